From an optimization exercise on the open Yosys and OpenROAD flow, aimed at small area; shortcuts taken in it are not production practice. RTL that was checked went through simulation tests only; none was proved equivalent to the original. The runs stand in the order in which they began. Some may have run side by side, so a run need not build on the results above it, and the first need not be the original design. The series may have gaps, and a smaller design here may also do less where the tests do not look. Function not checked in run 4: the RTL went through the layout flow alone.

`design/flow/run.sh`:
```
#!/bin/bash
# synth_recipe.tcl (not shown) runs the flow's synth.tcl, then flattens the netlist and writes it again
# the make line also repeats each setting of config.mk as NAME=value (left out here)
make -C /OpenROAD-flow-scripts/flow DESIGN_CONFIG=/design/flow/config.mk WORK_HOME=/design/flow/orfs CLKGATE_MAP_FILE= SYNTH_SCRIPT=/design/flow/synth_recipe.tcl finish
```
`design/flow/config.mk`:
```
export PLATFORM = sky130hd
export DESIGN_NAME = tempmon_core
export DESIGN_NICKNAME = tempmon_core
export VERILOG_FILES = /design/flow/design.v
export SDC_FILE = /design/flow/constraint.sdc
export NUM_CORES = 4
export LEC_CHECK = 0
export CAP_MARGIN = 20
export CORE_MARGIN = 2
export CORE_UTILIZATION = 40
export PLACE_DENSITY = 0.6
export SLEW_MARGIN = 20
```
`design/flow/constraint.sdc`:
```
create_clock -name core_clock -period 8.0 [get_ports {clk}]
set_input_delay 1.6000 -clock core_clock [delete_from_list [all_inputs] [get_ports {clk}]]
set_output_delay 1.6000 -clock core_clock [all_outputs]
set_load 0.01 [all_outputs]
```
`design/flow/design.v`:
```
module tempmon_core (
    input  wire        clk,
    input  wire        rst,
    input  wire        cmd_valid,
    input  wire [15:0] cmd_word,
    input  wire        tick_valid,
    output wire        ready,
    output reg  [15:0] resp,
    input  wire [15:0] rx_avail,
    input  wire [7:0]  rx_data,
    output wire        rx_pop,
    output wire        tx_valid,
    output reg  [7:0]  tx_data,
    input  wire        tx_ready
);
    localparam [15:0] RX_CAP     = 16'd16;
    localparam [15:0] TX_CAP     = 16'd16;
    localparam [15:0] PACE_DELAY = 16'd1;
    localparam [2:0] S_START = 3'd0, S_CMD = 3'd1, S_LEN = 3'd2, S_DATA = 3'd3,
                     S_CRCL = 3'd4, S_CRCH = 3'd5, S_END = 3'd6, S_OVF = 3'd7;
    localparam [2:0] R_INCOMPLETE = 3'd0, R_FRAME = 3'd1, R_BADCRC = 3'd2,
                     R_NOTERM = 3'd3, R_OVERFLOW = 3'd4;
    localparam [2:0] F_NONE = 3'd0, F_TIMEOUT = 3'd1, F_MISMATCH = 3'd5;
    localparam [1:0] P_IDLE = 2'd0, P_WAIT = 2'd1, P_PACE = 2'd2, P_DONE = 2'd3;
    localparam [1:0] T_NONE = 2'd0, T_OK = 2'd1, T_NOREPLY = 2'd2;
    localparam [2:0] ST_OK = 3'd0, ST_BUSY = 3'd1, ST_FULL = 3'd2,
                     ST_ILLEGAL = 3'd3, ST_RANGE = 3'd4;
    function [15:0] crc_step(input [15:0] acc, input [7:0] b);
        integer i;
        reg [15:0] a;
        begin
            a = acc ^ {8'h00, b};
            for (i = 0; i < 8; i = i + 1)
                a = a[0] ? ((a >> 1) ^ 16'hA001) : (a >> 1);
            crc_step = a;
        end
    endfunction
    reg [15:0] crc_acc;
    reg [7:0]  req_cmd;
    reg [15:0] req_len;
    reg [7:0]  req_buf [0:15];
    reg [2:0]  dec_state;
    reg [1:0]  dec_lidx;
    reg [7:0]  dec_cmd;
    reg [15:0] dec_len;
    reg [15:0] dec_pcount;
    reg [15:0] dec_crc_run;
    reg [15:0] dec_crc_rx;
    reg [2:0]  dec_result;
    reg [7:0]  dec_buf [0:15];
    reg        frm_valid;
    reg [7:0]  frm_cmd;
    reg [15:0] frm_len;
    reg [15:0] frm_crc;
    reg [7:0]  frm_buf [0:15];
    reg [1:0]  txn_phase;
    reg [1:0]  txn_result;
    reg [2:0]  last_fail;
    reg [7:0]  attempts_left;
    reg [7:0]  attempt_cnt;
    reg [15:0] deadline_cnt;
    reg [15:0] poll_cnt;
    reg [15:0] pace_cnt;
    reg [7:0]  max_attempts;
    reg [15:0] timeout;
    reg [15:0] poll_interval;
    reg [15:0] idx;
    reg [2:0]  opst;
    reg        sending;
    reg [5:0]  tx_pos;
    reg [15:0] tx_crc;
    wire in_wait   = (txn_phase == P_WAIT);
    wire in_pace   = (txn_phase == P_PACE);
    wire txn_busy  = in_wait | in_pace;
    wire poll_open = in_wait && (poll_cnt == 16'd0);
    wire rx_any    = (rx_avail != 16'd0);
    wire ev_feed   = !sending && poll_open && rx_any;
    wire ev_close  = !sending && poll_open && !rx_any &&
                     ((deadline_cnt == 16'd0) || (poll_interval != 16'd0));
    wire ev_resend = !sending && in_pace && (pace_cnt == 16'd0);
    assign ready  = !sending && !ev_feed && !ev_close && !ev_resend;
    assign rx_pop = ev_feed;
    wire do_cmd  = ready && cmd_valid;
    wire do_tick = ready && !cmd_valid && tick_valid;
    wire [7:0] op  = cmd_word[15:8];
    wire [7:0] imm = cmd_word[7:0];
    reg op_known, op_zfmt, op_busy;
    always @* begin
        op_known = 1'b1;
        op_zfmt  = 1'b0;
        op_busy  = 1'b0;
        case (op)
            8'h00: op_zfmt = 1'b1;                          
            8'h01: op_zfmt = 1'b1;                          
            8'h02: ;                                        
            8'h10: begin op_zfmt = 1'b1; op_busy = 1'b1; end  
            8'h11: op_busy = 1'b1;                          
            8'h12: op_busy = 1'b1;                          
            8'h13: begin op_zfmt = 1'b1; op_busy = 1'b1; end  
            8'h20: begin op_zfmt = 1'b1; op_busy = 1'b1; end  
            8'h21: op_busy = 1'b1;                          
            8'h30: ;                                        
            8'h31: ;                                        
            8'h32: ;                                        
            8'h40, 8'h41, 8'h42, 8'h43, 8'h44: op_busy = 1'b1;  
            8'h48: begin op_zfmt = 1'b1; op_busy = 1'b1; end  
            default: op_known = 1'b0;
        endcase
    end
    reg        sel_known;
    reg        sel_buf;
    reg [15:0] sel_len;
    reg [7:0]  sel_byte;
    reg [15:0] sel_value;
    always @* begin
        sel_known = 1'b1;
        sel_buf   = 1'b0;
        sel_len   = 16'd0;
        sel_byte  = 8'h00;
        sel_value = 16'h0000;
        case (imm)
            8'h00: sel_value = {5'b0, opst, txn_result, txn_phase, frm_valid, dec_state};
            8'h01: sel_value = crc_acc;
            8'h02: sel_value = {8'h00, req_cmd};
            8'h03: sel_value = req_len;
            8'h04: begin sel_buf = 1'b1; sel_len = req_len; sel_byte = req_buf[idx[3:0]]; end
            8'h08: sel_value = {13'b0, dec_state};
            8'h09: sel_value = {13'b0, dec_result};
            8'h0A: sel_value = {8'h00, dec_cmd};
            8'h0B: sel_value = dec_len;
            8'h0C: sel_value = dec_pcount;
            8'h0D: sel_value = dec_crc_run;
            8'h0E: sel_value = dec_crc_rx;
            8'h0F: begin sel_buf = 1'b1; sel_len = dec_pcount; sel_byte = dec_buf[idx[3:0]]; end
            8'h10: sel_value = {15'b0, frm_valid};
            8'h11: sel_value = {8'h00, frm_cmd};
            8'h12: sel_value = frm_len;
            8'h13: begin sel_buf = 1'b1; sel_len = frm_len; sel_byte = frm_buf[idx[3:0]]; end
            8'h14: sel_value = frm_crc;
            8'h18: sel_value = {14'b0, txn_phase};
            8'h19: sel_value = {14'b0, txn_result};
            8'h1A: sel_value = {13'b0, last_fail};
            8'h1B: sel_value = {8'h00, attempts_left};
            8'h1C: sel_value = {8'h00, attempt_cnt};
            8'h1D: sel_value = deadline_cnt;
            8'h1E: sel_value = poll_cnt;
            8'h1F: sel_value = pace_cnt;
            8'h20: sel_value = {8'h00, max_attempts};
            8'h21: sel_value = timeout;
            8'h22: sel_value = poll_interval;
            8'h23: sel_value = idx;
            8'h24: sel_value = rx_avail;
            8'h25: sel_value = {14'b0, dec_lidx};
            8'h28: sel_value = RX_CAP;
            8'h29: sel_value = TX_CAP;
            8'h2A: sel_value = PACE_DELAY;
            default: sel_known = 1'b0;
        endcase
    end
    reg [2:0] cmd_status;
    always @* begin
        if (!op_known)
            cmd_status = ST_ILLEGAL;
        else if (op_zfmt && imm != 8'h00)
            cmd_status = ST_ILLEGAL;
        else if (op_busy && txn_busy)
            cmd_status = ST_BUSY;
        else if (op == 8'h12 && req_len == TX_CAP)
            cmd_status = ST_FULL;
        else if (op == 8'h32 && !sel_known)
            cmd_status = ST_ILLEGAL;
        else if (op == 8'h32 && sel_buf && !(idx < sel_len))
            cmd_status = ST_RANGE;
        else
            cmd_status = ST_OK;
    end
    wire cmd_ok = do_cmd && (cmd_status == ST_OK);
    wire       dec_do   = ev_feed || (cmd_ok && op == 8'h21);
    wire [7:0] dec_byte = ev_feed ? rx_data : imm;
    reg [2:0]  n_state;
    reg [1:0]  n_lidx;
    reg [7:0]  n_cmd;
    reg [15:0] n_len;
    reg [15:0] n_pcount;
    reg [15:0] n_crc_run;
    reg [15:0] n_crc_rx;
    reg [2:0]  n_result;
    reg        n_buf_we;
    reg        n_frame;
    always @* begin
        n_state   = dec_state;
        n_lidx    = dec_lidx;
        n_cmd     = dec_cmd;
        n_len     = dec_len;
        n_pcount  = dec_pcount;
        n_crc_run = dec_crc_run;
        n_crc_rx  = dec_crc_rx;
        n_result  = R_INCOMPLETE;
        n_buf_we  = 1'b0;
        n_frame   = 1'b0;
        case (dec_state)
            S_START: begin
                if (dec_byte == 8'h55) begin
                    n_cmd     = 8'h00;
                    n_len     = 16'd0;
                    n_lidx    = 2'd0;
                    n_pcount  = 16'd0;
                    n_crc_rx  = 16'h0000;
                    n_crc_run = 16'hFFFF;
                    n_state   = S_CMD;
                end
            end
            S_CMD: begin
                n_cmd     = dec_byte;
                n_crc_run = crc_step(dec_crc_run, dec_byte);
                n_state   = S_LEN;
            end
            S_LEN: begin
                n_crc_run = crc_step(dec_crc_run, dec_byte);
                if (dec_lidx == 2'd0) begin
                    n_len  = {8'h00, dec_byte};
                    n_lidx = 2'd1;
                end else begin
                    n_len   = {dec_byte, dec_len[7:0]};
                    n_lidx  = 2'd2;
                    n_state = (n_len != 16'd0) ? S_DATA : S_CRCL;
                end
            end
            S_DATA: begin
                if (dec_pcount == RX_CAP) begin
                    n_state = S_OVF;
                end else begin
                    n_buf_we  = 1'b1;
                    n_pcount  = dec_pcount + 16'd1;
                    n_crc_run = crc_step(dec_crc_run, dec_byte);
                    if (n_pcount == dec_len)
                        n_state = S_CRCL;
                end
            end
            S_CRCL: begin
                n_crc_rx = {8'h00, dec_byte};
                n_state  = S_CRCH;
            end
            S_CRCH: begin
                n_crc_rx = {dec_byte, dec_crc_rx[7:0]};
                n_state  = S_END;
            end
            S_END: begin
                if (dec_byte == 8'hAA && dec_crc_rx == dec_crc_run) begin
                    n_result = R_FRAME;
                    n_frame  = 1'b1;
                end else if (dec_byte == 8'hAA) begin
                    n_result = R_BADCRC;
                end else begin
                    n_result = R_NOTERM;
                end
                n_state = S_START;
            end
            default: begin  
                n_result = R_OVERFLOW;
                n_state  = S_START;
            end
        endcase
    end
    wire [5:0] tx_len6 = req_len[5:0];
    wire [5:0] tx_last = tx_len6 + 6'd6;
    assign tx_valid = sending;
    always @* begin
        if (tx_pos == 6'd0)
            tx_data = 8'h55;
        else if (tx_pos == 6'd1)
            tx_data = req_cmd;
        else if (tx_pos == 6'd2)
            tx_data = req_len[7:0];
        else if (tx_pos == 6'd3)
            tx_data = req_len[15:8];
        else if (tx_pos < tx_len6 + 6'd4)
            tx_data = req_buf[tx_pos[3:0] - 4'd4];
        else if (tx_pos == tx_len6 + 6'd4)
            tx_data = tx_crc[7:0];
        else if (tx_pos == tx_len6 + 6'd5)
            tx_data = tx_crc[15:8];
        else
            tx_data = 8'hAA;
    end
    integer k;
    wire start_send_cmd = cmd_ok && (op == 8'h13 || (op == 8'h48 && max_attempts != 8'd0));
    wire txn_send       = (cmd_ok && op == 8'h48 && max_attempts != 8'd0) || ev_resend;
    wire feed_frame_ok = ev_feed && n_frame && (dec_cmd == req_cmd);
    wire feed_fail     = ev_feed && (n_result != R_INCOMPLETE) && !feed_frame_ok;
    wire [2:0] feed_reason = n_frame ? F_MISMATCH : n_result;
    wire close_fail    = ev_close && (deadline_cnt == 16'd0);
    wire do_fail       = feed_fail || close_fail;
    wire [2:0] fail_reason = close_fail ? F_TIMEOUT : feed_reason;
    always @(posedge clk) begin
        if (rst) begin
            crc_acc       <= 16'hFFFF;
            req_cmd       <= 8'h00;
            req_len       <= 16'd0;
            dec_state     <= S_START;
            dec_lidx      <= 2'd0;
            dec_cmd       <= 8'h00;
            dec_len       <= 16'd0;
            dec_pcount    <= 16'd0;
            dec_crc_run   <= 16'hFFFF;
            dec_crc_rx    <= 16'h0000;
            dec_result    <= R_INCOMPLETE;
            frm_valid     <= 1'b0;
            frm_cmd       <= 8'h00;
            frm_len       <= 16'd0;
            frm_crc       <= 16'h0000;
            txn_phase     <= P_IDLE;
            txn_result    <= T_NONE;
            last_fail     <= F_NONE;
            attempts_left <= 8'd0;
            attempt_cnt   <= 8'd0;
            deadline_cnt  <= 16'd0;
            poll_cnt      <= 16'd0;
            pace_cnt      <= 16'd0;
            max_attempts  <= 8'd0;
            timeout       <= 16'd0;
            poll_interval <= 16'd0;
            idx           <= 16'd0;
            resp          <= 16'h0000;
            opst          <= ST_OK;
            sending       <= 1'b0;
            tx_pos        <= 6'd0;
            tx_crc        <= 16'hFFFF;
        end else begin
            if (do_cmd)
                opst <= cmd_status;
            if (cmd_ok) begin
                case (op)
                    8'h01: crc_acc <= 16'hFFFF;
                    8'h02: crc_acc <= crc_step(crc_acc, imm);
                    8'h10: req_len <= 16'd0;
                    8'h11: req_cmd <= imm;
                    8'h12: begin
                        req_buf[req_len[3:0]] <= imm;
                        req_len <= req_len + 16'd1;
                    end
                    8'h30: idx[7:0]  <= imm;
                    8'h31: idx[15:8] <= imm;
                    8'h32: resp <= sel_buf ? {8'h00, sel_byte} : sel_value;
                    8'h40: max_attempts <= imm;
                    8'h41: timeout[7:0]  <= imm;
                    8'h42: timeout[15:8] <= imm;
                    8'h43: poll_interval[7:0]  <= imm;
                    8'h44: poll_interval[15:8] <= imm;
                    8'h48: begin
                        frm_valid     <= 1'b0;
                        txn_result    <= T_NONE;
                        last_fail     <= F_NONE;
                        attempt_cnt   <= 8'd0;
                        attempts_left <= max_attempts;
                        if (max_attempts == 8'd0) begin
                            txn_phase  <= P_DONE;
                            txn_result <= T_NOREPLY;
                        end
                    end
                    default: ;
                endcase
            end
            if (dec_do) begin
                dec_state   <= n_state;
                dec_lidx    <= n_lidx;
                dec_cmd     <= n_cmd;
                dec_len     <= n_len;
                dec_pcount  <= n_pcount;
                dec_crc_run <= n_crc_run;
                dec_crc_rx  <= n_crc_rx;
                dec_result  <= n_result;
                if (n_buf_we)
                    dec_buf[dec_pcount[3:0]] <= dec_byte;
                if (n_frame) begin
                    frm_valid <= 1'b1;
                    frm_cmd   <= dec_cmd;
                    frm_len   <= dec_len;
                    frm_crc   <= dec_crc_rx;
                    for (k = 0; k < 16; k = k + 1)
                        frm_buf[k] <= dec_buf[k];
                end
            end
            if ((cmd_ok && op == 8'h20) || txn_send) begin
                dec_state   <= S_START;
                dec_lidx    <= 2'd0;
                dec_cmd     <= 8'h00;
                dec_len     <= 16'd0;
                dec_pcount  <= 16'd0;
                dec_crc_run <= 16'hFFFF;
                dec_crc_rx  <= 16'h0000;
                dec_result  <= R_INCOMPLETE;
            end
            if (txn_send) begin
                attempts_left <= (ev_resend ? attempts_left : max_attempts) - 8'd1;
                attempt_cnt   <= (ev_resend ? attempt_cnt : 8'd0) + 8'd1;
                deadline_cnt  <= timeout;
                poll_cnt      <= 16'd0;
                txn_phase     <= P_WAIT;
            end
            if (feed_frame_ok) begin
                txn_phase  <= P_DONE;
                txn_result <= T_OK;
            end
            if (do_fail) begin
                last_fail <= fail_reason;
                if (attempts_left != 8'd0) begin
                    txn_phase <= P_PACE;
                    pace_cnt  <= PACE_DELAY;
                end else begin
                    txn_phase  <= P_DONE;
                    txn_result <= T_NOREPLY;
                end
            end
            if (ev_close && deadline_cnt != 16'd0)
                poll_cnt <= poll_interval;
            if (do_tick) begin
                if (in_wait) begin
                    if (deadline_cnt != 16'd0) deadline_cnt <= deadline_cnt - 16'd1;
                    if (poll_cnt != 16'd0)     poll_cnt     <= poll_cnt - 16'd1;
                end else if (in_pace) begin
                    if (pace_cnt != 16'd0)     pace_cnt     <= pace_cnt - 16'd1;
                end
            end
            if (start_send_cmd || ev_resend) begin
                sending <= 1'b1;
                tx_pos  <= 6'd0;
                tx_crc  <= 16'hFFFF;
            end else if (sending && tx_ready) begin
                if (tx_pos != 6'd0 && tx_pos < tx_len6 + 6'd4)
                    tx_crc <= crc_step(tx_crc, tx_data);
                tx_pos <= tx_pos + 6'd1;
                if (tx_pos == tx_last)
                    sending <= 1'b0;
            end
        end
    end
endmodule
```
==> impl_metrics.ini, run 1 <==
[critical_path]
slowest_delay_ns = 0.67
critPathKind = reg2out
endpoint_kind = primary output
crit_slowest_cell = clkdlybuf4s50_1
worst_path_most_repeated_cell = buf_4
path_buf_inv = 4
start_kind = flop
worstPathRequired_ns = 6.40
path_delay_family = buffers and inverters
crit_chain = buf_4 -> clkinv_1 -> ha_1 -> buf_4 -> mux4_2 -> o22ai_1 -> nor4_1 -> nor3_1 -> a211oi_1 -> clkdlybuf4s50_1
critical_path_arrival_ns = 4.72
crit_path_max_fanout = 31

[routing]
drtIter0Drc = 4443
wl_met2_um = 61110
drcViolationCount = 0
drtPass1Iterations = 9
ant_nets = 0
wl_met3_um = 15070
wl_met1_um = 56710
routed.top_layer = met5
via_count = 29817
vias_per_cell = 6.465
wl_um = 140300
wl_per_cell_um = 30.41

[sta]
maxSlewHeadroom = 0.2095
fmax_mhz = 158.1
drv_slew = 0
fin_setup_tns_ns = 0
setup_viol = 0
worstMarginPinSlew_ns = 1.182
finalHoldViolations = 0
rsz0062_at_grt = no
fin_skew_ns = 0.05754
fin_crit_ns = 6.324
post-route-period-util = 0.7905

[placed_design]
io_buffers = 71
place_congestion = 1.029
hpwl_um = 99450

[global_route]
grt_pass1_wl_um = 201300
grt_pass1_vias = 27844
grt_max_degree = 82
overflow = 0
antenna_found_initial = 7
track_usage = 0.2950

[clock_network]
cts_root_buf = clkbuf_16
cts_hold_buffers = 0
cts_max_level = 3
cts_buffer_depth = 3
cts_setup_buffers = 0
cts_tree = done
cts_inserted_buffers = 82
clk_pin_slew_ns = 0.06
clock_sink_count = 718
cts_resized = 0
worst_skew_pair.late_latency_ns = 0.69

[synthesis]
synth_top_area_frac = 0.3191
synth_compound_area_frac = 0.1423
synth_edf_count = 384
avgSynthCellArea_um2 = 10.82
synth.net_count = 3434
synth_adder_area_share = 0.01696
synthXorXnorAreaFrac = 0.03867
synth_seq_cells = 718
yosysWarnings = 2
synth-simple-area-share = 0.1556
synthMuxAreaShare = 0.1085
async_flop_share = 0
synth_area_leaders = edfxtp_1, dfxtp_1, mux4_2
syn_inst = 3340
yosys.area.top_type = edfxtp_1
yosysUniqueCellTypes = 102
seq_area_frac_synth = 0.5041
synth_comb_area_leader = simple AND/OR/NAND/NOR gates
synth_area_um2 = 36140
ys.flop_type = edfxtp_1

[die]
dieArea_um2 = 92770
fp.dieH_um = 304.6
die_x_um = 304.6
pin_count = 72
row_count = 110
start_util = 0.4027
core_area_um2 = 89740

[job]
maxCapViolations = 0

[worst_hold_path]
hold_path_class = reg2reg

[outcome]
status = no timing/DRC/antenna violations

[cells_and_area]
nets = 3463
synthToLayoutAreaGrowth_pct = 14.07
seq_area_um2 = 18230
multiInputGateArea_um2 = 16830
layout-drive-gt1-share = 0.1377
fillers = 8309
cells in the mapped netlist (all sizes together), types with 57 or more instances:
master,count
dfxtp,334
xnor2,78
clkbuf,174
nor2,361
mux2i,120
edfxtp,384
a21oi,228
nand2,195
buf,68
nor3,124
a22oi,62
mux4,114
nor4,57
xor2,61
o21ai,130
nand3,103
final timing paths:
check	startpoint	slack, ns	cells after the start	to
max	tx_pos[2]	1.68	10	tx_data[6]
min	dec_buf[5][0]	0.42	0	frm_buf[5][0]
max reg2reg	req_len[2]	2.83	12	req_buf[0][2]
min reg2reg	dec_buf[5][0]	0.42	0	frm_buf[5][0]
worst reg2reg max path: cells and delay by family (launching register included):
family / cells / cell delay (ns)
AOI/OAI and AO/OA: 1 / 0.29
adders and majority gates: 1 / 0.38
buffers and inverters: 2 / 0.49
DFF: 1 / 0.85
and+or+nand+nor: 8 / 2.81
layout by cell type (no fill, tap or decap), drive strengths merged, types with 21 or more instances in the layout:
cell	count
nor2b	22
nand2	195
nand3b	21
a211oi	33
buf	121
mux2i	120
and2	25
and3	46
nor2	361
nor4	57
a221oi	49
o22ai	30
a222oi	30
xor2	61
dfxtp	334
nand2b	28
a21oi	228
ha	49
a21o	23
clkbuf	105
a22oi	62
a31oi	27
edfxtp	384
nand4	37
o21ai	130
inv	56
a22o	31
nand3	103
clkdlybuf4s50	65
or3	36
clkinv	29
mux4	114
nor3	124
xnor2	78
stage by stage:
| step | setup WS [ns] | std cells | hold WS [ns] | util | instance area [µm²] |
|---|---|---|---|---|---|
| 2_1_floorplan | 0.4274 | 3340 | 0.4207 | - | 36140 |
| 3_3_place_gp | 0.7526 | 4461 | 0.4243 | 0.4270 | 38310 |
| 3_5_place_dp | 0.9968 | 4461 | 0.4292 | 0.4271 | 38320 |
| 4_1_cts | 1.664 | 4611 | 0.4202 | 0.4593 | 41220 |
| 5_1_grt | 1.449 | 4611 | 0.4316 | 0.4594 | 41220 |
| 6_report | 1.676 | 4612 | 0.4227 | 0.4594 | 41220 |
logic make-up (layout without fill, tap and decap cells):
family | count (synthesis) | count (layout)
DFF | 718 | 718
xor gates and xnor gates | 144 | 144
AOI/OAI and AO/OA | 762 | 762
and+or+nand+nor | 1126 | 1126
adders and majority gates | 49 | 49
other | 0 | 1
buffers and inverters | 295 | 390
muxes | 246 | 246
area by class of cell:
cell class,instances,share of cell area
Clock inverter,46,0.01536
Multi-Input combinational cell,2327,0.4083
Tap cell,1176,0.03569
Clock buffer,104,0.05487
Antenna cell,1,0.00006070
Inverter,53,0.004826
Sequential cell,718,0.4422
Timing Repair Buffer,187,0.03876
metal layers:
metal	GRT usage	up-vias
li1	-	12832
met1	0.4078	14713
met2	0.4420	1893
met3	0.06328	371
met4	0.1380	8
met5	0	-
Power of run 1 is not shown: the default activity estimate is doubtful for this run.
==> run 2: changes to the inputs <==
==> design/flow/design.v (replaced) <==
module tempmon_core (
    input  wire        clk,
    input  wire        rst,
    input  wire        cmd_valid,
    input  wire [15:0] cmd_word,
    input  wire        tick_valid,
    output wire        ready,
    output reg  [15:0] resp,
    input  wire [15:0] rx_avail,
    input  wire [7:0]  rx_data,
    output wire        rx_pop,
    output wire        tx_valid,
    output reg  [7:0]  tx_data,
    input  wire        tx_ready
);
    localparam [2:0] S_START = 3'd0, S_CMD = 3'd1, S_LEN = 3'd2, S_DATA = 3'd3,
                     S_CRCL = 3'd4, S_CRCH = 3'd5, S_END = 3'd6, S_OVF = 3'd7;
    localparam [2:0] R_INCOMPLETE = 3'd0, R_FRAME = 3'd1, R_BADCRC = 3'd2,
                     R_NOTERM = 3'd3, R_OVERFLOW = 3'd4;
    localparam [2:0] F_NONE = 3'd0, F_TIMEOUT = 3'd1, F_MISMATCH = 3'd5;
    localparam [1:0] P_IDLE = 2'd0, P_WAIT = 2'd1, P_PACE = 2'd2, P_DONE = 2'd3;
    localparam [1:0] T_NONE = 2'd0, T_OK = 2'd1, T_NOREPLY = 2'd2;
    localparam [2:0] ST_OK = 3'd0, ST_BUSY = 3'd1, ST_FULL = 3'd2,
                     ST_ILLEGAL = 3'd3, ST_RANGE = 3'd4;
    function [15:0] crc_step(input [15:0] acc, input [7:0] b);
        integer i;
        reg [15:0] a;
        begin
            a = acc ^ {8'h00, b};
            for (i = 0; i < 8; i = i + 1)
                a = a[0] ? ((a >> 1) ^ 16'hA001) : (a >> 1);
            crc_step = a;
        end
    endfunction
    reg [15:0] crc_acc;
    reg [7:0]  req_cmd;
    reg [4:0]  req_len;           
    reg [2:0]  dec_state;
    reg [1:0]  dec_lidx;
    reg [7:0]  dec_cmd;
    reg [15:0] dec_len;
    reg [4:0]  dec_pcount;        
    reg [15:0] dec_crc_run;
    reg [15:0] dec_crc_rx;
    reg [2:0]  dec_result;
    reg        frm_valid;
    reg [7:0]  frm_cmd;
    reg [4:0]  frm_len;           
    reg [15:0] frm_crc;
    reg [1:0]  txn_phase;
    reg [1:0]  txn_result;
    reg [2:0]  last_fail;
    reg [7:0]  attempts_left;
    reg [7:0]  attempt_cnt;
    reg [15:0] deadline_cnt;
    reg [15:0] poll_cnt;
    reg        pace_cnt;          
    reg [7:0]  max_attempts;
    reg [15:0] timeout;
    reg [15:0] poll_interval;
    reg [15:0] idx;
    reg [2:0]  opst;
    reg [3:0]   rot;
    reg [127:0] rq;               
    reg [127:0] rdb;              
    reg [127:0] rfb;              
    wire [7:0]  rq_t  = rq[127:120];
    wire [7:0]  rdb_t = rdb[127:120];
    wire [7:0]  rfb_t = rfb[127:120];
    reg [7:0]  pbyte;             
    reg        ppush;             
    reg        pfeed;             
    reg [1:0]  prd;               
    reg        cp_arm, cp_run;    
    reg        sending;
    reg [4:0]  tx_pos;
    reg        tx_have;
    reg [15:0] tx_crc;
    wire pend = ppush | pfeed | (prd != 2'd0) | cp_arm | cp_run;
    wire in_wait   = (txn_phase == P_WAIT);
    wire in_pace   = (txn_phase == P_PACE);
    wire txn_busy  = in_wait | in_pace;
    wire poll_open = in_wait && (poll_cnt == 16'd0);
    wire rx_any    = (rx_avail != 16'd0);
    wire idle_int  = !sending && !pend;
    wire ev_feed   = idle_int && poll_open && rx_any;
    wire ev_close  = idle_int && poll_open && !rx_any &&
                     ((deadline_cnt == 16'd0) || (poll_interval != 16'd0));
    wire ev_resend = idle_int && in_pace && !pace_cnt;
    assign ready = idle_int && !ev_feed && !ev_close && !ev_resend;
    wire do_cmd  = ready && cmd_valid;
    wire do_tick = ready && !cmd_valid && tick_valid;
    wire [7:0] op  = cmd_word[15:8];
    wire [7:0] imm = cmd_word[7:0];
    reg op_known, op_zfmt, op_busy;
    always @* begin
        op_known = 1'b1;
        op_zfmt  = 1'b0;
        op_busy  = 1'b0;
        case (op)
            8'h00: op_zfmt = 1'b1;
            8'h01: op_zfmt = 1'b1;
            8'h02: ;
            8'h10: begin op_zfmt = 1'b1; op_busy = 1'b1; end
            8'h11: op_busy = 1'b1;
            8'h12: op_busy = 1'b1;
            8'h13: begin op_zfmt = 1'b1; op_busy = 1'b1; end
            8'h20: begin op_zfmt = 1'b1; op_busy = 1'b1; end
            8'h21: op_busy = 1'b1;
            8'h30: ;
            8'h31: ;
            8'h32: ;
            8'h40, 8'h41, 8'h42, 8'h43, 8'h44: op_busy = 1'b1;
            8'h48: begin op_zfmt = 1'b1; op_busy = 1'b1; end
            default: op_known = 1'b0;
        endcase
    end
    reg        sel_known;
    reg        sel_buf;
    reg [4:0]  sel_len;
    reg [15:0] sel_value;
    always @* begin
        sel_known = 1'b1;
        sel_buf   = 1'b0;
        sel_len   = 5'd0;
        sel_value = 16'h0000;
        case (imm)
            8'h00: sel_value = {5'b0, opst, txn_result, txn_phase, frm_valid, dec_state};
            8'h01: sel_value = crc_acc;
            8'h02: sel_value = {8'h00, req_cmd};
            8'h03: sel_value = {11'b0, req_len};
            8'h04: begin sel_buf = 1'b1; sel_len = req_len; end
            8'h08: sel_value = {13'b0, dec_state};
            8'h09: sel_value = {13'b0, dec_result};
            8'h0A: sel_value = {8'h00, dec_cmd};
            8'h0B: sel_value = dec_len;
            8'h0C: sel_value = {11'b0, dec_pcount};
            8'h0D: sel_value = dec_crc_run;
            8'h0E: sel_value = dec_crc_rx;
            8'h0F: begin sel_buf = 1'b1; sel_len = dec_pcount; end
            8'h10: sel_value = {15'b0, frm_valid};
            8'h11: sel_value = {8'h00, frm_cmd};
            8'h12: sel_value = {11'b0, frm_len};
            8'h13: begin sel_buf = 1'b1; sel_len = frm_len; end
            8'h14: sel_value = frm_crc;
            8'h18: sel_value = {14'b0, txn_phase};
            8'h19: sel_value = {14'b0, txn_result};
            8'h1A: sel_value = {13'b0, last_fail};
            8'h1B: sel_value = {8'h00, attempts_left};
            8'h1C: sel_value = {8'h00, attempt_cnt};
            8'h1D: sel_value = deadline_cnt;
            8'h1E: sel_value = poll_cnt;
            8'h1F: sel_value = {15'b0, pace_cnt};
            8'h20: sel_value = {8'h00, max_attempts};
            8'h21: sel_value = timeout;
            8'h22: sel_value = poll_interval;
            8'h23: sel_value = idx;
            8'h24: sel_value = rx_avail;
            8'h25: sel_value = {14'b0, dec_lidx};
            8'h28: sel_value = 16'd16;
            8'h29: sel_value = 16'd16;
            8'h2A: sel_value = 16'd1;
            default: sel_known = 1'b0;
        endcase
    end
    wire idx_in = (idx[15:5] == 11'd0) && (idx[4:0] < sel_len);
    reg [2:0] cmd_status;
    always @* begin
        if (!op_known)
            cmd_status = ST_ILLEGAL;
        else if (op_zfmt && imm != 8'h00)
            cmd_status = ST_ILLEGAL;
        else if (op_busy && txn_busy)
            cmd_status = ST_BUSY;
        else if (op == 8'h12 && req_len[4])
            cmd_status = ST_FULL;
        else if (op == 8'h32 && !sel_known)
            cmd_status = ST_ILLEGAL;
        else if (op == 8'h32 && sel_buf && !idx_in)
            cmd_status = ST_RANGE;
        else
            cmd_status = ST_OK;
    end
    wire cmd_ok = do_cmd && (cmd_status == ST_OK);
    wire dec_al      = !(dec_state == S_DATA && !dec_pcount[4]) || (rot == dec_pcount[3:0]);
    wire feed_go     = ev_feed && dec_al;
    wire dec_do      = feed_go || (pfeed && dec_al);
    wire [7:0] dec_byte = pfeed ? pbyte : rx_data;
    assign rx_pop = feed_go;
    reg [2:0]  n_state;
    reg [1:0]  n_lidx;
    reg [7:0]  n_cmd;
    reg [15:0] n_len;
    reg [4:0]  n_pcount;
    reg [15:0] n_crc_run;
    reg [15:0] n_crc_rx;
    reg [2:0]  n_result;
    reg        n_buf_we;
    reg        n_frame;
    always @* begin
        n_state   = dec_state;
        n_lidx    = dec_lidx;
        n_cmd     = dec_cmd;
        n_len     = dec_len;
        n_pcount  = dec_pcount;
        n_crc_run = dec_crc_run;
        n_crc_rx  = dec_crc_rx;
        n_result  = R_INCOMPLETE;
        n_buf_we  = 1'b0;
        n_frame   = 1'b0;
        case (dec_state)
            S_START: begin
                if (dec_byte == 8'h55) begin
                    n_cmd     = 8'h00;
                    n_len     = 16'd0;
                    n_lidx    = 2'd0;
                    n_pcount  = 5'd0;
                    n_crc_rx  = 16'h0000;
                    n_crc_run = 16'hFFFF;
                    n_state   = S_CMD;
                end
            end
            S_CMD: begin
                n_cmd     = dec_byte;
                n_crc_run = crc_step(dec_crc_run, dec_byte);
                n_state   = S_LEN;
            end
            S_LEN: begin
                n_crc_run = crc_step(dec_crc_run, dec_byte);
                if (dec_lidx == 2'd0) begin
                    n_len  = {8'h00, dec_byte};
                    n_lidx = 2'd1;
                end else begin
                    n_len   = {dec_byte, dec_len[7:0]};
                    n_lidx  = 2'd2;
                    n_state = (n_len != 16'd0) ? S_DATA : S_CRCL;
                end
            end
            S_DATA: begin
                if (dec_pcount[4]) begin
                    n_state = S_OVF;
                end else begin
                    n_buf_we  = 1'b1;
                    n_pcount  = dec_pcount + 5'd1;
                    n_crc_run = crc_step(dec_crc_run, dec_byte);
                    if ({11'd0, n_pcount} == dec_len)
                        n_state = S_CRCL;
                end
            end
            S_CRCL: begin
                n_crc_rx = {8'h00, dec_byte};
                n_state  = S_CRCH;
            end
            S_CRCH: begin
                n_crc_rx = {dec_byte, dec_crc_rx[7:0]};
                n_state  = S_END;
            end
            S_END: begin
                if (dec_byte == 8'hAA && dec_crc_rx == dec_crc_run) begin
                    n_result = R_FRAME;
                    n_frame  = 1'b1;
                end else if (dec_byte == 8'hAA) begin
                    n_result = R_BADCRC;
                end else begin
                    n_result = R_NOTERM;
                end
                n_state = S_START;
            end
            default: begin
                n_result = R_OVERFLOW;
                n_state  = S_START;
            end
        endcase
    end
    wire [4:0] pl_end = req_len + 5'd4;           
    wire       tx_pay = (tx_pos >= 5'd4) && (tx_pos < pl_end);
    wire [3:0] tx_slot = tx_pos[3:0] - 4'd4;
    assign tx_valid = sending && (!tx_pay || tx_have);
    always @* begin
        if (tx_pos == 5'd0)
            tx_data = 8'h55;
        else if (tx_pos == 5'd1)
            tx_data = req_cmd;
        else if (tx_pos == 5'd2)
            tx_data = {3'b000, req_len};
        else if (tx_pos == 5'd3)
            tx_data = 8'h00;
        else if (tx_pay)
            tx_data = pbyte;
        else if (tx_pos == pl_end)
            tx_data = tx_crc[7:0];
        else if (tx_pos == pl_end + 5'd1)
            tx_data = tx_crc[15:8];
        else
            tx_data = 8'hAA;
    end
    wire tx_load = sending && tx_pay && !tx_have && (rot == tx_slot);
    wire tx_go   = sending && tx_valid && tx_ready;
    wire push_go = ppush && (rot == req_len[3:0]);
    always @(posedge clk) begin
        rq  <= {rq[119:0],  push_go ? pbyte : rq_t};
        rdb <= {rdb[119:0], (dec_do && n_buf_we) ? dec_byte : rdb_t};
        rfb <= {rfb[119:0], cp_run ? rdb_t : rfb_t};
    end
    reg [7:0] rd_tap;
    always @* begin
        case (prd)
            2'd1:    rd_tap = rq_t;
            2'd2:    rd_tap = rdb_t;
            default: rd_tap = rfb_t;
        endcase
    end
    wire rd_go = (prd != 2'd0) && (rot == idx[3:0]);
    wire start_send_cmd = cmd_ok && (op == 8'h13 || (op == 8'h48 && max_attempts != 8'd0));
    wire txn_send       = (cmd_ok && op == 8'h48 && max_attempts != 8'd0) || ev_resend;
    wire feed_frame_ok = feed_go && n_frame && (dec_cmd == req_cmd);
    wire feed_fail     = feed_go && (n_result != R_INCOMPLETE) && !feed_frame_ok;
    wire [2:0] feed_reason = n_frame ? F_MISMATCH : n_result;
    wire close_fail    = ev_close && (deadline_cnt == 16'd0);
    wire do_fail       = feed_fail || close_fail;
    wire [2:0] fail_reason = close_fail ? F_TIMEOUT : feed_reason;
    always @(posedge clk) begin
        if (rst) begin
            rot           <= 4'd0;
            crc_acc       <= 16'hFFFF;
            req_cmd       <= 8'h00;
            req_len       <= 5'd0;
            dec_state     <= S_START;
            dec_lidx      <= 2'd0;
            dec_cmd       <= 8'h00;
            dec_len       <= 16'd0;
            dec_pcount    <= 5'd0;
            dec_crc_run   <= 16'hFFFF;
            dec_crc_rx    <= 16'h0000;
            dec_result    <= R_INCOMPLETE;
            frm_valid     <= 1'b0;
            frm_cmd       <= 8'h00;
            frm_len       <= 5'd0;
            frm_crc       <= 16'h0000;
            txn_phase     <= P_IDLE;
            txn_result    <= T_NONE;
            last_fail     <= F_NONE;
            attempts_left <= 8'd0;
            attempt_cnt   <= 8'd0;
            deadline_cnt  <= 16'd0;
            poll_cnt      <= 16'd0;
            pace_cnt      <= 1'b0;
            max_attempts  <= 8'd0;
            timeout       <= 16'd0;
            poll_interval <= 16'd0;
            idx           <= 16'd0;
            resp          <= 16'h0000;
            opst          <= ST_OK;
            ppush         <= 1'b0;
            pfeed         <= 1'b0;
            prd           <= 2'd0;
            cp_arm        <= 1'b0;
            cp_run        <= 1'b0;
            sending       <= 1'b0;
            tx_pos        <= 5'd0;
            tx_have       <= 1'b0;
            tx_crc        <= 16'hFFFF;
        end else begin
            rot <= rot + 4'd1;
            if (do_cmd)
                opst <= cmd_status;
            if (cmd_ok) begin
                case (op)
                    8'h01: crc_acc <= 16'hFFFF;
                    8'h02: crc_acc <= crc_step(crc_acc, imm);
                    8'h10: req_len <= 5'd0;
                    8'h11: req_cmd <= imm;
                    8'h12: begin pbyte <= imm; ppush <= 1'b1; end
                    8'h21: begin pbyte <= imm; pfeed <= 1'b1; end
                    8'h30: idx[7:0]  <= imm;
                    8'h31: idx[15:8] <= imm;
                    8'h32: begin
                        if (sel_buf)
                            prd <= (imm == 8'h04) ? 2'd1 : (imm == 8'h0F) ? 2'd2 : 2'd3;
                        else
                            resp <= sel_value;
                    end
                    8'h40: max_attempts <= imm;
                    8'h41: timeout[7:0]  <= imm;
                    8'h42: timeout[15:8] <= imm;
                    8'h43: poll_interval[7:0]  <= imm;
                    8'h44: poll_interval[15:8] <= imm;
                    8'h48: begin
                        frm_valid     <= 1'b0;
                        txn_result    <= T_NONE;
                        last_fail     <= F_NONE;
                        attempt_cnt   <= 8'd0;
                        attempts_left <= max_attempts;
                        if (max_attempts == 8'd0) begin
                            txn_phase  <= P_DONE;
                            txn_result <= T_NOREPLY;
                        end
                    end
                    default: ;
                endcase
            end
            if (push_go) begin
                req_len <= req_len + 5'd1;
                ppush   <= 1'b0;
            end
            if (rd_go) begin
                resp <= {8'h00, rd_tap};
                prd  <= 2'd0;
            end
            if (cp_arm && rot == 4'd15) begin
                cp_arm <= 1'b0;
                cp_run <= 1'b1;
            end
            if (cp_run && rot == 4'd15)
                cp_run <= 1'b0;
            if (dec_do) begin
                pfeed       <= 1'b0;
                dec_state   <= n_state;
                dec_lidx    <= n_lidx;
                dec_cmd     <= n_cmd;
                dec_len     <= n_len;
                dec_pcount  <= n_pcount;
                dec_crc_run <= n_crc_run;
                dec_crc_rx  <= n_crc_rx;
                dec_result  <= n_result;
                if (n_frame) begin
                    frm_valid <= 1'b1;
                    frm_cmd   <= dec_cmd;
                    frm_len   <= dec_len[4:0];
                    frm_crc   <= dec_crc_rx;
                    cp_arm    <= 1'b1;
                end
            end
            if ((cmd_ok && op == 8'h20) || txn_send) begin
                dec_state   <= S_START;
                dec_lidx    <= 2'd0;
                dec_cmd     <= 8'h00;
                dec_len     <= 16'd0;
                dec_pcount  <= 5'd0;
                dec_crc_run <= 16'hFFFF;
                dec_crc_rx  <= 16'h0000;
                dec_result  <= R_INCOMPLETE;
            end
            if (txn_send) begin
                attempts_left <= (ev_resend ? attempts_left : max_attempts) - 8'd1;
                attempt_cnt   <= (ev_resend ? attempt_cnt : 8'd0) + 8'd1;
                deadline_cnt  <= timeout;
                poll_cnt      <= 16'd0;
                txn_phase     <= P_WAIT;
            end
            if (feed_frame_ok) begin
                txn_phase  <= P_DONE;
                txn_result <= T_OK;
            end
            if (do_fail) begin
                last_fail <= fail_reason;
                if (attempts_left != 8'd0) begin
                    txn_phase <= P_PACE;
                    pace_cnt  <= 1'b1;
                end else begin
                    txn_phase  <= P_DONE;
                    txn_result <= T_NOREPLY;
                end
            end
            if (ev_close && deadline_cnt != 16'd0)
                poll_cnt <= poll_interval;
            if (do_tick) begin
                if (in_wait) begin
                    if (deadline_cnt != 16'd0) deadline_cnt <= deadline_cnt - 16'd1;
                    if (poll_cnt != 16'd0)     poll_cnt     <= poll_cnt - 16'd1;
                end else if (in_pace) begin
                    pace_cnt <= 1'b0;
                end
            end
            if (tx_load) begin
                pbyte   <= rq_t;
                tx_have <= 1'b1;
            end
            if (start_send_cmd || ev_resend) begin
                sending <= 1'b1;
                tx_pos  <= 5'd0;
                tx_crc  <= 16'hFFFF;
            end else if (tx_go) begin
                if (tx_pos != 5'd0 && tx_pos < pl_end)
                    tx_crc <= crc_step(tx_crc, tx_data);
                tx_pos  <= tx_pos + 5'd1;
                tx_have <= 1'b0;
                if (tx_pos == pl_end + 5'd2)
                    sending <= 1'b0;
            end
        end
    end
endmodule
==> run 2 against run 1 <==
Compared with the run above:
- area after synthesis decreased by 29%
- sequential share of layout area up 2.4 points
- die area shrank 29%
- clock skew shrank 0.035 ns
- hold slack got worse by 0.10 ns
==> impl_metrics.ini, run 2 <==
[cells_and_area]
seq_area_um2 = 13770
layout_commonest_cell = dfxtp_1
layout_common_cells = dfxtp_1, nor2_1, nand2_1
nets = 2695
fillers = 5863
layout-drive-gt1-share = 0.08754
multiInputGateArea_um2 = 11170
synthToLayoutAreaGrowth_pct = 15.18
instances_no_fill = 3520

[clock_network]
cts_tree = done
clock_sink_count = 684
cts_buffer_depth = 3
cts_resized = 0
worst_skew_pair.late_latency_ns = 0.62
cts_inserted_buffers = 72
cts_root_buf = clkbuf_16
cts_max_level = 3
cts_setup_buffers = 0
clk_pin_slew_ns = 0.06
cts_hold_buffers = 0

[synthesis]
synth.net_count = 2662
seq_area_frac_synth = 0.5370
synth_top_cells_by_count = dfxtp_1, nor2_1, nand2_1, a21oi_1, mux2i_1
ys.flop_type = dfxtp_1
avgSynthCellArea_um2 = 9.926
syn_inst = 2584
synth_seq_cells = 684
yosysUniqueCellTypes = 91
yosysMostFrequentCell = dfxtp_1
synth_edf_count = 8
synth_area_um2 = 25650
yosys.area.top_type = dfxtp_1
synth_top_area_frac = 0.5276
synth_area_leaders = dfxtp_1, mux2i_1, nor2_1
yosysWarnings = 1
async_flop_share = 0

[routing]
ant_nets = 0
vias_per_cell = 5.803
wl_per_cell_um = 23.81
drcViolationCount = 0
via_count = 20427
drtPass1Iterations = 8
wl_um = 83830
drtIter0Drc = 2359

[global_route]
grt_max_degree = 74
grt_pass1_wl_um = 125100
overflow = 0
track_usage = 0.2488
grt_pass1_vias = 19185
antenna_found_initial = 3

[job]
maxCapViolations = 0

[critical_path]
endpoint_kind = primary output
crit_path_max_fanout = 11
reg2reg_slack_ns = 2.54
start_kind = flop
worstPathRequired_ns = 6.40
rr_worst_depth = 9
r2r-end = dec_len[5]
critPathKind = reg2out
critical_path_arrival_ns = 4.54
r2r-start = cp_run

[die]
pin_count = 72
fp.dieH_um = 257.2
die_x_um = 257.2
dieArea_um2 = 66160
start_util = 0.4059
row_count = 92
core_area_um2 = 63200

[sta]
setup_viol = 0
hold_slack_ns = 0.3186
fin_skew_ns = 0.02207
fmax_mhz = 162.8
drv_slew = 0
setup_ws_ns = 1.857
finalHoldViolations = 0
post-route-period-util = 0.7678
fin_crit_ns = 6.143
worstMarginPinSlew_ns = 1.143
maxSlewHeadroom = 0.2311
fin_setup_tns_ns = 0
rsz0062_at_grt = no

[outcome]
status = no timing/DRC/antenna violations

[worst_hold_path]
holdPathEnd = rfb[11]
hold_path_depth = 0
hold_start = rfb[3]
hold_path_class = reg2reg

[placed_design]
hpwl_um = 62190
place_congestion = 0.9632
placed_cells = 3388
dpl_worst_slack_ns = 1.412
io_buffers = 71
[run 2: cell types whose count changed after synthesis, moves of 45 or more]
cell      previous run  this run
edfxtp_1           384         8
a21oi_1            227       157
dfxtp_1            334       676
o21ai_0            121        76
clkbuf_1           174       111
mux4_2             114         1
nor2_1             360       298
[run 2: worst max-delay path by stage]
stage / start / end / slack [ns]
2_1_floorplan: cmd_word[4] / pbyte[0] / 3.01
3_3_place_gp: cmd_word[6] / pbyte[0] / 1.49
3_5_place_dp: cmd_word[6] / pbyte[2] / 1.41
4_1_cts: req_len[2] / tx_data[5] / 1.94
5_1_grt: cmd_word[6] / pbyte[6] / 1.61
6_report: cp_run / rx_pop / 1.86
[run 2: kinds of logic after synthesis]
logic type,synth area share
AOI/OAI and AO/OA,0.1426
buffers and inverters,0.02927
xor gates and xnor gates,0.04907
and+or+nand+nor,0.1650
adders and majority gates,0.01649
muxes,0.06059
DFF,0.5370
[run 2: metal layers]
layer / wire length [µm] / GRT usage
met1: 36640 / 0.3463
met2: 36890 / 0.3816
met3: 6853 / 0.04196
met4: 3422 / 0.1037
met5: 23 / 0
[run 2: worst max-delay path, cell delays in order, from the launching register on]
cell and delay, ns:
dfxtp_1 0.57, nor4_1 0.98, nand3_1 0.49, nor4b_2 0.80, nand2_1 0.24, inv_1 0.25, clkdlybuf4s50_1 0.59
[run 2: stage by stage]
stage,instance area [µm²],util
final,29540,0.4675
after global routing,29540,0.4674
after CTS,29510,0.4670
after detailed placement,27080,0.4285
after global placement,27070,0.4284
after floorplan,25650,-
[run 2: final cells by class]
type / count / share of cell area
Multi-Input combinational cell: 1719 / 0.3780
Tap cell: 846 / 0.03583
Inverter: 32 / 0.004066
Antenna cell: 1 / 0.00008471
Sequential cell: 684 / 0.4662
Timing Repair Buffer: 108 / 0.03346
Clock inverter: 24 / 0.01093
Clock buffer: 106 / 0.07145
Power of run 2 is not shown: the default activity estimate is doubtful for this run.
==> run 3: changes to the inputs <==
--- a/design/flow/config.mk
+++ b/design/flow/config.mk
@@ -5,6 +5,7 @@
 export SDC_FILE = /design/flow/constraint.sdc
 export NUM_CORES = 4
 export LEC_CHECK = 0
+export ABC_AREA = 1
 export CAP_MARGIN = 20
 export CORE_MARGIN = 2
 export CORE_UTILIZATION = 40
==> run 3 against run 2 <==
Compared with the run above:
- synthesized cell count grew 22%
- still clean
- via count grew 7.2%
- non-clock buffer count shrank 13
- final area grew 1.3%
==> impl_metrics.ini, run 3 <==
[clock_network]
cts_hold_buffers = 0
cts_max_level = 3
cts_buffer_depth = 3
cts_root_buf = clkbuf_16
clock_sink_count = 684
cts_setup_buffers = 0
cts_tree = done
cts_inserted_buffers = 72
worst_skew_pair.late_latency_ns = 0.65
clk_pin_slew_ns = 0.07
cts_resized = 0

[critical_path]
reg2reg_slack_ns = 3.28
start_kind = primary input
critPathKind = in2out
crit_path_max_fanout = 3
path_delay_family = simple AND/OR/NAND/NOR gates
crit_slowest_cell = nor4_1
slowest_delay_ns = 0.88
crit_chain = clkdlybuf4s50_1 -> nor2_1 -> nand2_1 -> nor2_1 -> nand2_1 -> inv_1 -> nor4_1 -> nor2_1 -> nand3_1 -> inv_1 -> clkdlybuf4s50_1
worst_path_most_repeated_cell = nor2_1
endpoint_kind = primary output
worstPathRequired_ns = 6.40
path_buf_inv = 4
critical_path_arrival_ns = 4.34

[routing]
wl_per_cell_um = 20.09
drtPass1Iterations = 7
wl_um = 82670
drtIter0Drc = 2228
ant_nets = 0
via_count = 21904
drcViolationCount = 0
vias_per_cell = 5.323

[sta]
fin_crit_ns = 5.943
maxSlewHeadroom = 0.2330
drv_slew = 0
fmax_mhz = 168.3
worstMarginPinSlew_ns = 1.148
fin_skew_ns = 0.02730
post-route-period-util = 0.7428
finalHoldViolations = 0
fin_setup_tns_ns = 0
rsz0062_at_grt = no
setup_viol = 0

[die]
core_area_um2 = 64460
die_x_um = 259.4
pin_count = 72
fp.dieH_um = 259.4
dieArea_um2 = 67280
row_count = 93
start_util = 0.4047

[cells_and_area]
layout-drive-gt1-share = 0.06810
layout_common_cells = dfxtp_1, nand2_1, inv_1
layout_commonest_cell = dfxtp_1
seq_area_um2 = 13770
postLayoutCellArea_um2 = 29910
fillers = 6383
nets = 3284
multiInputGateArea_um2 = 10330
diodes = 0
synthToLayoutAreaGrowth_pct = 14.66

[worst_hold_path]
hold_path_class = reg2reg

[synthesis]
synth_top_cells_by_count = dfxtp_1, nand2_1, inv_1, nor2_1, o21ai_0
yosysMostFrequentCell = dfxtp_1
ys.flop_type = dfxtp_1
yosysUniqueCellTypes = 60
synth_edf_count = 8
async_flop_share = 0
yosysWarnings = 1
synth_area_um2 = 26090
avgSynthCellArea_um2 = 8.296
yosys.area.top_type = dfxtp_1
synth_top_area_frac = 0.5187
syn_inst = 3145
synth_seq_cells = 684
synth.net_count = 3223
synth_area_leaders = dfxtp_1, nand2_1, inv_1
seq_area_frac_synth = 0.5279

[global_route]
grt_max_degree = 70
grt_pass1_vias = 19673
track_usage = 0.2415
antenna_found_initial = 0
overflow = 0
grt_pass1_wl_um = 122400

[outcome]
status = no timing/DRC/antenna violations

[placed_design]
hpwl_um = 60900
place_area_um2 = 27540
io_buffers = 71
place_congestion = 1.021

[job]
maxCapViolations = 0
-- run 3: changes by cell type after synthesis, moves of 32 or more --
| cell | delta |
|---|---|
| a22oi_1 | -82 |
| clkbuf_1 | -47 |
| inv_1 | +330 |
| mux2_2 | -32 |
| mux2i_1 | -117 |
| nand2_1 | +404 |
| nand2b_1 | -33 |
| nand3_1 | +64 |
| nor3_1 | -47 |
| o21ai_0 | +187 |
| o22ai_1 | +44 |
-- run 3: cell type report --
class | instances | area share
flip-flops and latches | 684 | 0.4604
multi-input cells | 1959 | 0.3455
clock buffers | 96 | 0.06630
inverters | 394 | 0.04961
well taps | 855 | 0.03576
repair buffers | 95 | 0.02961
clock inverters | 32 | 0.01284
-- run 3: stage by stage --
stage / setup slack, ns / instances / hold slack, ns / utilization
floorplan: 3.585 / 3145 / 0.3096 / -
global placement: 1.708 / 3987 / 0.3095 / 0.4272
detailed placement: 1.610 / 3987 / 0.3121 / 0.4273
CTS: 2.258 / 4115 / 0.3130 / 0.4640
global route: 1.774 / 4115 / 0.3165 / 0.4640
finish: 2.057 / 4115 / 0.3132 / 0.4640
-- run 3: metal layers --
layer,global-route usage,vias up,share of wire
met4,0.1202,0,0.048
li1,-,10543,-
met2,0.3538,992,0.42
met1,0.3376,10187,0.44
met5,0,-,0
met3,0.04784,182,0.093
-- run 3: worst paths after layout --
check / start / endpoint / cells past startpoint
min reg2reg: rdb[53] / rdb[61] / 0
min: rdb[53] / rdb[61] / 0
max: rx_avail[11] / ready / 11
max reg2reg: prd[0] / dec_pcount[0] / 18
-- run 3: cell families after synthesis --
family | count (synthesis) | synth area share
and+or+nand+nor | 1150 | 0.1884
AOI/OAI and AO/OA | 676 | 0.1577
xor gates and xnor gates | 100 | 0.03357
DFF | 684 | 0.5279
adders and majority gates | 33 | 0.01583
buffers and inverters | 502 | 0.07659
Power of run 3 is not shown: the default activity estimate is doubtful for this run.
==> run 4: changes to the inputs <==
==> design/flow/design.v (replaced) <==
module tempmon_core (
    input  wire        clk,
    input  wire        rst,
    input  wire        cmd_valid,
    input  wire [15:0] cmd_word,
    input  wire        tick_valid,
    output wire        ready,
    output reg  [15:0] resp,
    input  wire [15:0] rx_avail,
    input  wire [7:0]  rx_data,
    output wire        rx_pop,
    output wire        tx_valid,
    output wire [7:0]  tx_data,
    input  wire        tx_ready
);
    localparam [2:0] S_START = 3'd0, S_CMD = 3'd1, S_LEN = 3'd2, S_DATA = 3'd3,
                     S_CRCL = 3'd4, S_CRCH = 3'd5, S_END = 3'd6, S_OVF = 3'd7;
    localparam [2:0] R_INCOMPLETE = 3'd0, R_FRAME = 3'd1, R_BADCRC = 3'd2,
                     R_NOTERM = 3'd3, R_OVERFLOW = 3'd4;
    localparam [2:0] F_NONE = 3'd0, F_TIMEOUT = 3'd1, F_MISMATCH = 3'd5;
    localparam [1:0] P_IDLE = 2'd0, P_WAIT = 2'd1, P_PACE = 2'd2, P_DONE = 2'd3;
    localparam [1:0] T_NONE = 2'd0, T_OK = 2'd1, T_NOREPLY = 2'd2;
    localparam [2:0] ST_OK = 3'd0, ST_BUSY = 3'd1, ST_FULL = 3'd2,
                     ST_ILLEGAL = 3'd3, ST_RANGE = 3'd4;
    localparam [3:0] K_RUN = 4'd0,    
                     K_RX  = 4'd1,    
                     K_FC  = 4'd2,    
                     K_P1  = 4'd3,    
                     K_P2  = 4'd4,    
                     K_P3  = 4'd5,    
                     K_ACC = 4'd6,    
                     K_TXC = 4'd7,    
                     K_TMO = 4'd8,    
                     K_DL  = 4'd9,    
                     K_PI  = 4'd10,   
                     K_PC  = 4'd11,   
                     K_IDX = 4'd12;   
    localparam [4:0] E_NONE = 5'd0,  E_RST = 5'd1,   E_CINIT = 5'd2,  E_CBYTE = 5'd3,
                     E_RCMD = 5'd4,  E_DRST = 5'd5,  E_HFEED = 5'd6,  E_FEED = 5'd7,
                     E_IDXL = 5'd8,  E_IDXH = 5'd9,  E_RD = 5'd10,    E_ATT = 5'd11,
                     E_TMOL = 5'd12, E_TMOH = 5'd13, E_PIL = 5'd14,   E_PIH = 5'd15,
                     E_START = 5'd16, E_RESEND = 5'd17, E_CLOSE = 5'd18, E_TICK = 5'd19;
    localparam [1:0] X_LOAD = 2'd0, X_FOLD = 2'd1, X_SEND = 2'd2;
    function [15:0] crc_step(input [15:0] acc, input [7:0] b);
        integer i;
        reg [15:0] a;
        begin
            a = acc ^ {8'h00, b};
            for (i = 0; i < 8; i = i + 1)
                a = a[0] ? ((a >> 1) ^ 16'hA001) : (a >> 1);
            crc_step = a;
        end
    endfunction
    reg [4:0]  req_len;           
    reg [2:0]  dec_state;
    reg [1:0]  dec_lidx;
    reg [15:0] dec_len;
    reg [4:0]  dec_pcount;        
    reg [2:0]  dec_result;
    reg        frm_valid;
    reg [4:0]  frm_len;           
    reg [1:0]  txn_phase;
    reg [1:0]  txn_result;
    reg [2:0]  last_fail;
    reg        pace_cnt;          
    reg [2:0]  opst;
    reg        dl_z;              
    reg        pc_z;              
    reg        pi_nz;             
    reg        ma_nz;             
    reg        al_nz;             
    reg [4:0]  idx_lo;            
    reg        idx_hnz;           
    reg [3:0]   rot;
    reg [127:0] rq;               
    reg [127:0] rdb;              
    reg [127:0] rfb;              
    wire [7:0]  rq_t  = rq[127:120];
    wire [7:0]  rdb_t = rdb[127:120];
    wire [7:0]  rfb_t = rfb[127:120];
    reg [3:0]   wrot;
    reg [207:0] wr;
    wire [15:0] tap = wr[207:192];    
    wire [15:0] w0  = wr[15:0];       
    reg [4:0]  ev;
    reg        run;
    reg [7:0]  pbyte;             
    reg        frame_f;           
    reg        match_f;           
    reg        ppush;             
    reg        pdw;               
    reg [1:0]  prd;               
    reg        cp_arm, cp_run;    
    reg        sending;
    reg [4:0]  tx_pos;
    reg [1:0]  tx_st;
    wire busy = (ev != E_NONE) | sending | ppush | pdw | (prd != 2'd0) | cp_arm | cp_run;
    wire in_wait   = (txn_phase == P_WAIT);
    wire in_pace   = (txn_phase == P_PACE);
    wire txn_busy  = in_wait | in_pace;
    wire poll_open = in_wait && pc_z;
    wire rx_any    = (rx_avail != 16'd0);
    wire ev_feed   = !busy && poll_open && rx_any;
    wire ev_close  = !busy && poll_open && !rx_any && (dl_z || pi_nz);
    wire ev_resend = !busy && in_pace && !pace_cnt;
    assign ready  = !busy && !ev_feed && !ev_close && !ev_resend;
    assign rx_pop = ev_feed;
    wire do_cmd  = ready && cmd_valid;
    wire do_tick = ready && !cmd_valid && tick_valid;
    wire [7:0] op  = cmd_word[15:8];
    wire [7:0] imm = cmd_word[7:0];
    reg op_known, op_zfmt, op_busy;
    always @* begin
        op_known = 1'b1;
        op_zfmt  = 1'b0;
        op_busy  = 1'b0;
        case (op)
            8'h00: op_zfmt = 1'b1;
            8'h01: op_zfmt = 1'b1;
            8'h02: ;
            8'h10: begin op_zfmt = 1'b1; op_busy = 1'b1; end
            8'h11: op_busy = 1'b1;
            8'h12: op_busy = 1'b1;
            8'h13: begin op_zfmt = 1'b1; op_busy = 1'b1; end
            8'h20: begin op_zfmt = 1'b1; op_busy = 1'b1; end
            8'h21: op_busy = 1'b1;
            8'h30: ;
            8'h31: ;
            8'h32: ;
            8'h40, 8'h41, 8'h42, 8'h43, 8'h44: op_busy = 1'b1;
            8'h48: begin op_zfmt = 1'b1; op_busy = 1'b1; end
            default: op_known = 1'b0;
        endcase
    end
    reg        sel_known;
    reg        sel_ring;
    reg        sel_buf;
    reg [4:0]  sel_len;
    reg [15:0] sel_value;
    always @* begin
        sel_known = 1'b1;
        sel_ring  = 1'b0;
        sel_buf   = 1'b0;
        sel_len   = 5'd0;
        sel_value = 16'h0000;
        case (imm)
            8'h00: sel_value = {5'b0, opst, txn_result, txn_phase, frm_valid, dec_state};
            8'h03: sel_value = {11'b0, req_len};
            8'h04: begin sel_buf = 1'b1; sel_len = req_len; end
            8'h08: sel_value = {13'b0, dec_state};
            8'h09: sel_value = {13'b0, dec_result};
            8'h0B: sel_value = dec_len;
            8'h0C: sel_value = {11'b0, dec_pcount};
            8'h0F: begin sel_buf = 1'b1; sel_len = dec_pcount; end
            8'h10: sel_value = {15'b0, frm_valid};
            8'h12: sel_value = {11'b0, frm_len};
            8'h13: begin sel_buf = 1'b1; sel_len = frm_len; end
            8'h18: sel_value = {14'b0, txn_phase};
            8'h19: sel_value = {14'b0, txn_result};
            8'h1A: sel_value = {13'b0, last_fail};
            8'h1F: sel_value = {15'b0, pace_cnt};
            8'h24: sel_value = rx_avail;
            8'h25: sel_value = {14'b0, dec_lidx};
            8'h28: sel_value = 16'd16;
            8'h29: sel_value = 16'd16;
            8'h2A: sel_value = 16'd1;
            8'h01, 8'h02, 8'h0A, 8'h0D, 8'h0E, 8'h11, 8'h14, 8'h1B, 8'h1C,
            8'h1D, 8'h1E, 8'h20, 8'h21, 8'h22, 8'h23: sel_ring = 1'b1;
            default: sel_known = 1'b0;
        endcase
    end
    wire idx_in = !idx_hnz && (idx_lo < sel_len);
    reg [2:0] cmd_status;
    always @* begin
        if (!op_known)
            cmd_status = ST_ILLEGAL;
        else if (op_zfmt && imm != 8'h00)
            cmd_status = ST_ILLEGAL;
        else if (op_busy && txn_busy)
            cmd_status = ST_BUSY;
        else if (op == 8'h12 && req_len[4])
            cmd_status = ST_FULL;
        else if (op == 8'h32 && !sel_known)
            cmd_status = ST_ILLEGAL;
        else if (op == 8'h32 && sel_buf && !idx_in)
            cmd_status = ST_RANGE;
        else
            cmd_status = ST_OK;
    end
    wire cmd_ok = do_cmd && (cmd_status == ST_OK);
    reg [4:0] cmd_ev;
    always @* begin
        case (op)
            8'h01: cmd_ev = E_CINIT;
            8'h02: cmd_ev = E_CBYTE;
            8'h11: cmd_ev = E_RCMD;
            8'h20: cmd_ev = E_DRST;
            8'h21: cmd_ev = E_HFEED;
            8'h30: cmd_ev = E_IDXL;
            8'h31: cmd_ev = E_IDXH;
            8'h32: cmd_ev = sel_ring ? E_RD : E_NONE;
            8'h40: cmd_ev = E_ATT;
            8'h41: cmd_ev = E_TMOL;
            8'h42: cmd_ev = E_TMOH;
            8'h43: cmd_ev = E_PIL;
            8'h44: cmd_ev = E_PIH;
            8'h48: cmd_ev = E_START;
            default: cmd_ev = E_NONE;
        endcase
    end
    wire dec_wr = (dec_state == S_DATA) && !dec_pcount[4];
    wire act = (ev != E_NONE) && !pdw && (run || wrot == 4'd0);
    wire fin = act && (wrot == 4'd12);
    wire is_feed = (ev == E_HFEED) || (ev == E_FEED);
    wire is_send = (ev == E_RESEND);
    wire dreset  = (ev == E_DRST) || is_send ||
                   (is_feed && dec_state == S_START && pbyte == 8'h55);
    wire [15:0] crc_o = crc_step(tap, pbyte);
    wire [15:0] dec_o = tap - 16'd1;
    wire        tap_1 = (tap == 16'd1);
    reg [3:0] rd_k;
    reg [1:0] rd_part;
    always @* begin
        rd_k = K_ACC; rd_part = 2'd0;
        case (pbyte)
            8'h01: begin rd_k = K_ACC; rd_part = 2'd0; end
            8'h02: begin rd_k = K_P1;  rd_part = 2'd1; end
            8'h0A: begin rd_k = K_P1;  rd_part = 2'd2; end
            8'h0D: begin rd_k = K_RUN; rd_part = 2'd0; end
            8'h0E: begin rd_k = K_RX;  rd_part = 2'd0; end
            8'h11: begin rd_k = K_P2;  rd_part = 2'd1; end
            8'h14: begin rd_k = K_FC;  rd_part = 2'd0; end
            8'h1B: begin rd_k = K_P3;  rd_part = 2'd1; end
            8'h1C: begin rd_k = K_P3;  rd_part = 2'd2; end
            8'h1D: begin rd_k = K_DL;  rd_part = 2'd0; end
            8'h1E: begin rd_k = K_PC;  rd_part = 2'd0; end
            8'h20: begin rd_k = K_P2;  rd_part = 2'd2; end
            8'h21: begin rd_k = K_TMO; rd_part = 2'd0; end
            8'h22: begin rd_k = K_PI;  rd_part = 2'd0; end
            8'h23: begin rd_k = K_IDX; rd_part = 2'd0; end
            default: ;
        endcase
    end
    wire [15:0] rd_val = (rd_part == 2'd1) ? {8'h00, tap[15:8]} :
                         (rd_part == 2'd2) ? {8'h00, tap[7:0]} : tap;
    wire [4:0] pl_end  = req_len + 5'd4;           
    wire       tx_pay  = (tx_pos >= 5'd4) && (tx_pos < pl_end);
    wire [3:0] tx_slot = tx_pos[3:0] - 4'd4;
    wire       tx_crcb = (tx_pos == pl_end) || (tx_pos == pl_end + 5'd1);
    wire       tx_fold = sending && (tx_st == X_FOLD) && (wrot == K_TXC);
    assign tx_valid = sending && (tx_st == X_SEND);
    assign tx_data  = pbyte;
    reg       tx_ld;           
    reg [7:0] tx_b;
    always @* begin
        tx_ld = 1'b1;
        tx_b  = 8'hAA;
        if (tx_pos == 5'd0)
            tx_b = 8'h55;
        else if (tx_pos == 5'd1) begin
            tx_ld = (wrot == K_P1);
            tx_b  = tap[15:8];
        end else if (tx_pos == 5'd2)
            tx_b = {3'b000, req_len};
        else if (tx_pos == 5'd3)
            tx_b = 8'h00;
        else if (tx_pay) begin
            tx_ld = (rot == tx_slot);
            tx_b  = rq_t;
        end else if (tx_crcb) begin
            tx_ld = (wrot == K_TXC);
            tx_b  = (tx_pos == pl_end) ? tap[7:0] : tap[15:8];
        end
    end
    wire tx_load = sending && (tx_st == X_LOAD) && tx_ld;
    localparam [3:0] M_TAP = 4'd0, M_FF = 4'd1, M_00 = 4'd2, M_CRC = 4'd3, M_PB = 4'd4,
                     M_W0 = 4'd5, M_W0L = 4'd6, M_DEC = 4'd7, M_ADJ = 4'd8, M_01 = 4'd9;
    reg [3:0] hsel, lsel;
    always @* begin
        hsel = M_TAP;
        lsel = M_TAP;
        if (tx_fold) begin
            hsel = (tx_pos == 5'd0) ? M_FF : M_CRC;
            lsel = hsel;
        end
        if (act) begin
            case (ev)
                E_RST: begin
                    hsel = (wrot == K_ACC || wrot == K_RUN) ? M_FF : M_00;
                    lsel = hsel;
                end
                E_CINIT: if (wrot == K_ACC) begin hsel = M_FF;  lsel = M_FF;  end
                E_CBYTE: if (wrot == K_ACC) begin hsel = M_CRC; lsel = M_CRC; end
                E_RCMD:  if (wrot == K_P1)  hsel = M_PB;
                E_IDXL:  if (wrot == K_IDX) lsel = M_PB;
                E_IDXH:  if (wrot == K_IDX) hsel = M_PB;
                E_ATT:   if (wrot == K_P2)  lsel = M_PB;
                E_TMOL:  if (wrot == K_TMO) lsel = M_PB;
                E_TMOH:  if (wrot == K_TMO) hsel = M_PB;
                E_PIL:   if (wrot == K_PI)  lsel = M_PB;
                E_PIH:   if (wrot == K_PI)  hsel = M_PB;
                E_CLOSE: if (wrot == K_PC && !dl_z) begin hsel = M_W0; lsel = M_W0; end
                E_TICK: begin
                    if ((wrot == K_DL && !dl_z) || (wrot == K_PC && !pc_z)) begin
                        hsel = M_DEC; lsel = M_DEC;
                    end
                end
                E_START: if (wrot == K_P3) begin hsel = M_W0L; lsel = M_00; end    
                E_RESEND: begin
                    if (wrot == K_P3) begin hsel = M_ADJ; lsel = M_ADJ; end
                    if (wrot == K_DL) begin hsel = M_W0;  lsel = M_W0;  end      
                    if (wrot == K_PC) begin hsel = M_00;  lsel = M_00;  end
                end
                default: ;
            endcase
            if (is_feed) begin
                case (dec_state)
                    S_CMD: begin
                        if (wrot == K_P1)  lsel = M_PB;
                        if (wrot == K_RUN) begin hsel = M_CRC; lsel = M_CRC; end
                    end
                    S_LEN, S_DATA:
                        if (wrot == K_RUN && !dec_pcount[4]) begin hsel = M_CRC; lsel = M_CRC; end
                    S_CRCL: if (wrot == K_RX) begin hsel = M_00; lsel = M_PB; end
                    S_CRCH: if (wrot == K_RX) hsel = M_PB;
                    S_END: begin
                        if (wrot == K_FC && frame_f) begin hsel = M_W0; lsel = M_W0; end   
                        if (wrot == K_P2 && frame_f) hsel = M_W0L;                        
                    end
                    default: ;
                endcase
            end
            if (dreset) begin
                if (wrot == K_RX)  begin hsel = M_00; lsel = M_00; end
                if (wrot == K_RUN) begin hsel = M_FF; lsel = M_FF; end
                if (wrot == K_P1)  lsel = M_00;
            end
        end
    end
    function [7:0] pick(input [3:0] m, input [7:0] t, input [7:0] c, input [7:0] w,
                        input [7:0] d, input [7:0] a);
        begin
            case (m)
                M_FF:  pick = 8'hFF;
                M_00:  pick = 8'h00;
                M_CRC: pick = c;
                M_PB:  pick = pbyte;
                M_W0:  pick = w;
                M_W0L: pick = w0[7:0];
                M_DEC: pick = d;
                M_ADJ: pick = a;
                default: pick = t;
            endcase
        end
    endfunction
    wire [15:0] win = {pick(hsel, tap[15:8], crc_o[15:8], w0[15:8], dec_o[15:8], tap[15:8] - 8'd1),
                       pick(lsel, tap[7:0],  crc_o[7:0],  w0[7:0],  dec_o[7:0],  tap[7:0] + 8'd1)};
    reg [2:0]  n_state;
    reg [1:0]  n_lidx;
    reg [15:0] n_len;
    reg [4:0]  n_pcount;
    reg [2:0]  n_result;
    always @* begin
        n_state  = dec_state;
        n_lidx   = dec_lidx;
        n_len    = dec_len;
        n_pcount = dec_pcount;
        n_result = R_INCOMPLETE;
        case (dec_state)
            S_START: begin
                if (pbyte == 8'h55) begin
                    n_len    = 16'd0;
                    n_lidx   = 2'd0;
                    n_pcount = 5'd0;
                    n_state  = S_CMD;
                end
            end
            S_CMD: n_state = S_LEN;
            S_LEN: begin
                if (dec_lidx == 2'd0) begin
                    n_len  = {8'h00, pbyte};
                    n_lidx = 2'd1;
                end else begin
                    n_len   = {pbyte, dec_len[7:0]};
                    n_lidx  = 2'd2;
                    n_state = (n_len != 16'd0) ? S_DATA : S_CRCL;
                end
            end
            S_DATA: begin
                if (dec_pcount[4]) begin
                    n_state = S_OVF;
                end else begin
                    n_pcount = dec_pcount + 5'd1;
                    if ({11'd0, n_pcount} == dec_len)
                        n_state = S_CRCL;
                end
            end
            S_CRCL: n_state = S_CRCH;
            S_CRCH: n_state = S_END;
            S_END: begin
                n_result = frame_f ? R_FRAME : (pbyte == 8'hAA) ? R_BADCRC : R_NOTERM;
                n_state  = S_START;
            end
            default: begin
                n_result = R_OVERFLOW;
                n_state  = S_START;
            end
        endcase
    end
    wire feed_ok   = frame_f && match_f;
    wire feed_fail = (n_result != R_INCOMPLETE) && !feed_ok;
    wire [2:0] feed_reason = frame_f ? F_MISMATCH : n_result;
    wire push_go = ppush && (rot == req_len[3:0]);
    wire dw_go   = pdw && (rot == dec_pcount[3:0]);
    reg [7:0] rd_tap;
    always @* begin
        case (prd)
            2'd1:    rd_tap = rq_t;
            2'd2:    rd_tap = rdb_t;
            default: rd_tap = rfb_t;
        endcase
    end
    wire rd_go = (prd != 2'd0) && (rot == idx_lo[3:0]);
    always @(posedge clk) begin
        rq  <= {rq[119:0],  push_go ? pbyte : rq_t};
        rdb <= {rdb[119:0], dw_go ? pbyte : rdb_t};
        rfb <= {rfb[119:0], cp_run ? rdb_t : rfb_t};
        wr  <= {wr[191:0],  win};
    end
    always @(posedge clk) begin
        if (rst) begin
            rot        <= 4'd0;
            wrot       <= 4'd0;
            ev         <= E_RST;
            run        <= 1'b0;
            frame_f    <= 1'b0;
            match_f    <= 1'b0;
            req_len    <= 5'd0;
            dec_state  <= S_START;
            dec_lidx   <= 2'd0;
            dec_len    <= 16'd0;
            dec_pcount <= 5'd0;
            dec_result <= R_INCOMPLETE;
            frm_valid  <= 1'b0;
            frm_len    <= 5'd0;
            txn_phase  <= P_IDLE;
            txn_result <= T_NONE;
            last_fail  <= F_NONE;
            pace_cnt   <= 1'b0;
            resp       <= 16'h0000;
            opst       <= ST_OK;
            dl_z       <= 1'b1;
            pc_z       <= 1'b1;
            pi_nz      <= 1'b0;
            ma_nz      <= 1'b0;
            al_nz      <= 1'b0;
            idx_lo     <= 5'd0;
            idx_hnz    <= 1'b0;
            ppush      <= 1'b0;
            pdw        <= 1'b0;
            prd        <= 2'd0;
            cp_arm     <= 1'b0;
            cp_run     <= 1'b0;
            sending    <= 1'b0;
            tx_pos     <= 5'd0;
            tx_st      <= X_LOAD;
        end else begin
            rot  <= rot + 4'd1;
            wrot <= (wrot == 4'd12) ? 4'd0 : wrot + 4'd1;
            if (do_cmd) begin
                opst  <= cmd_status;
                pbyte <= imm;
            end
            if (cmd_ok) begin
                ev <= cmd_ev;
                case (op)
                    8'h10: req_len <= 5'd0;
                    8'h12: ppush <= 1'b1;
                    8'h13: begin sending <= 1'b1; tx_pos <= 5'd0; tx_st <= X_LOAD; end
                    8'h21: pdw <= dec_wr;
                    8'h32: begin
                        if (sel_buf)
                            prd <= (imm == 8'h04) ? 2'd1 : (imm == 8'h0F) ? 2'd2 : 2'd3;
                        else if (!sel_ring)
                            resp <= sel_value;
                    end
                    8'h40: ma_nz <= (imm != 8'h00);
                    default: ;
                endcase
            end
            if (do_tick) begin
                if (in_wait)
                    ev <= E_TICK;
                else if (in_pace)
                    pace_cnt <= 1'b0;
            end
            if (ev_feed) begin
                ev    <= E_FEED;
                pbyte <= rx_data;
                pdw   <= dec_wr;
            end
            if (ev_close)
                ev <= E_CLOSE;
            if (ev_resend)
                ev <= E_RESEND;
            if (push_go) begin
                req_len <= req_len + 5'd1;
                ppush   <= 1'b0;
            end
            if (dw_go)
                pdw <= 1'b0;
            if (rd_go) begin
                resp <= {8'h00, rd_tap};
                prd  <= 2'd0;
            end
            if (cp_arm && rot == 4'd15) begin
                cp_arm <= 1'b0;
                cp_run <= 1'b1;
            end
            if (cp_run && rot == 4'd15)
                cp_run <= 1'b0;
            if (act) begin
                run <= !fin;
                if (wrot == K_RX)
                    frame_f <= is_feed && dec_state == S_END && pbyte == 8'hAA && tap == w0;
                if (wrot == K_P1)
                    match_f <= (tap[15:8] == tap[7:0]);
                if (ev == E_RD && wrot == rd_k)
                    resp <= rd_val;
                if (wrot == K_IDX) begin
                    idx_lo  <= win[4:0];
                    idx_hnz <= (win[15:5] != 11'd0);
                end
                if (wrot == K_PI)
                    pi_nz <= (win != 16'd0);
                if (ev == E_TICK && wrot == K_DL && !dl_z)
                    dl_z <= tap_1;
                if (ev == E_TICK && wrot == K_PC && !pc_z)
                    pc_z <= tap_1;
                if (is_send && wrot == K_DL)
                    dl_z <= (w0 == 16'd0);
                if (is_send && wrot == K_PC)
                    pc_z <= 1'b1;
                if (ev == E_CLOSE && wrot == K_PC && !dl_z)
                    pc_z <= 1'b0;
                if (ev == E_RESEND && wrot == K_P3)
                    al_nz <= (tap[15:8] != 8'd1);
            end
            if (fin) begin
                ev <= E_NONE;
                if (is_feed) begin
                    dec_state  <= n_state;
                    dec_lidx   <= n_lidx;
                    dec_len    <= n_len;
                    dec_pcount <= n_pcount;
                    dec_result <= n_result;
                    if (frame_f) begin
                        frm_valid <= 1'b1;
                        frm_len   <= dec_len[4:0];
                        cp_arm    <= 1'b1;
                    end
                end
                if (ev == E_DRST || is_send) begin
                    dec_state  <= S_START;
                    dec_lidx   <= 2'd0;
                    dec_len    <= 16'd0;
                    dec_pcount <= 5'd0;
                    dec_result <= R_INCOMPLETE;
                end
                if (ev == E_FEED) begin
                    if (feed_ok) begin
                        txn_phase  <= P_DONE;
                        txn_result <= T_OK;
                    end
                end
                if ((ev == E_FEED && feed_fail) || (ev == E_CLOSE && dl_z)) begin
                    last_fail <= (ev == E_CLOSE) ? F_TIMEOUT : feed_reason;
                    if (al_nz) begin
                        txn_phase <= P_PACE;
                        pace_cnt  <= 1'b1;
                    end else begin
                        txn_phase  <= P_DONE;
                        txn_result <= T_NOREPLY;
                    end
                end
                if (ev == E_START) begin
                    frm_valid  <= 1'b0;
                    txn_result <= ma_nz ? T_NONE : T_NOREPLY;
                    last_fail  <= F_NONE;
                    if (ma_nz)
                        ev <= E_RESEND;             
                    else
                        txn_phase <= P_DONE;
                end
                if (is_send) begin
                    txn_phase <= P_WAIT;
                    sending   <= 1'b1;
                    tx_pos    <= 5'd0;
                    tx_st     <= X_LOAD;
                end
            end
            if (tx_load) begin
                pbyte <= tx_b;
                tx_st <= (tx_pos < pl_end) ? X_FOLD : X_SEND;
            end
            if (tx_fold)
                tx_st <= X_SEND;
            if (tx_valid && tx_ready) begin
                tx_pos <= tx_pos + 5'd1;
                tx_st  <= X_LOAD;
                if (tx_pos == pl_end + 5'd2)
                    sending <= 1'b0;
            end
        end
    end
endmodule
==> design/flow/config.mk (replaced) <==
export PLATFORM = sky130hd
export DESIGN_NAME = tempmon_core
export DESIGN_NICKNAME = tempmon_core
export VERILOG_FILES = /design/flow/design.v
export SDC_FILE = /design/flow/constraint.sdc
export NUM_CORES = 4
export LEC_CHECK = 0
export CAP_MARGIN = 20
export CORE_MARGIN = 2
export CORE_UTILIZATION = 60
export CTS_BUF_LIST = sky130_fd_sc_hd__clkbuf_4
export CTS_CLUSTER_SIZE = 30
export PLACE_DENSITY = 0.75
export SLEW_MARGIN = 20
==> run 4 against run 3 <==
Compared with the run above:
- final area is 8.1% lower
- cell count is 26% lower
- maximum frequency is 6.8% higher
- clock skew is 0.044 ns higher
- critical path depth is 2 higher
- area after synthesis is 7.3% lower
- synthesized cell count is 28% lower
- non-clock buffer count is 17 higher
- global-route usage is 11 points higher
- die area is 38% lower
- hold slack worse by 0.018 ns
- register-to-register slack worse by 0.85 ns
==> impl_metrics.ini, run 4 <==
[synthesis]
synth_adder_area_share = 0.02381
syn_inst = 2279
synth_edf_count = 8
ys.flop_type = dfxtp_1
synth_seq_cells = 714
avgSynthCellArea_um2 = 10.61
synth_compound_area_frac = 0.1444
synthXorXnorAreaFrac = 0.04006
yosysUniqueCellTypes = 84
synth_top_area_frac = 0.5846
synthMuxAreaShare = 0.02339
seq_area_frac_synth = 0.5946
yosysMostFrequentCell = dfxtp_1
synth_top_cells_by_count = dfxtp_1, nand2_1, nor2_1, clkbuf_1, a21oi_1
async_flop_share = 0
synth.net_count = 2370
synth-simple-area-share = 0.1422
yosys.area.top_type = dfxtp_1
synth_comb_area_leader = compound AO/OA/AOI/OAI gates
synth_area_um2 = 24180
synth_area_leaders = dfxtp_1, xnor2_1, ha_1
yosysWarnings = 1

[clock_network]
cts_inserted_buffers = 164
cts_buffer_depth = 3
clk_pin_slew_ns = 0.08
worst_skew_pair.late_latency_ns = 0.92
cts_hold_buffers = 0
cts_tree = done
cts_max_level = 4
clock_sink_count = 714
cts_resized = 0
cts_setup_buffers = 0
cts_root_buf = clkbuf_4

[routing]
vias_per_cell = 6.210
wl_um = 74410
via_count = 19020
drtIter0Drc = 2355
drcViolationCount = 0
ant_nets = 0
wl_per_cell_um = 24.29
drtPass1Iterations = 7

[critical_path]
worstPathRequired_ns = 8.77
path_delay_family = simple AND/OR/NAND/NOR gates
crit_path_max_fanout = 16
slowest_delay_ns = 0.60
endpoint_kind = flop
start_kind = flop
crit_chain = inv_1 -> ha_1 -> or3b_1 -> a221oi_4 -> o211ai_4 -> or3_4 -> or3_1 -> a211oi_4 -> nor3_2 -> a221oi_1 -> o221ai_1 -> nor4_2 -> a31oi_1
critPathKind = reg2reg
crit_slowest_cell = or3b_1
path_buf_inv = 1
critical_path_arrival_ns = 6.34

[sta]
fin_setup_tns_ns = 0
worstMarginPinSlew_ns = 1.160
fin_skew_ns = 0.07090
finalHoldViolations = 0
drv_slew = 0
fmax_mhz = 179.6
fin_crit_ns = 5.567
rsz0062_at_grt = no
setup_viol = 0
post-route-period-util = 0.6958
maxSlewHeadroom = 0.2194

[die]
core_area_um2 = 39730
pin_count = 72
row_count = 73
fp.dieH_um = 204.7
start_util = 0.6085
dieArea_um2 = 41910
die_x_um = 204.7

[placed_design]
place_congestion = 0.9748
hpwl_um = 50330
io_buffers = 71

[job]
maxCapViolations = 0

[cells_and_area]
nets = 2508
layout-drive-gt1-share = 0.1443
largest_register_ffs = 208
layout_commonest_cell = dfxtp_1
fillers = 2904
layout_common_cells = dfxtp_1, clkbuf_4, nand2_1
synthToLayoutAreaGrowth_pct = 13.68
top_register = wr

[global_route]
grt_pass1_vias = 18465
grtUsageMet2 = 0.5521
track_usage = 0.3560
overflow = 0
grt_max_degree = 81
use_met1 = 0.4600
grt_pass1_wl_um = 111600
grtUsageMet3 = 0.08479
grt_busiest_layer = met2
antenna_found_initial = 3

[outcome]
status = no timing/DRC/antenna violations

[worst_hold_path]
hold_path_class = reg2reg
[run 4: path summary, 6_finish.rpt]
path	start	slack [ns]	cells past startpoint	end
worst max register to register	wrot[0]	2.43	13	pi_nz
worst max-delay path	wrot[0]	2.43	13	pi_nz
worst min register to register	rfb[106]	0.30	0	rfb[114]
worst min-delay path	rfb[106]	0.30	0	rfb[114]
[run 4: layout make-up]
cell class | count | area, µm² | share of cell area
Antenna cell | 2 | 5.005 | 0.0001821
Clock buffer | 241 | 1809 | 0.06583
Clock inverter | 44 | 314.1 | 0.01143
Inverter | 62 | 232.7 | 0.008468
Multi-Input combinational cell | 1363 | 9077 | 0.3303
Sequential cell | 714 | 14370 | 0.5230
Tap cell | 525 | 656.9 | 0.02390
Timing Repair Buffer | 112 | 1013 | 0.03688
[run 4: stage by stage]
stage	utilization	hold slack, ns	setup slack, ns	area [µm²]	instances
finish	0.6917	0.2954	2.433	27480	3063
global route	0.6917	0.2996	2.284	27480	3063
CTS	0.6914	0.2937	2.507	27470	3061
detailed placement	0.6380	0.3121	2.027	25350	2776
global placement	0.6380	0.3098	2.134	25350	2776
floorplan	-	0.3096	2.990	24180	2279
[run 4: layer usage]
layer	up-vias	part of all wire
met1	9000	0.39
met2	1216	0.45
met4	2	0.056
met3	277	0.10
met5	-	0.00015
li1	8525	-
[run 4: cells by family after synthesis]
logic type | count (synthesis)
buffers and inverters | 202
flip-flops | 714
AO/OA/AOI/OAI | 497
XOR/XNOR | 109
multiplexers | 53
AND/OR/NAND/NOR | 658
adder cells (fa/ha/maj) | 46
Power of run 4 is not shown: the default activity estimate is doubtful for this run.
==> run 5: changes to the inputs <==
--- a/design/flow/design.v
+++ b/design/flow/design.v
@@ -34,7 +34,9 @@
                      K_DL  = 4'd9,    
                      K_PI  = 4'd10,   
                      K_PC  = 4'd11,   
-                     K_IDX = 4'd12;   
+                     K_IDX = 4'd12,   
+                     K_LEN = 4'd13;   
+    localparam [3:0] K_LAST = 4'd13;
     localparam [4:0] E_NONE = 5'd0,  E_RST = 5'd1,   E_CINIT = 5'd2,  E_CBYTE = 5'd3,
                      E_RCMD = 5'd4,  E_DRST = 5'd5,  E_HFEED = 5'd6,  E_FEED = 5'd7,
                      E_IDXL = 5'd8,  E_IDXH = 5'd9,  E_RD = 5'd10,    E_ATT = 5'd11,
@@ -51,10 +53,42 @@
             crc_step = a;
         end
     endfunction
+    function [15:0] dec16(input [15:0] a);
+        integer i;
+        reg b;
+        begin
+            b = 1'b1;
+            for (i = 0; i < 16; i = i + 1) begin
+                dec16[i] = a[i] ^ b;
+                b = b & ~a[i];
+            end
+        end
+    endfunction
+    function [7:0] dec8(input [7:0] a);
+        integer i;
+        reg b;
+        begin
+            b = 1'b1;
+            for (i = 0; i < 8; i = i + 1) begin
+                dec8[i] = a[i] ^ b;
+                b = b & ~a[i];
+            end
+        end
+    endfunction
+    function [7:0] inc8(input [7:0] a);
+        integer i;
+        reg c;
+        begin
+            c = 1'b1;
+            for (i = 0; i < 8; i = i + 1) begin
+                inc8[i] = a[i] ^ c;
+                c = c & a[i];
+            end
+        end
+    endfunction
     reg [4:0]  req_len;           
     reg [2:0]  dec_state;
     reg [1:0]  dec_lidx;
-    reg [15:0] dec_len;
     reg [4:0]  dec_pcount;        
     reg [2:0]  dec_result;
     reg        frm_valid;
@@ -79,8 +113,8 @@
     wire [7:0]  rdb_t = rdb[127:120];
     wire [7:0]  rfb_t = rfb[127:120];
     reg [3:0]   wrot;
-    reg [207:0] wr;
-    wire [15:0] tap = wr[207:192];    
+    reg [223:0] wr;
+    wire [15:0] tap = wr[223:208];    
     wire [15:0] w0  = wr[15:0];       
     reg [4:0]  ev;
     reg        run;
@@ -149,7 +183,6 @@
             8'h04: begin sel_buf = 1'b1; sel_len = req_len; end
             8'h08: sel_value = {13'b0, dec_state};
             8'h09: sel_value = {13'b0, dec_result};
-            8'h0B: sel_value = dec_len;
             8'h0C: sel_value = {11'b0, dec_pcount};
             8'h0F: begin sel_buf = 1'b1; sel_len = dec_pcount; end
             8'h10: sel_value = {15'b0, frm_valid};
@@ -164,7 +197,7 @@
             8'h28: sel_value = 16'd16;
             8'h29: sel_value = 16'd16;
             8'h2A: sel_value = 16'd1;
-            8'h01, 8'h02, 8'h0A, 8'h0D, 8'h0E, 8'h11, 8'h14, 8'h1B, 8'h1C,
+            8'h01, 8'h02, 8'h0A, 8'h0B, 8'h0D, 8'h0E, 8'h11, 8'h14, 8'h1B, 8'h1C,
             8'h1D, 8'h1E, 8'h20, 8'h21, 8'h22, 8'h23: sel_ring = 1'b1;
             default: sel_known = 1'b0;
         endcase
@@ -210,13 +243,13 @@
     end
     wire dec_wr = (dec_state == S_DATA) && !dec_pcount[4];
     wire act = (ev != E_NONE) && !pdw && (run || wrot == 4'd0);
-    wire fin = act && (wrot == 4'd12);
+    wire fin = act && (wrot == K_LAST);
     wire is_feed = (ev == E_HFEED) || (ev == E_FEED);
     wire is_send = (ev == E_RESEND);
     wire dreset  = (ev == E_DRST) || is_send ||
                    (is_feed && dec_state == S_START && pbyte == 8'h55);
     wire [15:0] crc_o = crc_step(tap, pbyte);
-    wire [15:0] dec_o = tap - 16'd1;
+    wire [15:0] dec_o = dec16(tap);
     wire        tap_1 = (tap == 16'd1);
     reg [3:0] rd_k;
     reg [1:0] rd_part;
@@ -226,6 +259,7 @@
             8'h01: begin rd_k = K_ACC; rd_part = 2'd0; end
             8'h02: begin rd_k = K_P1;  rd_part = 2'd1; end
             8'h0A: begin rd_k = K_P1;  rd_part = 2'd2; end
+            8'h0B: begin rd_k = K_LEN; rd_part = 2'd0; end
             8'h0D: begin rd_k = K_RUN; rd_part = 2'd0; end
             8'h0E: begin rd_k = K_RX;  rd_part = 2'd0; end
             8'h11: begin rd_k = K_P2;  rd_part = 2'd1; end
@@ -319,8 +353,13 @@
                         if (wrot == K_P1)  lsel = M_PB;
                         if (wrot == K_RUN) begin hsel = M_CRC; lsel = M_CRC; end
                     end
-                    S_LEN, S_DATA:
+                    S_LEN, S_DATA: begin
                         if (wrot == K_RUN && !dec_pcount[4]) begin hsel = M_CRC; lsel = M_CRC; end
+                        if (wrot == K_LEN && dec_state == S_LEN) begin
+                            hsel = (dec_lidx == 2'd0) ? M_00 : M_PB;
+                            if (dec_lidx == 2'd0) lsel = M_PB;
+                        end
+                    end
                     S_CRCL: if (wrot == K_RX) begin hsel = M_00; lsel = M_PB; end
                     S_CRCH: if (wrot == K_RX) hsel = M_PB;
                     S_END: begin
@@ -334,6 +373,7 @@
                 if (wrot == K_RX)  begin hsel = M_00; lsel = M_00; end
                 if (wrot == K_RUN) begin hsel = M_FF; lsel = M_FF; end
                 if (wrot == K_P1)  lsel = M_00;
+                if (wrot == K_LEN) begin hsel = M_00; lsel = M_00; end
             end
         end
     end
@@ -353,23 +393,20 @@
             endcase
         end
     endfunction
-    wire [15:0] win = {pick(hsel, tap[15:8], crc_o[15:8], w0[15:8], dec_o[15:8], tap[15:8] - 8'd1),
-                       pick(lsel, tap[7:0],  crc_o[7:0],  w0[7:0],  dec_o[7:0],  tap[7:0] + 8'd1)};
+    wire [15:0] win = {pick(hsel, tap[15:8], crc_o[15:8], w0[15:8], dec_o[15:8], dec8(tap[15:8])),
+                       pick(lsel, tap[7:0],  crc_o[7:0],  w0[7:0],  dec_o[7:0],  inc8(tap[7:0]))};
     reg [2:0]  n_state;
     reg [1:0]  n_lidx;
-    reg [15:0] n_len;
     reg [4:0]  n_pcount;
     reg [2:0]  n_result;
     always @* begin
         n_state  = dec_state;
         n_lidx   = dec_lidx;
-        n_len    = dec_len;
         n_pcount = dec_pcount;
         n_result = R_INCOMPLETE;
         case (dec_state)
             S_START: begin
                 if (pbyte == 8'h55) begin
-                    n_len    = 16'd0;
                     n_lidx   = 2'd0;
                     n_pcount = 5'd0;
                     n_state  = S_CMD;
@@ -378,12 +415,10 @@
             S_CMD: n_state = S_LEN;
             S_LEN: begin
                 if (dec_lidx == 2'd0) begin
-                    n_len  = {8'h00, pbyte};
                     n_lidx = 2'd1;
                 end else begin
-                    n_len   = {pbyte, dec_len[7:0]};
                     n_lidx  = 2'd2;
-                    n_state = (n_len != 16'd0) ? S_DATA : S_CRCL;
+                    n_state = (pbyte != 8'h00 || tap[7:0] != 8'h00) ? S_DATA : S_CRCL;
                 end
             end
             S_DATA: begin
@@ -391,7 +426,7 @@
                     n_state = S_OVF;
                 end else begin
                     n_pcount = dec_pcount + 5'd1;
-                    if ({11'd0, n_pcount} == dec_len)
+                    if ({11'd0, n_pcount} == tap)
                         n_state = S_CRCL;
                 end
             end
@@ -425,7 +460,7 @@
         rq  <= {rq[119:0],  push_go ? pbyte : rq_t};
         rdb <= {rdb[119:0], dw_go ? pbyte : rdb_t};
         rfb <= {rfb[119:0], cp_run ? rdb_t : rfb_t};
-        wr  <= {wr[191:0],  win};
+        wr  <= {wr[207:0],  win};
     end
     always @(posedge clk) begin
         if (rst) begin
@@ -438,7 +473,6 @@
             req_len    <= 5'd0;
             dec_state  <= S_START;
             dec_lidx   <= 2'd0;
-            dec_len    <= 16'd0;
             dec_pcount <= 5'd0;
             dec_result <= R_INCOMPLETE;
             frm_valid  <= 1'b0;
@@ -466,7 +500,7 @@
             tx_st      <= X_LOAD;
         end else begin
             rot  <= rot + 4'd1;
-            wrot <= (wrot == 4'd12) ? 4'd0 : wrot + 4'd1;
+            wrot <= (wrot == K_LAST) ? 4'd0 : wrot + 4'd1;
             if (do_cmd) begin
                 opst  <= cmd_status;
                 pbyte <= imm;
@@ -551,19 +585,17 @@
                 if (is_feed) begin
                     dec_state  <= n_state;
                     dec_lidx   <= n_lidx;
-                    dec_len    <= n_len;
                     dec_pcount <= n_pcount;
                     dec_result <= n_result;
                     if (frame_f) begin
                         frm_valid <= 1'b1;
-                        frm_len   <= dec_len[4:0];
+                        frm_len   <= tap[4:0];
                         cp_arm    <= 1'b1;
                     end
                 end
                 if (ev == E_DRST || is_send) begin
                     dec_state  <= S_START;
                     dec_lidx   <= 2'd0;
-                    dec_len    <= 16'd0;
                     dec_pcount <= 5'd0;
                     dec_result <= R_INCOMPLETE;
                 end
==> design/flow/config.mk (replaced) <==
export PLATFORM = sky130hd
export DESIGN_NAME = tempmon_core
export DESIGN_NICKNAME = tempmon_core
export VERILOG_FILES = /design/flow/design.v
export SDC_FILE = /design/flow/constraint.sdc
export NUM_CORES = 4
export LEC_CHECK = 0
export CAP_MARGIN = 20
export CORE_MARGIN = 2
export CORE_UTILIZATION = 40
export PLACE_DENSITY = 0.6
export SLEW_MARGIN = 20
==> run 5 against run 4 <==
Compared with the run above:
- register-to-register slack better by 0.18 ns
- non-clock buffer count down 2
- largest cell class unchanged
- final area increased by 1.6%
- critical path depth fell by 7
- via count decreased by 9.8%
- synthesized cell count fell by 3.4%
- still clean on timing, DRC and antenna
- maximum frequency fell by 7.2%
- clock-buffer cell count down 148
- sequential share of layout area down 0.80 points
- area after synthesis down 1.1%
==> impl_metrics.ini, run 5 <==
[cells_and_area]
top_register = wr
synthToLayoutAreaGrowth_pct = 16.77
fillers = 5367
largest_register_ffs = 224
layout_commonest_cell = dfxtp_1
nets = 2354
layout_common_cells = dfxtp_1, nor2_1, nand2_1
layout-drive-gt1-share = 0.1062

[sta]
worstMarginPinSlew_ns = 1.027
maxSlewHeadroom = 0.3058
finalHoldViolations = 0
fin_skew_ns = 0.05013
post-route-period-util = 0.7497
fin_setup_tns_ns = 0
fmax_mhz = 166.7
fin_crit_ns = 5.998
drv_slew = 0
rsz0062_at_grt = no
setup_viol = 0

[synthesis]
ys.flop_type = dfxtp_1
synth_comb_area_leader = compound AO/OA/AOI/OAI gates
synth_edf_count = 8
synth_compound_area_frac = 0.1378
yosysWarnings = 1
synth-simple-area-share = 0.1371
yosysUniqueCellTypes = 106
yosysMostFrequentCell = dfxtp_1
synth_top_area_frac = 0.5913
synth_top_cells_by_count = dfxtp_1, nor2_1, nand2_1, a21oi_1, clkbuf_1
synth_area_um2 = 23900
synthMuxAreaShare = 0.03162
synthXorXnorAreaFrac = 0.03868
syn_inst = 2202
async_flop_share = 0
avgSynthCellArea_um2 = 10.86
seq_area_frac_synth = 0.6013
synth_adder_area_share = 0.02408
synth_area_leaders = dfxtp_1, nor2_1, ha_1
synth_seq_cells = 714
synth.net_count = 2293
yosys.area.top_type = dfxtp_1

[die]
die_x_um = 248.5
pin_count = 72
start_util = 0.4050
fp.dieH_um = 248.5
row_count = 89
core_area_um2 = 59020
dieArea_um2 = 61730

[clock_network]
clock_sink_count = 714
cts_tree = done
cts_resized = 0
cts_inserted_buffers = 72
clk_pin_slew_ns = 0.07
cts_buffer_depth = 3
cts_hold_buffers = 0
worst_skew_pair.late_latency_ns = 0.63
cts_root_buf = clkbuf_16
cts_max_level = 3
cts_setup_buffers = 0

[routing]
drtPass1Iterations = 6
ant_nets = 0
wl_per_cell_um = 22.71
drcViolationCount = 0
vias_per_cell = 5.551
drtIter0Drc = 1662
via_count = 17157
wl_um = 70190

[global_route]
grtUsageMet3 = 0.03842
track_usage = 0.2228
grt_pass1_wl_um = 105300
grt_busiest_layer = met2
antenna_found_initial = 4
use_met1 = 0.3154
grt_pass1_vias = 16371
grtUsageMet2 = 0.3433
overflow = 0
grt_max_degree = 54

[critical_path]
start_kind = flop
crit_chain = or2_1 -> nor2_1 -> and4_1 -> nand4_1 -> inv_1 -> clkdlybuf4s50_1
crit_path_max_fanout = 19
endpoint_kind = primary output
crit_slowest_cell = nand4_1
slowest_delay_ns = 0.68
worstPathRequired_ns = 6.40
r2r-end = pi_nz
critPathKind = reg2out
rr_worst_depth = 12
r2r-start = wrot[0]
reg2reg_slack_ns = 2.61
critical_path_arrival_ns = 4.40

[worst_hold_path]
hold_start = wr[100]
hold_path_class = reg2reg
holdPathEnd = wr[116]
hold_path_depth = 0

[placed_design]
place_congestion = 0.9485
hpwl_um = 49860
io_buffers = 71

[job]
maxCapViolations = 0

[outcome]
status = no timing/DRC/antenna violations
==> run 5: cell count changes in the layout (fill, tap and decap cells not counted), sizes merged, moves of 11 or more <==
cell    delta
o21ai     -22
clkinv    -14
a22o      -13
a222oi    -15
clkbuf   -148
inv       -11
xnor2     -16
nand2     -18
nand3     -16
nor4      -13
mux2i     +13
nor2      +25
xor2      +11
==> run 5: stage by stage <==
step | std cells | util | hold WS, ns | cell area, µm² | setup slack, ns
floorplan | 2202 | - | 0.3096 | 23900 | 3.475
global placement | 2961 | 0.4298 | 0.3096 | 25370 | 2.189
detailed placement | 2961 | 0.4300 | 0.3121 | 25380 | 1.997
CTS | 3089 | 0.4728 | 0.2724 | 27900 | 2.031
global route | 3090 | 0.4729 | 0.2895 | 27910 | 1.813
finish | 3091 | 0.4729 | 0.2770 | 27910 | 2.002
==> run 5: layer usage <==
layer	vias up	part of all wire
li1	7964	-
met1	8379	0.46
met2	681	0.44
met3	131	0.070
met4	2	0.028
met5	-	0.00013
==> run 5: kinds of logic after synthesis <==
family,after synthesis
flops,714
xor+xnor,104
buf+inv,174
simple gates,627
fa+ha+maj,46
compound gates,466
mux,71
==> run 5: worst max-delay path: cells and delay by family, from the launching register on <==
family | cells | cell delay [ns]
buffers and inverters | 2 | 1.13
AND/OR/NAND/NOR | 4 | 2.04
flip-flops | 1 | 0.58
==> run 5: area by class of cell <==
| class | count | area (µm²) | share of cell area |
|---|---|---|---|
| inverter | 51 | 191.4 | 0.006859 |
| tap | 773 | 967.2 | 0.03465 |
| clock inverter | 35 | 525.5 | 0.01883 |
| clock buffer | 93 | 2002 | 0.07172 |
| multi-input combinational | 1314 | 8853 | 0.3172 |
| timing repair buffer | 110 | 996.0 | 0.03568 |
| antenna | 1 | 2.502 | 0.00008965 |
| sequential | 714 | 14370 | 0.5150 |
==> run 5: worst max-delay path by stage <==
stage	startpoint	to	slack, ns	cells past startpoint
2_1_floorplan	cmd_word[15]	resp[3]	3.47	12
3_3_place_gp	cmd_word[4]	ev[4]	2.19	13
3_5_place_dp	rx_avail[4]	flop	2.00	13
4_1_cts	ev[3]	rx_pop	2.03	6
5_1_grt	ev[2]	rx_pop	1.81	6
6_report	ev[3]	rx_pop	2.00	6
Power of run 5 is not shown: the default activity estimate is doubtful for this run.
==> run 6: changes to the inputs <==
==> design/flow/flow/run.sh (new file) <==
#!/bin/bash
# Standard layout, with two changes to how it is built:
#  - the port buffers that placement inserts are the smallest buffer, buf_1;
#  - clock tree synthesis inserts no dummy loads.
# make's output goes to flow_make.log; each ORFS step keeps its own log
# under orfs/logs/.
set -euo pipefail
bash standard.sh \
  'BUFFER_PORTS_ARGS=-buffer_cell sky130_fd_sc_hd__buf_1' \
  'CTS_ARGS=-sink_clustering_enable -repair_clock_nets -dont_use_dummy_load' \
  finish > flow_make.log 2>&1
==> design/flow/standard.sh (new file) <==
#!/bin/bash
# synth_recipe.tcl (not shown) runs the flow's synth.tcl, then flattens the netlist and writes it again
# the make line also repeats each setting of config.mk as NAME=value (left out here)
make -C /OpenROAD-flow-scripts/flow DESIGN_CONFIG=/design/flow/config.mk WORK_HOME=/design/flow/orfs CLKGATE_MAP_FILE= SYNTH_SCRIPT=/design/flow/synth_recipe.tcl "${@:-finish}"
--- a/design/flow/config.mk
+++ b/design/flow/config.mk
@@ -7,6 +7,6 @@
 export LEC_CHECK = 0
 export CAP_MARGIN = 20
 export CORE_MARGIN = 2
-export CORE_UTILIZATION = 40
-export PLACE_DENSITY = 0.6
+export CORE_UTILIZATION = 55
+export PLACE_DENSITY = 0.7
 export SLEW_MARGIN = 20
removed: design/flow/run.sh
==> run 6 against run 5 <==
Compared with the run above:
- register-to-register slack improved by 0.05 ns
- hold slack worse by 0.0026 ns
- largest cell class unchanged
- maximum frequency grew 11%
- clock-buffer cell count down 25
- still clean
==> impl_metrics.ini, run 6 <==
[outcome]
status = no timing/DRC/antenna violations

[clock_network]
cts_inserted_buffers = 68
worst_skew_pair.late_latency_ns = 0.62
cts_setup_buffers = 0
cts_tree = done
cts_buffer_depth = 3
cts_max_level = 3
cts_resized = 0
cts_root_buf = clkbuf_16
cts_hold_buffers = 0
clk_pin_slew_ns = 0.07
clock_sink_count = 714

[global_route]
antenna_found_initial = 3
grt_max_degree = 68
overflow = 0
grtUsageMet2 = 0.4735
use_met1 = 0.4055
grt_pass1_wl_um = 101000
grt_pass1_vias = 16424
track_usage = 0.3020
grt_busiest_layer = met2
grtUsageMet3 = 0.06337

[cells_and_area]
synthToLayoutAreaGrowth_pct = 10.43
layout_common_cells = dfxtp_1, nor2_1, nand2_1
top_register = wr
layout_commonest_cell = dfxtp_1
largest_register_ffs = 224
diodes = 0
nets = 2348
layout-drive-gt1-share = 0.08603

[placed_design]
hpwl_um = 46930
io_buffers = 71
place_congestion = 0.9995
dpl_worst_slack_ns = 2.508

[synthesis]
synth_seq_cells = 714
yosysMostFrequentCell = dfxtp_1
synth_top_cells_by_count = dfxtp_1, nor2_1, nand2_1, a21oi_1, clkbuf_1
yosysUniqueCellTypes = 106
avgSynthCellArea_um2 = 10.86
synth_top_area_frac = 0.5913
seq_area_frac_synth = 0.6013
synth.net_count = 2293
synth_area_um2 = 23900
async_flop_share = 0
yosys.area.top_type = dfxtp_1
ys.flop_type = dfxtp_1
synth_area_leaders = dfxtp_1, nor2_1, ha_1
yosysWarnings = 1
syn_inst = 2202
synth_edf_count = 8

[sta]
post-route-period-util = 0.6736
hold_slack_ns = 0.2744
maxSlewHeadroom = 0.3147
rsz0062_at_grt = no
setup_ws_ns = 2.611
fin_skew_ns = 0.06866
fmax_mhz = 185.6
fin_setup_tns_ns = 0
setup_viol = 0
finalHoldViolations = 0
drv_slew = 0
worstMarginPinSlew_ns = 1.028
fin_crit_ns = 5.389

[critical_path]
rr_worst_depth = 11
worstPathRequired_ns = 6.40
start_kind = flop
crit_path_max_fanout = 20
path_delay_family = simple AND/OR/NAND/NOR gates
path_buf_inv = 2
endpoint_kind = primary output
critical_path_arrival_ns = 3.79
path_depth = 6
critPathKind = reg2out
crit_slowest_cell = nand4_1
slowest_delay_ns = 0.60
crit_chain = or2_1 -> nor2_1 -> and4_1 -> nand4_1 -> inv_1 -> buf_1

[routing]
via_count = 17210
wl_um = 68330
vias_per_cell = 6.060
drcViolationCount = 0
ant_nets = 0
wl_per_cell_um = 24.06
drtPass1Iterations = 7
drtIter0Drc = 1991

[die]
pin_count = 72
core_area_um2 = 42980
dieArea_um2 = 45140
fp.dieH_um = 212.5
row_count = 76
start_util = 0.5561
die_x_um = 212.5

[worst_hold_path]
hold_path_depth = 0
hold_path_class = reg2reg

[job]
maxCapViolations = 0
==> run 6: cell counts after synthesis <==
Identical to the previous run, type by type.
==> run 6: worst paths after layout <==
check        startpoint  endpoint  slack (ns)
max               ev[2]    rx_pop        2.61
min reg2reg     rq[110]   rq[118]        0.27
min             rq[110]   rq[118]        0.27
max reg2reg     wrot[0]   idx_hnz        2.66
==> run 6: cell families (layout without fill, tap and decap cells) <==
family          after synthesis  count (layout)  share of synthesized area
flops                       714             714                     0.6013
simple gates                627             627                     0.1371
compound gates              466             466                     0.1378
buf+inv                     174             227                    0.02937
xor+xnor                    104             104                    0.03868
mux                          71              71                    0.03162
fa+ha+maj                    46              46                    0.02408
==> run 6: per-stage QoR <==
step	utilization	instance area (µm²)	instances
after floorplan	-	23900	2202
after global placement	0.5742	24680	2771
after detailed placement	0.5742	24680	2771
after CTS	0.6138	26380	2839
after global routing	0.6141	26400	2840
final	0.6141	26400	2840
==> run 6: worst reg2reg max path, cell delays in order (launching register included) <==
cell and delay, ns:
dfxtp_1 0.40, ha_1 0.47, and4b_1 0.44, and2_1 0.41, a221oi_1 0.57, nand4_2 0.32, o31ai_2 0.61, nand4_1 0.50
or2_0 0.39, a2111oi_2 0.38, nand4bb_1 0.36, o31a_1 0.39
==> run 6: metal layers <==
layer  routed length (µm)  share of wire
met1                29200           0.43
met2                30250           0.44
met3                 5788          0.085
met4                 3063          0.045
met5                   20        0.00029
==> run 6: layout make-up <==
class                      instances  area [µm²]
timing repair buffer             108       543.0
tap                              585       732.0
sequential                       714       14370
multi-input combinational       1314        8853
fill                            3505       16590
clock buffer                      68        1702
inverter                          51       191.4
Power of run 6 is not shown: the default activity estimate is doubtful for this run.
==> run 7: changes to the inputs <==
==> design/flow/flow/run.sh (replaced) <==
#!/bin/bash
# Layout flow: the standard flow (standard.sh) with three changes.
#
#  1. Logic re-mapping.  After the standard synthesis, the combinational
#     cells of its netlist are mapped again with an area-oriented ABC script
#     (abc_area.scr).  Every flip-flop instance of the standard netlist is
#     kept as it is (same name, cell type and connections); only the gates
#     between them change.  The new netlist is used only if a SAT proof shows
#     that, with the flip-flops cut open, each flip-flop input and each output
#     port computes the same function as in the standard netlist
#     (cut_regs.py makes the cut); otherwise the standard netlist is kept.
#  2. The port buffers that placement inserts are buf_1 cells.
#  3. Clock tree synthesis inserts no dummy loads; CTS_OPTS below sets the
#     clock buffers and sink clusters.
#
# Logs, one per tool run, in this folder: flow_synth.log (standard synthesis),
# flow_remap.log (re-mapping), flow_equiv.log (proof), flow_make.log (the
# rest of the flow); each ORFS step also keeps its own log under orfs/logs/.
set -euo pipefail

CTS_OPTS='-sink_clustering_enable -repair_clock_nets -dont_use_dummy_load -buf_list sky130_fd_sc_hd__clkbuf_16 -sink_clustering_size 25 -sink_clustering_max_diameter 100'
KNOBS=('BUFFER_PORTS_ARGS=-buffer_cell sky130_fd_sc_hd__buf_1' "CTS_ARGS=$CTS_OPTS")

RES=orfs/results/${FLOW_PLATFORM}/tempmon_core/base
LOGS=orfs/logs/${FLOW_PLATFORM}/tempmon_core/base
LIB=${FLOW_HOME}/platforms/${FLOW_PLATFORM}/lib/sky130_fd_sc_hd__tt_025C_1v80.lib
TOP=${FLOW_TOP}
YOSYS=$(command -v yosys || echo "$FLOW_HOME/../tools/install/yosys/bin/yosys")

# 1. standard synthesis
bash standard.sh "${KNOBS[@]}" synth > flow_synth.log 2>&1

# 2. re-map the gates between the flip-flops, keeping the don't-use list
cp "$RES/1_2_yosys.v" std_netlist.v
DONT_USE=$(grep -o -- '-dont_use [A-Za-z0-9_]*' "$LOGS/1_2_yosys.log" | sort -u | tr '\n' ' ')
"$YOSYS" -p "read_liberty -ignore_miss_func $LIB; read_verilog std_netlist.v; hierarchy -top $TOP;
  setattr -mod -set keep_hierarchy 1 sky130_fd_sc_hd__dfxtp_1 sky130_fd_sc_hd__edfxtp_1;
  flatten; select $TOP; rename -hide w:*.*; select -clear; opt -purge;
  abc -liberty $LIB $DONT_USE -script flow/abc_area.scr;
  setundef -zero; splitnets; opt_clean -purge;
  hilomap -singleton -hicell sky130_fd_sc_hd__conb_1 HI -locell sky130_fd_sc_hd__conb_1 LO;
  insbuf -buf sky130_fd_sc_hd__buf_4 A X; opt_clean -purge;
  select $TOP; write_verilog -noattr -noexpr -nohex -nodec -selected remap_netlist.v" \
  > flow_remap.log 2>&1

ffs() { grep -E 'sky130_fd_sc_hd__e?dfxtp_1 ' "$1" | sort; }
use_remap=0
if [[ "$(ffs std_netlist.v)" == "$(ffs remap_netlist.v)" ]]; then
  python3 flow/cut_regs.py std_netlist.v std_cut.v > /dev/null
  python3 flow/cut_regs.py remap_netlist.v remap_cut.v > /dev/null
  if "$YOSYS" -p "read_liberty -ignore_miss_func $LIB; read_verilog std_cut.v; rename $TOP gold;
      read_verilog remap_cut.v; rename $TOP gate;
      miter -equiv -flatten -make_assert -ignore_gold_x gold gate miter; hierarchy -top miter;
      flatten; opt -fast; sat -verify -prove-asserts miter" > flow_equiv.log 2>&1; then
    use_remap=1
  fi
fi
echo "use_remap=$use_remap" >> flow_equiv.log
if [[ $use_remap == 1 ]]; then
  cp remap_netlist.v "$RES/1_2_yosys.v"
  rm -f "$RES/1_synth.odb" "$RES/1_synth.sdc"
fi

# 3. the rest of the flow
bash standard.sh "${KNOBS[@]}" finish > flow_make.log 2>&1
==> design/flow/flow/abc_area.scr (new file) <==
strash
dc2
dch -f
amap
mfs2
strash
dc2
dch -f
amap
mfs2
strash
dch -f
amap
topo
==> design/flow/flow/cut_regs.py (new file) <==
# Cut a netlist open at its flip-flops: each dfxtp_1/edfxtp_1 instance is
# replaced by an input port for its Q and output ports for its D (and DE), so
# that two netlists with the same flip-flops can be compared as pure logic.
import re, sys
src=open(sys.argv[1]).read()
ports=[]
def repl(m):
    typ,name,body=m.group(1),m.group(2),m.group(3)
    pins=dict(re.findall(r'\.(\w+)\(([^()]*)\)',body))
    n=re.sub(r'\W','_',name)
    out=[]
    q=pins['Q'].strip()
    out.append(f"  assign {q} = ffq_{n} ;")
    ports.append(f"input ffq_{n}")
    out.append(f"  assign ffd_{n} = {pins['D'].strip()} ;")
    ports.append(f"output ffd_{n}")
    if 'DE' in pins:
        out.append(f"  assign ffe_{n} = {pins['DE'].strip()} ;")
        ports.append(f"output ffe_{n}")
    return "\n".join(out)+"\n"
src=re.sub(r'\s*sky130_fd_sc_hd__(e?dfxtp_1)\s+(\S+)\s*\((.*?)\);\n', repl, src, flags=re.S)
# add ports to module header
m=re.search(r'module tempmon_core\((.*?)\);',src,re.S)
hdr=m.group(1)
names=[p.split()[1] for p in ports]
src=src[:m.start()]+'module tempmon_core('+hdr+', '+', '.join(names)+');\n'+'\n'.join('  '+p+';' for p in ports)+src[m.end():]
open(sys.argv[2],'w').write(src)
print(len(ports))
==> run 7 against run 6 <==
Compared with the run above:
- hold slack improved by 0.028 ns
- critical path depth increased by 15
- setup slack got worse by 1.5 ns
- utilization decreased by 0.60 points
- sequential cell count unchanged
- sequential share of layout area increased by 8.2 points
- cell count decreased by 7.0%
- clock-buffer cell count decreased by 34
- register-to-register slack got worse by 1.5 ns
- area after synthesis decreased by 12%
- critical path type is now reg2reg
==> impl_metrics.ini, run 7 <==
[sta]
maxSlewHeadroom = 0.2160
setup_viol = 0
fmax_mhz = 145.4
finalHoldViolations = 0
fin_crit_ns = 6.876
drv_slew = 0
setup_ws_ns = 1.124
hold_slack_ns = 0.3025
fin_skew_ns = 0.05787
post-route-period-util = 0.8595
rsz0062_at_grt = no
worstMarginPinSlew_ns = 1.146
fin_setup_tns_ns = 0

[synthesis]
avgSynthCellArea_um2 = 10.48
syn_inst = 2018
synth.net_count = 2063
synth_area_um2 = 21150
yosysWarnings = 1

[clock_network]
clk_pin_slew_ns = 0.12
cts_resized = 0
worst_skew_pair.late_latency_ns = 0.60
cts_inserted_buffers = 34
cts_root_buf = clkbuf_16
cts_hold_buffers = 0
cts_tree = done
cts_buffer_depth = 3
clock_sink_count = 714
cts_max_level = 2
cts_setup_buffers = 0

[global_route]
track_usage = 0.3021
overflow = 0
antenna_found_initial = 1
grt_pass1_vias = 15028
grt_max_degree = 48
grt_pass1_wl_um = 89530

[cells_and_area]
layout-drive-gt1-share = 0.02349
nets = 2176
layout_common_cells = dfxtp_1, nor2_1, clkinv_1
diodes = 0
layout_commonest_cell = dfxtp_1
top_register = wr
synthToLayoutAreaGrowth_pct = 8.555
fin_util = 0.6081
largest_register_ffs = 224

[outcome]
status = no timing/DRC/antenna violations

[critical_path]
r2r-start = req_len[2]
worst_path_most_repeated_cell = clkinv_1
critical_path_arrival_ns = 7.31
endpoint_kind = flop
crit_path_max_fanout = 14
crit_chain = clkinv_1 -> nor2_1 -> clkinv_1 -> o22ai_1 -> nor2_1 -> a21oi_1 -> a31oi_1 -> nor2_1 -> clkinv_1 -> a31oi_1 -> a2111oi_0 -> nor2_1 -> nand2_1 -> o21ai_0 -> clkinv_1 -> o22ai_1 -> clkinv_1 -> nand4_1 -> o21ai_0 -> nor4_1 -> o32ai_1
crit_slowest_cell = o21ai_0
slowest_delay_ns = 0.78
reg2reg_slack_ns = 1.12
start_kind = flop
worstPathRequired_ns = 8.44
rr_worst_depth = 21
critPathKind = reg2reg

[routing]
via_count = 16197
wl_um = 60370
wl_per_cell_um = 22.87
drtIter0Drc = 1893
ant_nets = 0
vias_per_cell = 6.135
drcViolationCount = 0
drtPass1Iterations = 10

[job]
maxCapViolations = 0

[die]
core_area_um2 = 37760
die_x_um = 200.1
row_count = 71
fp.dieH_um = 200.1
start_util = 0.5602
pin_count = 72
dieArea_um2 = 40040

[worst_hold_path]
holdPathEnd = wr[92]
hold_path_class = reg2reg
hold_start = wr[76]
hold_path_depth = 0

[placed_design]
dpl_worst_slack_ns = 1.398
hpwl_um = 44830
io_buffers = 71
place_congestion = 1.065
==> run 7: critical path, delay by kind of cell (launching register included) <==
| kind | cells | cell delay [ns] |
|---|---|---|
| AOI/OAI and AO/OA | 9 | 2.91 |
| buffers and inverters | 5 | 1.61 |
| DFF | 1 | 0.48 |
| and+or+nand+nor | 7 | 1.76 |
==> run 7: worst max-delay path by stage <==
stage / from / endpoint / slack [ns] / cells past startpoint
after global routing: req_len[2] / flop / 0.68 / 20
after global placement: ev[1] / pi_nz / 1.58 / 19
after floorplan: rx_avail[12] / resp[2] / 1.92 / 14
after detailed placement: rx_avail[3] / flop / 1.40 / 13
final: req_len[2] / flop / 1.12 / 21
after CTS: req_len[2] / flop / 1.49 / 21
==> run 7: per-stage QoR <==
step           instance area (µm²)  cells
6_report                     22960   2640
5_1_grt                      22960   2640
4_1_cts                      22960   2640
3_5_place_dp                 22110   2606
3_3_place_gp                 22110   2606
2_1_floorplan                21150   2018
==> run 7: area by class of cell <==
class                      count  area (µm²)
timing repair buffer          85       372.9
tap                          511       639.4
sequential                   714       14370
inverter                     213       799.5
multi-input combinational   1083        5922
fill                        3208       14800
clock buffer                  34       850.8
==> run 7: per-layer routing <==
layer,global-route usage,share of wire,vias to the layer above
met5,0,0.00018,-
met4,0.1630,0.061,2
met3,0.07594,0.11,251
met2,0.4411,0.41,1099
met1,0.4129,0.42,7476
li1,-,-,7369
Power of run 7 is not shown: the default activity estimate is doubtful for this run.
==> run 8: changes to the inputs <==
--- a/design/flow/flow/run.sh
+++ b/design/flow/flow/run.sh
@@ -18,7 +18,7 @@
 # rest of the flow); each ORFS step also keeps its own log under orfs/logs/.
 set -euo pipefail
 
-CTS_OPTS='-sink_clustering_enable -repair_clock_nets -dont_use_dummy_load -buf_list sky130_fd_sc_hd__clkbuf_16 -sink_clustering_size 25 -sink_clustering_max_diameter 100'
+CTS_OPTS='-sink_clustering_enable -repair_clock_nets -dont_use_dummy_load -buf_list sky130_fd_sc_hd__clkbuf_8 -sink_clustering_size 16 -sink_clustering_max_diameter 60'
 KNOBS=('BUFFER_PORTS_ARGS=-buffer_cell sky130_fd_sc_hd__buf_1' "CTS_ARGS=$CTS_OPTS")
 
 RES=orfs/results/${FLOW_PLATFORM}/tempmon_core/base
==> design/flow/flow/abc_area.scr (replaced) <==
strash
&get -n
&deepsyn -T 120
&put
dch -f
amap
mfs2
strash
dch -f
amap
mfs2
strash
dch -f
amap
topo
==> run 8 against run 7 <==
Compared with the run above:
- critical path depth is 1 lower
- sequential cell count unchanged
- area after synthesis fell by 3.2%
- largest cell class unchanged
- highest routed layer unchanged
==> impl_metrics.ini, run 8 <==
[outcome]
status = no timing/DRC/antenna violations

[cells_and_area]
synthToLayoutAreaGrowth_pct = 7.919
largest_register_ffs = 224
layout-drive-gt1-share = 0.03258
postLayoutCellArea_um2 = 22100
layout_commonest_cell = dfxtp_1
top_register = wr
layout_common_cells = dfxtp_1, nor2_1, clkinv_1
nets = 2073

[clock_network]
cts_buffer_depth = 3
cts_hold_buffers = 0
cts_tree = done
clock_sink_count = 714
cts_setup_buffers = 0
worst_skew_pair.late_latency_ns = 0.67
clk_pin_slew_ns = 0.10
cts_resized = 0
cts_inserted_buffers = 53
cts_root_buf = clkbuf_8
cts_max_level = 2

[placed_design]
io_buffers = 71
place_congestion = 1.017
place_area_um2 = 21360
hpwl_um = 46110

[sta]
maxSlewHeadroom = 0.2159
drv_slew = 0
worstMarginPinSlew_ns = 1.146
setup_viol = 0
fin_setup_tns_ns = 0
finalHoldViolations = 0
fin_crit_ns = 6.239
fmax_mhz = 160.3
fin_skew_ns = 0.07459
post-route-period-util = 0.7799
rsz0062_at_grt = no

[critical_path]
startpoint = ev[1]
r2r-start = ev[1]
critPathKind = reg2reg
start_kind = flop
crit_chain = clkinv_1 -> nand4_1 -> nor2_1 -> nand4_1 -> clkinv_1 -> nand4_1 -> nor2_1 -> clkinv_1 -> o21ai_0 -> nor3_1 -> nand2_1 -> clkinv_1 -> o21ai_0 -> clkinv_1 -> o22ai_1 -> clkinv_1 -> and3_1 -> a21o_1 -> a2111oi_0 -> o22ai_1
crit_path_max_fanout = 14
worst_path_most_repeated_cell = clkinv_1
reg2reg_slack_ns = 1.76
rr_worst_depth = 20
slowest_delay_ns = 0.58
critical_path_arrival_ns = 6.76
endpoint_kind = flop
crit_slowest_cell = o21ai_0
worstPathRequired_ns = 8.52

[die]
fp.dieH_um = 197.0
core_area_um2 = 36610
die_x_um = 197.0
row_count = 70
pin_count = 72
dieArea_um2 = 38790
start_util = 0.5593

[routing]
vias_per_cell = 5.996
drtIter0Drc = 1766
wl_per_cell_um = 24.62
wl_um = 61510
via_count = 14979
drtPass1Iterations = 6
ant_nets = 0
drcViolationCount = 0

[synthesis]
syn_inst = 1899
synth_area_um2 = 20480
synth.net_count = 1944
avgSynthCellArea_um2 = 10.78
yosysWarnings = 1

[global_route]
grt_max_degree = 28
overflow = 0
track_usage = 0.3166
grt_pass1_wl_um = 90160
antenna_found_initial = 3
grt_pass1_vias = 14395

[job]
maxCapViolations = 0

[worst_hold_path]
hold_path_class = reg2reg
hold_start = rdb[2]
-- run 8: routing by layer --
layer / vias up / global-route usage / share of wire
li1: 6861 / - / -
met1: 7094 / 0.4371 / 0.43
met2: 873 / 0.4967 / 0.44
met3: 149 / 0.05835 / 0.090
met4: 2 / 0.1223 / 0.039
met5: - / 0 / 0.00018
-- run 8: cell type report --
type	count	area [µm²]
Inverter	196	735.7
Fill cell	3015	14510
Clock buffer	53	729.5
Timing Repair Buffer	82	350.3
Tap cell	468	585.6
Sequential cell	714	14370
Antenna cell	4	10.01
Multi-Input combinational cell	981	5314
-- run 8: critical path: cells and delay by family, from the launching register on --
kind	cells	cell delay [ns]
buf+inv	6	1.53
flops	1	0.45
simple gates	8	2.03
compound gates	6	2.11
-- run 8: how the worst min path moves through the flow --
stage | depth (start not counted) | to | slack [ns]
final | 0 | rdb[10] | 0.29
after global routing | 0 | rdb[10] | 0.28
after CTS | 0 | rdb[10] | 0.28
after detailed placement | 0 | rfb[120] | 0.31
after global placement | 0 | wr[139] | 0.31
after floorplan | 0 | rdb[100] | 0.31
-- run 8: stage by stage --
step / worst slack [ns] / util / hold WS [ns] / std cells
global placement: 1.605 / 0.5834 / 0.3095 / 2441
global route: 1.157 / 0.6035 / 0.2806 / 2496
floorplan: 2.497 / - / 0.3096 / 1899
finish: 1.761 / 0.6036 / 0.2925 / 2498
CTS: 1.868 / 0.6033 / 0.2813 / 2494
detailed placement: 1.375 / 0.5834 / 0.3121 / 2441
Power of run 8 is not shown: the default activity estimate is doubtful for this run.
==> run 9: changes to the inputs <==
==> design/flow/flow/abc_area.scr (replaced) <==
strash
dc2
dch -f
amap
mfs2
strash
dc2
dch -f
amap
mfs2
strash
dch -f
amap
topo
==> run 9 against run 8 <==
Compared with the run above:
- maximum frequency is 9.6% lower
- critical path type unchanged
- largest cell class unchanged
- final area is 3.6% higher
- cell count is 6.6% higher
- utilization is 0.28 points higher
- via count is 7.7% higher
- wire length is 2.1% lower
==> impl_metrics.ini, run 9 <==
[cells_and_area]
layout_common_cells = dfxtp_1, nor2_1, clkinv_1
fillers = 3216
instances_no_fill = 2664
largest_register_ffs = 224
layout-drive-gt1-share = 0.03392
top_register = wr
nets = 2199
synthToLayoutAreaGrowth_pct = 8.253
layout_commonest_cell = dfxtp_1

[critical_path]
worst_path_most_repeated_cell = clkinv_1
endpoint_kind = flop
crit_path_max_fanout = 14
path_buf_inv = 5
slowest_delay_ns = 0.79
start_kind = flop
critical_path_arrival_ns = 7.41
crit_slowest_cell = o21ai_0
critPathKind = reg2reg
crit_chain = clkinv_1 -> nor2_1 -> clkinv_1 -> o22ai_1 -> nor2_1 -> a21oi_1 -> a31oi_1 -> nor2_1 -> clkinv_1 -> a31oi_1 -> a2111oi_0 -> nor2_1 -> nand2_1 -> o21ai_0 -> clkinv_1 -> o22ai_1 -> clkinv_1 -> nand4_1 -> o21ai_0 -> nor4_1 -> o32ai_1
worstPathRequired_ns = 8.51
path_delay_family = compound AO/OA/AOI/OAI gates

[outcome]
status = no timing/DRC/antenna violations

[synthesis]
synth_area_um2 = 21150
synth.net_count = 2063
syn_inst = 2018
avgSynthCellArea_um2 = 10.48
yosysWarnings = 1

[global_route]
overflow = 0
antenna_found_initial = 2
track_usage = 0.3016
grt_pass1_vias = 15142
grt_pass1_wl_um = 89310
grt_max_degree = 48

[routing]
drtPass1Iterations = 9
via_count = 16132
vias_per_cell = 6.056
ant_nets = 0
wl_per_cell_um = 22.62
drcViolationCount = 0
wl_um = 60250
drtIter0Drc = 1949

[sta]
worstMarginPinSlew_ns = 1.147
maxSlewHeadroom = 0.2298
fin_crit_ns = 6.899
drv_slew = 0
fmax_mhz = 145.0
post-route-period-util = 0.8623
fin_setup_tns_ns = 0
setup_viol = 0
finalHoldViolations = 0
fin_skew_ns = 0.1006
rsz0062_at_grt = no

[placed_design]
io_buffers = 71
placed_cells = 2606
place_congestion = 1.065
hpwl_um = 44830

[clock_network]
cts_max_level = 2
cts_inserted_buffers = 57
cts_buffer_depth = 3
cts_hold_buffers = 0
worst_skew_pair.late_latency_ns = 0.70
cts_setup_buffers = 0
cts_resized = 0
cts_root_buf = clkbuf_8
clk_pin_slew_ns = 0.09
cts_tree = done
clock_sink_count = 714

[die]
pin_count = 72
row_count = 71
start_util = 0.5602
dieArea_um2 = 40040
core_area_um2 = 37760
die_x_um = 200.1
fp.dieH_um = 200.1

[worst_hold_path]
hold_path_class = reg2reg

[job]
maxCapViolations = 0
[run 9: changes by cell type in the layout (fill, tap and decap cells not counted), moves of 14 or more]
cell	previous run	this run
a22oi_1	3	31
clkinv_1	196	213
o21ai_0	66	80
nand2_1	104	85
a21oi_1	64	84
a211oi_1	28	14
nor2_1	257	300
[run 9: through the flow]
step	setup slack, ns	cell area [µm²]	util	hold WS, ns
5_1_grt	0.6739	22890	0.6063	0.2881
2_1_floorplan	1.916	21150	-	0.3096
3_3_place_gp	1.582	22110	0.5856	0.3095
6_report	1.101	22890	0.6064	0.2917
4_1_cts	1.496	22890	0.6063	0.2851
3_5_place_dp	1.398	22110	0.5856	0.3121
[run 9: cell type report]
class	instances	area [µm²]	share of cell area
Sequential cell	714	14370	0.6278
Multi-Input combinational cell	1083	5922	0.2587
Inverter	213	799.5	0.03492
Clock buffer	57	784.5	0.03427
Tap cell	511	639.4	0.02793
Timing Repair Buffer	85	372.9	0.01629
Antenna cell	1	2.502	0.0001093
[run 9: layer usage]
metal | track usage | part of all wire | vias to the layer above
met5 | 0 | 0.00018 | -
met4 | 0.1657 | 0.058 | 2
met3 | 0.08350 | 0.11 | 253
met2 | 0.4379 | 0.41 | 1087
met1 | 0.4081 | 0.42 | 7398
li1 | - | - | 7392
[run 9: path summary, 6_finish.rpt]
| path | start | to | slack (ns) | depth (start not counted) |
|---|---|---|---|---|
| hold reg to reg | wr[76] | wr[92] | 0.29 | 0 |
| hold / removal | wr[76] | wr[92] | 0.29 | 0 |
| setup reg to reg | req_len[2] | flop | 1.10 | 21 |
| setup / recovery | req_len[2] | flop | 1.10 | 21 |
Power of run 9 is not shown: the default activity estimate is doubtful for this run.
==> run 10: changes to the inputs <==
--- a/design/flow/flow/run.sh
+++ b/design/flow/flow/run.sh
@@ -18,7 +18,7 @@
 # rest of the flow); each ORFS step also keeps its own log under orfs/logs/.
 set -euo pipefail
 
-CTS_OPTS='-sink_clustering_enable -repair_clock_nets -dont_use_dummy_load -buf_list sky130_fd_sc_hd__clkbuf_8 -sink_clustering_size 16 -sink_clustering_max_diameter 60'
+CTS_OPTS='-sink_clustering_enable -repair_clock_nets -dont_use_dummy_load -root_buf sky130_fd_sc_hd__clkbuf_16 -buf_list sky130_fd_sc_hd__clkbuf_4 -sink_clustering_size 10 -sink_clustering_max_diameter 40'
 KNOBS=('BUFFER_PORTS_ARGS=-buffer_cell sky130_fd_sc_hd__buf_1' "CTS_ARGS=$CTS_OPTS")
 
 RES=orfs/results/${FLOW_PLATFORM}/tempmon_core/base
==> design/flow/flow/abc_area.scr (replaced) <==
strash
&get -n
&deepsyn -T 120
&put
dch -f
amap
mfs2
strash
dch -f
amap
mfs2
strash
dch -f
amap
topo
==> run 10 against run 9 <==
Compared with the run above:
- non-clock buffer count increased by 2
- cell count decreased by 5.1%
- die area decreased by 2.8%
- critical path depth decreased by 1
- global-route usage increased by 1.4 points
- still clean
- wire length increased by 0.97%
- synthesized cell count decreased by 6.3%
- register-to-register slack got worse by 0.08 ns
- area after synthesis decreased by 2.9%
==> impl_metrics.ini, run 10 <==
[outcome]
status = no timing/DRC/antenna violations

[die]
row_count = 70
dieArea_um2 = 38900
core_area_um2 = 36700
die_x_um = 197.2
fp.dieH_um = 197.2
pin_count = 72
start_util = 0.5596

[critical_path]
path_buf_inv = 5
crit_chain = clkinv_1 -> o21a_1 -> o31ai_1 -> a22o_1 -> o21ai_0 -> a211oi_1 -> nand2_1 -> o21ai_0 -> buf_4 -> nand2_1 -> o21ai_0 -> clkinv_1 -> o22ai_1 -> clkinv_1 -> nand2_1 -> nor2_1 -> o21ai_0 -> clkinv_1 -> a2111oi_0 -> o22ai_1
worstPathRequired_ns = 8.42
path_delay_family = compound AO/OA/AOI/OAI gates
critical_path_arrival_ns = 7.40
endpoint_kind = flop
crit_path_max_fanout = 14
start_kind = flop
slowest_delay_ns = 0.86
crit_slowest_cell = a2111oi_0
critPathKind = reg2reg

[routing]
drtIter0Drc = 1763
vias_per_cell = 5.972
wl_um = 60840
drcViolationCount = 0
drtPass1Iterations = 11
wl_per_cell_um = 24.07
ant_nets = 0
via_count = 15092

[synthesis]
avgSynthCellArea_um2 = 10.87
yosysWarnings = 1
synth_area_um2 = 20540
synth.net_count = 1935
syn_inst = 1890

[sta]
fin_setup_tns_ns = 0
fmax_mhz = 143.4
post-route-period-util = 0.8719
hold_slack_ns = 0.2938
maxSlewHeadroom = 0.1986
worstMarginPinSlew_ns = 1.191
fin_crit_ns = 6.975
setup_viol = 0
drv_slew = 0
fin_skew_ns = 0.07298
finalHoldViolations = 0
rsz0062_at_grt = no

[cells_and_area]
postLayoutCellArea_um2 = 22290
nets = 2106
layout-drive-gt1-share = 0.05245
layout_common_cells = dfxtp_1, nor2_1, clkinv_1
synthToLayoutAreaGrowth_pct = 8.535
layout_commonest_cell = dfxtp_1
top_register = wr
largest_register_ffs = 224
fillers = 3042
diodes = 0

[global_route]
grt_pass1_wl_um = 90000
grt_max_degree = 43
overflow = 0
antenna_found_initial = 0
track_usage = 0.3160
grt_pass1_vias = 14710

[clock_network]
cts_inserted_buffers = 90
cts_buffer_depth = 3
cts_root_buf = clkbuf_16
clock_sink_count = 714
cts_tree = done
clk_pin_slew_ns = 0.10
cts_setup_buffers = 0
worst_skew_pair.late_latency_ns = 0.59
cts_hold_buffers = 0
cts_max_level = 3
cts_resized = 0

[job]
maxCapViolations = 0

[placed_design]
io_buffers = 71
place_congestion = 1.045
hpwl_um = 45400
place_area_um2 = 21460

[worst_hold_path]
hold_path_class = reg2reg
==> run 10: final cells by class <==
type                    instances  area, µm²  share of cell area
flip-flops and latches        714      14370              0.6449
multi-input cells             945       5273              0.2365
inverters                     223      837.1             0.03755
clock buffers                  90      833.3             0.03738
well taps                     468      585.6             0.02627
repair buffers                 87      387.9             0.01740
==> run 10: routing by layer <==
metal | global-route usage | vias up | part of all wire
li1 | - | 6985 | -
met1 | 0.4133 | 7059 | 0.41
met2 | 0.4850 | 849 | 0.44
met3 | 0.06488 | 199 | 0.088
met4 | 0.1902 | 0 | 0.060
met5 | 0 | - | 0
==> run 10: worst paths after layout <==
path / start / end / slack [ns] / depth (start not counted)
worst max-delay path: req_len[4] / flop / 1.02 / 20
worst min-delay path: wr[20] / wr[36] / 0.29 / 0
worst max register to register: req_len[4] / flop / 1.02 / 20
worst min register to register: wr[20] / wr[36] / 0.29 / 0
==> run 10: metrics by stage <==
step                      worst slack [ns]  instances    util
after floorplan                      2.460       1890       -
after global placement               1.228       2437  0.5845
after detailed placement            0.8184       2437  0.5847
after CTS                            1.300       2527  0.6074
after global routing                0.4620       2527  0.6074
final                                1.025       2527  0.6074
Power of run 10 is not shown: the default activity estimate is doubtful for this run.
==> run 11: changes to the inputs <==
--- a/design/flow/flow/run.sh
+++ b/design/flow/flow/run.sh
@@ -18,7 +18,7 @@
 # rest of the flow); each ORFS step also keeps its own log under orfs/logs/.
 set -euo pipefail
 
-CTS_OPTS='-sink_clustering_enable -repair_clock_nets -dont_use_dummy_load -root_buf sky130_fd_sc_hd__clkbuf_16 -buf_list sky130_fd_sc_hd__clkbuf_4 -sink_clustering_size 10 -sink_clustering_max_diameter 40'
+CTS_OPTS='-sink_clustering_enable -repair_clock_nets -dont_use_dummy_load -buf_list sky130_fd_sc_hd__clkbuf_8 -sink_clustering_size 20 -sink_clustering_max_diameter 50'
 KNOBS=('BUFFER_PORTS_ARGS=-buffer_cell sky130_fd_sc_hd__buf_1' "CTS_ARGS=$CTS_OPTS")
 
 RES=orfs/results/${FLOW_PLATFORM}/tempmon_core/base
==> run 11 against run 10 <==
Compared with the run above:
- clock-buffer cell count is 40 lower
- non-clock buffer count stayed put
- final area is 0.65% lower
- first-iteration DRC count is 5.3% lower
- setup slack worse by 0.14 ns
- register-to-register slack worse by 0.14 ns
- critical path depth stayed put
- sequential share of layout area is 0.42 points higher
- utilization is 0.40 points lower
- clock skew is 0.034 ns higher
- cell count is 1.6% lower
- global-route usage is 0.59 points lower
==> impl_metrics.ini, run 11 <==
[placed_design]
placed_cells = 2437
place_congestion = 1.045
io_buffers = 71
hpwl_um = 45400

[cells_and_area]
layout_commonest_cell = dfxtp_1
fin_util = 0.6034
nets = 2066
synthToLayoutAreaGrowth_pct = 7.829
layout-drive-gt1-share = 0.03368
fillers = 3040
layout_common_cells = dfxtp_1, nor2_1, clkinv_1
top_register = wr
diodes = 0
largest_register_ffs = 224
instances_no_fill = 2487

[critical_path]
critical_path_arrival_ns = 7.58
critPathKind = reg2reg
endpoint_kind = flop
crit_path_max_fanout = 14
worstPathRequired_ns = 8.47
start_kind = flop

[global_route]
grt_max_degree = 43
track_usage = 0.3101
grt_pass1_wl_um = 88410
overflow = 0
antenna_found_initial = 0
grt_pass1_vias = 14381

[sta]
post-route-period-util = 0.8889
fmax_mhz = 140.6
fin_skew_ns = 0.1068
maxSlewHeadroom = 0.2430
drv_slew = 0
setup_viol = 0
rsz0062_at_grt = no
worstMarginPinSlew_ns = 1.125
hold_slack_ns = 0.2223
fin_crit_ns = 7.111
finalHoldViolations = 0
fin_setup_tns_ns = 0

[synthesis]
synth.net_count = 1935
synth_area_um2 = 20540
avgSynthCellArea_um2 = 10.87
syn_inst = 1890
yosysWarnings = 1

[clock_network]
cts_hold_buffers = 0
clock_sink_count = 714
cts_inserted_buffers = 50
cts_resized = 0
cts_buffer_depth = 3
cts_setup_buffers = 0
cts_tree = done
cts_root_buf = clkbuf_8
cts_max_level = 2
clk_pin_slew_ns = 0.11
worst_skew_pair.late_latency_ns = 0.68

[routing]
drtPass1Iterations = 7
drtIter0Drc = 1669
vias_per_cell = 6.020
ant_nets = 0
wl_per_cell_um = 24.27
drcViolationCount = 0
via_count = 14971
wl_um = 60370

[worst_hold_path]
hold_path_class = reg2reg

[die]
row_count = 70
core_area_um2 = 36700
dieArea_um2 = 38900
die_x_um = 197.2
fp.dieH_um = 197.2
pin_count = 72
start_util = 0.5596

[job]
maxCapViolations = 0

[outcome]
status = no timing/DRC/antenna violations
run 11: critical path, cell delays in order (launching register included):
cell and delay (ns):
dfxtp_1 0.50, clkinv_1 0.32, o21a_1 0.29, o31ai_1 0.34, a22o_1 0.18, o21ai_0 0.13, a211oi_1 0.66, nand2_1 0.37
o21ai_0 0.25, buf_4 0.18, nand2_1 0.17, o21ai_0 0.67, clkinv_1 0.59, o22ai_1 0.50, clkinv_1 0.17, nand2_1 0.15
nor2_1 0.07, o21ai_0 0.14, clkinv_1 0.14, a2111oi_0 0.86, o22ai_1 0.20
run 11: final cells by class:
| class | instances | area (µm²) | area share |
|---|---|---|---|
| clock buffer | 50 | 688.2 | 0.03108 |
| inverter | 223 | 837.1 | 0.03780 |
| multi-input combinational | 945 | 5273 | 0.2381 |
| sequential | 714 | 14370 | 0.6491 |
| tap | 468 | 585.6 | 0.02644 |
| timing repair buffer | 87 | 387.9 | 0.01752 |
run 11: worst paths after layout:
check / from / to / slack, ns / depth (start not counted)
worst max register to register: req_len[4] / flop / 0.89 / 20
worst min register to register: wr[20] / wr[36] / 0.22 / 0
worst max-delay path: req_len[4] / flop / 0.89 / 20
worst min-delay path: wr[20] / wr[36] / 0.22 / 0
run 11: through the flow:
step | worst slack [ns] | area, µm²
after CTS | 1.195 | 22150
after floorplan | 2.460 | 20540
after global placement | 1.228 | 21450
after detailed placement | 0.8184 | 21460
final | 0.8886 | 22150
after global routing | 0.3498 | 22150
run 11: layer usage:
metal | vias to the layer above | part of all wire | GRT usage
met5 | - | 0 | 0
met4 | 0 | 0.060 | 0.1805
met3 | 216 | 0.088 | 0.05873
met2 | 825 | 0.43 | 0.4752
met1 | 7057 | 0.42 | 0.4118
li1 | 6873 | - | -
Power of run 11 is not shown: the default activity estimate is doubtful for this run.

==> afterwards: timing with drivers on the ports <==
Ports are ideal in the flow. The routed layouts listed here were re-timed in OpenROAD.
Step 1: set_driving_cell puts a clkbuf_16 on clk and a buf_2 on each other input, an assumption about the parent block.
Step 2 adds t to the input delays and takes it off the output delays; t is the mean of the earliest and latest rising clock arrival at the registers after step 1. Input paths then give back, and output paths get back, about the clock's delay inside the block.
Slacks: no drivers / after step 1 / after step 2; pairs: no drivers / after step 1.
run	t, ns	setup WS [ns]	worst setup path after step 2	slew at the worst register clock pin (ns)	pins driven straight from the clock port
run 1	0.735	1.676 / 1.603 / 1.106	input to register	0.07 / 0.07	1
run 2	0.669	1.857 / 1.796 / 1.225	input to register	0.07 / 0.07	1
run 3	0.695	2.057 / 2.028 / 1.505	input to register	0.07 / 0.07	1
run 4	0.944	2.433 / 2.433 / 1.855	input to register	0.08 / 0.08	1
run 5	0.661	2.002 / 1.943 / 1.981	input to register	0.07 / 0.07	1
run 6	0.647	2.611 / 2.552 / 2.371	input to register	0.07 / 0.07	1
run 7	0.623	1.124 / 1.124 / 1.124	register to register	0.12 / 0.12	1
run 8	0.685	1.761 / 1.761 / 1.218	input to register	0.11 / 0.11	1
run 9	0.702	1.101 / 1.101 / 1.101	register to register	0.11 / 0.11	1
run 10	0.605	1.025 / 1.025 / 0.613	input to register	0.12 / 0.12	1
run 11	0.677	0.889 / 0.889 / 0.652	input to register	0.11 / 0.11	1
After both steps every run listed still meets setup and hold. For run 2, which loses most, drivers alone change the setup slack by -0.061 ns; drivers and shift together by -0.632 ns.
